From an optimization exercise on the open Yosys and OpenROAD flow, aimed at small area, a short achievable clock period and few clock cycles; shortcuts taken in it are not production practice. Only simulation tests tie the RTL to the original design; equivalence was not proved. The runs stand in the order in which they began. Some may have run side by side, so a run need not build on the results above it, and the first need not be the original design. Not every run is shown, and edits may drop behaviour that the tests do not exercise.

==> flow/design.v <==
module fp_round_pack #(
    parameter W = 28
) (
    input  wire              sign,
    input  wire              zsign,
    input  wire signed [11:0] exp,
    input  wire [W-1:0]      mant,
    output reg  [31:0]       res,
    output reg               ovf
);
    integer i;
    reg [6:0]          lz;
    reg                found;
    reg [W-1:0]        norm;
    reg signed [12:0]  be;
    reg [12:0]         rs;
    reg [W-1:0]        shifted;
    reg                stk_x;
    reg [23:0]         m24;
    reg                g, st, inc;
    reg [12:0]         efield;
    reg [39:0]         pk;
    always @* begin
        lz = 0;
        found = 1'b0;
        for (i = W - 1; i >= 0; i = i - 1) begin
            if (!found) begin
                if (mant[i]) found = 1'b1;
                else lz = lz + 1;
            end
        end
        norm = mant << lz;
        be = $signed({exp[11], exp}) - $signed({6'b0, lz}) + (W - 1 + 127);
        if (be >= 1) rs = 13'd0;
        else if (be < -W) rs = W + 1;
        else rs = 13'd1 - be;
        shifted = norm >> rs;
        stk_x = 1'b0;
        for (i = 0; i < W; i = i + 1)
            if (i < rs && norm[i]) stk_x = 1'b1;
        m24 = shifted[W-1:W-24];
        g   = shifted[W-25];
        st  = (|shifted[W-26:0]) | stk_x;
        inc = g & (st | m24[0]);
        efield = (be >= 1) ? be - 13'd1 : 13'd0;
        pk = {4'b0, efield, 23'b0} + {16'b0, m24} + {39'b0, inc};
        if (mant == {W{1'b0}}) begin
            res = {zsign, 31'b0};
            ovf = 1'b0;
        end else begin
            ovf = (pk[39:23] >= 17'd255);
            res = ovf ? {sign, 8'hFF, 23'b0} : {sign, pk[30:0]};
        end
    end
endmodule
module fp_add (
    input  wire [31:0] a,
    input  wire [31:0] b,
    input  wire        sub,
    output wire [31:0] res,
    output wire        ovf
);
    wire        sa = a[31];
    wire        sb = b[31] ^ sub;
    wire [30:0] mag_a = a[30:0];
    wire [30:0] mag_b = b[30:0];
    wire        swap = mag_b > mag_a;
    wire [30:0] hi_op   = swap ? mag_b : mag_a;
    wire [30:0] lo_op = swap ? mag_a : mag_b;
    wire        s_big   = swap ? sb : sa;
    wire        s_small = swap ? sa : sb;
    wire [7:0]  e_big   = (hi_op[30:23] == 8'd0) ? 8'd1 : hi_op[30:23];
    wire [7:0]  e_small = (lo_op[30:23] == 8'd0) ? 8'd1 : lo_op[30:23];
    wire [23:0] m_big   = {hi_op[30:23] != 8'd0, hi_op[22:0]};
    wire [23:0] m_small = {lo_op[30:23] != 8'd0, lo_op[22:0]};
    wire [7:0]  d = e_big - e_small;
    reg  [26:0] al;
    reg         stk;
    integer i;
    always @* begin
        if (d > 8'd27) begin
            al  = 27'd0;
            stk = |m_small;
        end else begin
            al  = {m_small, 3'b000} >> d;
            stk = 1'b0;
            for (i = 0; i < 27; i = i + 1)
                if (i < d && ((({m_small, 3'b000}) >> i) & 27'd1) != 27'd0) stk = 1'b1;
        end
    end
    wire [26:0] al_s = {al[26:1], al[0] | stk};
    wire        eff_sub = s_big ^ s_small;
    wire [27:0] sum = eff_sub ? ({1'b0, m_big, 3'b000} - {1'b0, al_s})
                              : ({1'b0, m_big, 3'b000} + {1'b0, al_s});
    wire signed [11:0] ex = $signed({4'b0, e_big}) - 12'sd127 - 12'sd26;
    fp_round_pack #(.W(28)) u_rp (
        .sign (s_big),
        .zsign(sa & sb),
        .exp  (ex),
        .mant (sum),
        .res  (res),
        .ovf  (ovf)
    );
endmodule
module fp_mul (
    input  wire [31:0] a,
    input  wire [31:0] b,
    output wire [31:0] res,
    output wire        ovf
);
    wire [7:0]  ea = (a[30:23] == 8'd0) ? 8'd1 : a[30:23];
    wire [7:0]  eb = (b[30:23] == 8'd0) ? 8'd1 : b[30:23];
    wire [23:0] ma = {a[30:23] != 8'd0, a[22:0]};
    wire [23:0] mb = {b[30:23] != 8'd0, b[22:0]};
    wire [47:0] p  = ma * mb;
    wire signed [11:0] ex = $signed({4'b0, ea}) + $signed({4'b0, eb}) - 12'sd254 - 12'sd46;
    wire s = a[31] ^ b[31];
    fp_round_pack #(.W(48)) u_rp (
        .sign (s),
        .zsign(s),
        .exp  (ex),
        .mant (p),
        .res  (res),
        .ovf  (ovf)
    );
endmodule
module fp_div (
    input  wire               clk,
    input  wire               rst,
    input  wire               start,
    input  wire               sn,
    input  wire [23:0]        mn,
    input  wire signed [11:0] en,
    input  wire               sd,
    input  wire [23:0]        md,
    input  wire signed [11:0] ed,
    output reg                done,
    output wire [31:0]        res,
    output wire               ovf
);
    function [4:0] lzc24(input [23:0] v);
        integer k;
        reg f;
        begin
            lzc24 = 5'd0;
            f = 1'b0;
            for (k = 23; k >= 0; k = k - 1) begin
                if (!f) begin
                    if (v[k]) f = 1'b1;
                    else lzc24 = lzc24 + 5'd1;
                end
            end
        end
    endfunction
    wire [4:0]  lzn = lzc24(mn);
    wire [4:0]  lzd = lzc24(md);
    wire [23:0] nn  = mn << lzn;
    wire [23:0] nd  = md << lzd;
    wire signed [11:0] ex0 = (en - $signed({7'b0, lzn})) - (ed - $signed({7'b0, lzd})) - 12'sd27;
    reg        busy;
    reg [4:0]  cnt;
    reg [25:0] rem;
    reg [23:0] dvs;
    reg [26:0] q;
    reg        sgn;
    reg        zero;
    reg signed [11:0] ex;
    wire [25:0] diff = rem - {2'b0, dvs};
    wire        ge   = (rem >= {2'b0, dvs});
    always @(posedge clk) begin
        if (rst) begin
            busy <= 1'b0;
            done <= 1'b0;
        end else begin
            done <= 1'b0;
            if (start) begin
                busy <= 1'b1;
                cnt  <= 5'd26;
                rem  <= {2'b0, nn};
                dvs  <= nd;
                q    <= 27'd0;
                sgn  <= sn ^ sd;
                zero <= (mn == 24'd0);
                ex   <= ex0;
            end else if (busy) begin
                q   <= {q[25:0], ge};
                rem <= (ge ? diff : rem) << 1;
                cnt <= cnt - 5'd1;
                if (cnt == 5'd0) begin
                    busy <= 1'b0;
                    done <= 1'b1;
                end
            end
        end
    end
    wire [27:0] mant = zero ? 28'd0 : {q, rem != 26'd0};
    fp_round_pack #(.W(28)) u_rp (
        .sign (sgn),
        .zsign(sgn),
        .exp  (ex),
        .mant (mant),
        .res  (res),
        .ovf  (ovf)
    );
endmodule
module ziz_qnt (
    input  wire        clk,
    input  wire        rst,
    input  wire        start,
    input  wire        op,
    input  wire [31:0] opa,
    input  wire [31:0] opb,
    input  wire [31:0] opc,
    output wire        ready,
    output reg         done,
    output reg  [31:0] res,
    output reg         oor,
    output reg  [2:0]  fcode
);
    localparam [31:0] F_ONE = 32'h3F800000;
    localparam [31:0] F_255 = 32'h437F0000;
    localparam [2:0] S_IDLE = 3'd0,
                     S_CHK  = 3'd1,
                     S_G    = 3'd2,
                     S_D    = 3'd3,
                     S_M    = 3'd4,
                     S_DIV  = 3'd5,
                     S_RND  = 3'd6,
                     S_A    = 3'd7;
    reg [2:0]  state;
    reg        op_r;
    reg [31:0] a_r, min_r, max_r;
    reg [31:0] g_r;      
    reg [31:0] x_r;      
    reg        div_go;
    assign ready = (state == S_IDLE);
    function is_finite(input [31:0] f);
        is_finite = (f[30:23] != 8'hFF);
    endfunction
    function is_zero(input [31:0] f);
        is_zero = (f[30:0] == 31'd0);
    endfunction
    wire fin_ok = is_finite(min_r) && is_finite(max_r) && (op_r || is_finite(a_r));
    wire eq_mm  = (max_r == min_r) || (is_zero(max_r) && is_zero(min_r));
    reg  lt_mm;
    always @* begin
        if (eq_mm)
            lt_mm = 1'b0;
        else if (max_r[31] != min_r[31])
            lt_mm = max_r[31];
        else if (!max_r[31])
            lt_mm = max_r[30:0] < min_r[30:0];
        else
            lt_mm = max_r[30:0] > min_r[30:0];
    end
    reg  [31:0] add_a, add_b;
    reg         add_sub;
    wire [31:0] add_res;
    wire        add_ovf;
    always @* begin
        case (state)
            S_G:     begin add_a = max_r; add_b = min_r; add_sub = 1'b1; end
            S_D:     begin add_a = a_r;   add_b = min_r; add_sub = 1'b1; end
            default: begin add_a = min_r; add_b = x_r;   add_sub = 1'b0; end
        endcase
    end
    fp_add u_add (.a(add_a), .b(add_b), .sub(add_sub), .res(add_res), .ovf(add_ovf));
    wire [31:0] mul_a = op_r ? x_r : F_255;
    wire [31:0] mul_b = op_r ? g_r : x_r;
    wire [31:0] mul_res;
    wire        mul_ovf;
    fp_mul u_mul (.a(mul_a), .b(mul_b), .res(mul_res), .ovf(mul_ovf));
    wire [23:0] xm = {x_r[30:23] != 8'd0, x_r[22:0]};
    wire signed [11:0] xe = $signed({4'b0, (x_r[30:23] == 8'd0) ? 8'd1 : x_r[30:23]}) - 12'sd127;
    wire [23:0] gm = {g_r[30:23] != 8'd0, g_r[22:0]};
    wire signed [11:0] ge = $signed({4'b0, (g_r[30:23] == 8'd0) ? 8'd1 : g_r[30:23]}) - 12'sd127;
    wire        div_sn = op_r ? 1'b0 : x_r[31];
    wire [23:0] div_mn = op_r ? {16'd0, a_r[7:0]} : xm;
    wire signed [11:0] div_en = op_r ? 12'sd23 : xe;
    wire        div_sd = op_r ? 1'b0 : g_r[31];
    wire [23:0] div_md = op_r ? 24'd255 : gm;
    wire signed [11:0] div_ed = op_r ? 12'sd23 : ge;
    wire        div_done;
    wire [31:0] div_res;
    wire        div_ovf;
    fp_div u_div (
        .clk(clk), .rst(rst), .start(div_go),
        .sn(div_sn), .mn(div_mn), .en(div_en),
        .sd(div_sd), .md(div_md), .ed(div_ed),
        .done(div_done), .res(div_res), .ovf(div_ovf)
    );
    reg  [7:0]  rnd_byte;
    reg         rnd_oor;
    reg  [23:0] tm;
    reg  signed [9:0] te;
    reg  [48:0] fx;
    reg  [23:0] ip;
    reg         half, stk, up;
    reg  [24:0] mag;
    reg  [31:0] big;
    always @* begin
        tm  = {x_r[30:23] != 8'd0, x_r[22:0]};
        te  = $signed({2'b0, (x_r[30:23] == 8'd0) ? 8'd1 : x_r[30:23]}) - 10'sd127;
        fx  = 49'd0;
        ip  = 24'd0;
        half = 1'b0;
        stk = 1'b0;
        up  = 1'b0;
        mag = 25'd0;
        big = 32'd0;
        rnd_byte = 8'd0;
        rnd_oor  = 1'b0;
        if (te < -10'sd1) begin
            rnd_byte = 8'd0;
            rnd_oor  = 1'b0;
        end else if (te <= 10'sd23) begin
            fx   = {tm, 25'd0} >> (10'sd23 - te);
            ip   = fx[48:25];
            half = fx[24];
            stk  = |fx[23:0];
            up   = half & (stk | ip[0]);
            mag  = {1'b0, ip} + {24'd0, up};
            if (x_r[31]) begin
                rnd_byte = 8'd0 - mag[7:0];
                rnd_oor  = (mag != 25'd0);
            end else begin
                rnd_byte = mag[7:0];
                rnd_oor  = (mag > 25'd255);
            end
        end else if (te <= 10'sd31) begin
            big = {8'd0, tm} << (te - 10'sd23);
            rnd_byte = x_r[31] ? 8'd0 - big[7:0] : big[7:0];
            rnd_oor  = 1'b1;
        end else begin
            rnd_byte = 8'd0;
            rnd_oor  = 1'b1;
        end
    end
    task finish(input [31:0] r, input o, input [2:0] f);
        begin
            state <= S_IDLE;
            done  <= 1'b1;
            res   <= r;
            oor   <= o;
            fcode <= f;
        end
    endtask
    always @(posedge clk) begin
        if (rst) begin
            state  <= S_IDLE;
            done   <= 1'b0;
            div_go <= 1'b0;
            res    <= 32'd0;
            oor    <= 1'b0;
            fcode  <= 3'd0;
        end else begin
            done   <= 1'b0;
            div_go <= 1'b0;
            case (state)
                S_IDLE: begin
                    if (start) begin
                        op_r  <= op;
                        a_r   <= opa;
                        min_r <= opb;
                        max_r <= opc;
                        state <= S_CHK;
                    end
                end
                S_CHK: begin
                    if (!fin_ok)
                        finish(32'd0, 1'b0, 3'd6);
                    else if (lt_mm)
                        finish(32'd0, 1'b0, 3'd7);
                    else
                        state <= S_G;
                end
                S_G: begin
                    if (eq_mm) begin
                        g_r <= F_ONE;
                    end else begin
                        g_r <= add_res;
                    end
                    if (!eq_mm && add_ovf)
                        finish(32'd0, 1'b0, 3'd6);
                    else if (op_r) begin
                        state  <= S_DIV;
                        div_go <= 1'b1;
                    end else
                        state <= S_D;
                end
                S_D: begin
                    x_r <= add_res;
                    if (add_ovf)
                        finish(32'd0, 1'b0, 3'd6);
                    else
                        state <= S_M;
                end
                S_M: begin
                    x_r <= mul_res;
                    if (mul_ovf)
                        finish(32'd0, 1'b0, 3'd6);
                    else if (op_r)
                        state <= S_A;
                    else begin
                        state  <= S_DIV;
                        div_go <= 1'b1;
                    end
                end
                S_DIV: begin
                    if (div_done) begin
                        x_r <= div_res;
                        if (div_ovf)
                            finish(32'd0, 1'b0, 3'd6);
                        else if (op_r)
                            state <= S_M;
                        else
                            state <= S_RND;
                    end
                end
                S_RND: begin
                    finish({24'd0, rnd_byte}, rnd_oor, 3'd0);
                end
                S_A: begin
                    if (add_ovf)
                        finish(32'd0, 1'b0, 3'd6);
                    else
                        finish(add_res, 1'b0, 3'd0);
                end
                default: state <= S_IDLE;
            endcase
        end
    end
endmodule
==> flow/run.sh <==
#!/bin/bash
# synth_recipe.tcl (not shown) runs the flow's synth.tcl, then flattens the netlist and writes it again
# the make line also repeats each setting of config.mk as NAME=value (left out here)
make -C /OpenROAD-flow-scripts/flow DESIGN_CONFIG=/design/flow/config.mk WORK_HOME=/design/flow/orfs CLKGATE_MAP_FILE= SYNTH_SCRIPT=/design/flow/synth_recipe.tcl finish
==> flow/config.mk <==
export PLATFORM = sky130hd
export DESIGN_NAME = ziz_qnt
export DESIGN_NICKNAME = ziz_qnt
export VERILOG_FILES = /design/flow/design.v
export SDC_FILE = /design/flow/constraint.sdc
export NUM_CORES = 4
export LEC_CHECK = 0
export CAP_MARGIN = 20
export CORE_MARGIN = 2
export CORE_UTILIZATION = 40
export PLACE_DENSITY = 0.6
export SLEW_MARGIN = 20
==> flow/constraint.sdc <==
create_clock -name core_clock -period 45.0 [get_ports {clk}]
set_input_delay 9.0000 -clock core_clock [delete_from_list [all_inputs] [get_ports {clk}]]
set_output_delay 9.0000 -clock core_clock [all_outputs]
set_load 0.01 [all_outputs]
==> results of run 1 <==
-- area by class of cell --
type,instances,area share
Clock inverter,25,0.003557
Clock buffer,40,0.009607
Timing Repair Buffer,446,0.03939
Tap cell,2975,0.03905
Multi-Input combinational cell,10420,0.7806
Sequential cell,299,0.08980
Antenna cell,7,0.0001837
Inverter,960,0.03783
-- worst max path at each step --
stage	startpoint	end
3_5_place_dp	op_r	res[27]
4_1_cts	op_r	res[27]
2_1_floorplan	op_r	res[11]
5_1_grt	op_r	res[27]
6_report	state[1]	res[1]
3_3_place_gp	op_r	res[29]
-- cell usage after synthesis (96+ instances only) --
cell | number | area share
xor2_1 | 203 | 0.020
a21oi_1 | 824 | 0.046
nand2_1 | 1658 | 0.070
and2_1 | 173 | 0.012
ha_1 | 560 | 0.079
mux2_2 | 166 | 0.021
xnor2_1 | 386 | 0.038
nand2b_1 | 106 | 0.0075
nor2b_1 | 108 | 0.0076
o21ai_0 | 661 | 0.037
mux2i_1 | 385 | 0.043
o22ai_1 | 96 | 0.0068
nor3_1 | 305 | 0.017
a21o_1 | 136 | 0.011
clkbuf_1 | 539 | 0.023
and3_1 | 282 | 0.020
nand3_1 | 353 | 0.020
o211ai_1 | 119 | 0.010
a31oi_1 | 109 | 0.0077
edfxtp_1 | 257 | 0.087
nor4_1 | 111 | 0.0078
nor2_1 | 1387 | 0.059
inv_1 | 938 | 0.040
nand4_1 | 140 | 0.0099
fa_1 | 499 | 0.11
-- per-layer routing --
metal	vias up	routed length, um
met5	-	56
met4	8	21840
met3	744	32080
met2	4663	167900
met1	46570	165000
li1	43510	-
-- state kept, by name, summed over array words and instances (netlist names), 2 cells and up --
| name | cells |
|---|---|
| a_r | 32 |
| fcode | 2 |
| g_r | 32 |
| max_r | 32 |
| min_r | 32 |
| res | 32 |
| state | 3 |
| u_div.cnt | 5 |
| u_div.dvs | 24 |
| u_div.ex | 12 |
| u_div.q | 27 |
| u_div.rem | 26 |
| x_r | 32 |
-- cells in the final DEF (no fill, tap or decap), types with 108 or more instances in the layout --
master           instances
a21o_1                 136
a21oi_1                821
a31oi_1                108
and2_1                 170
and3_1                 280
buf_4                  298
clkdlybuf4s50_1        136
edfxtp_1               257
fa_1                   499
ha_1                   560
inv_1                  938
mux2_2                 166
mux2i_1                384
nand2_1               1657
nand3_1                353
nand4_1                140
nor2_1                1382
nor3_1                 299
nor4_1                 109
o211ai_1               119
o21ai_0                659
xnor2_1                370
xor2_1                 198
-- logic make-up after synthesis --
kind of cell / after synthesis / synth area share
xor gates and xnor gates: 657 / 0.07464
and+or+nand+nor: 5052 / 0.2671
muxes: 589 / 0.07298
adders and majority gates: 1089 / 0.1945
DFF: 299 / 0.09626
AOI/OAI and AO/OA: 3031 / 0.2234
buffers and inverters: 1637 / 0.07106
-- repair_timing --
item / 4_1_cts / 5_1_grt
setup endpoints to repair: 0 / 71
resized for setup: 0 / 17
setup buffers: 0 / 9
-- worst max-delay path, delay by kind of cell (launching register included) --
| family | cells | cell delay (ns) |
|---|---|---|
| simple gates | 42 | 10.38 |
| mux | 9 | 2.40 |
| xor+xnor | 2 | 0.31 |
| flops | 1 | 0.52 |
| buf+inv | 16 | 2.88 |
| compound gates | 59 | 15.48 |
| fa+ha+maj | 32 | 10.35 |
-- stage by stage --
step	instance area, sq um	utilization
2_1_floorplan	88910	-
3_3_place_gp	93880	0.4235
3_5_place_dp	93900	0.4236
4_1_cts	95150	0.4293
5_1_grt	95320	0.4300
6_report	95330	0.4301
==> run_results.csv, run 1 <==
group,metric,value,unit
min_path,hp-class,"register to register",
grt,grt_pass1_vias,90390,
clock_network,clock_sinks,299,
clock_network,numCtsBuffers,36,
clock_network,clockRootBuffer,"clkbuf_16",
yosys,syn_nets,13510,
yosys,synth-async-reset-ratio,0,
min_path,hold-path-endpoint,"res[4]",
clock_network,cts_max_level,2,
timing,period_needed,42.55,ns
timing,min_period_over_period,0.9456,
timing,slew_headroom,0.2038,
critical_path,worstPathRequired,45.53,ns
yosys,synth-edff-count,257,
routing,drtIter0Drc,10870,
grt,gr-total-overflow,0,
final_layout,area_growth,7.227,%
placement,placed_cells,15090,
grt,grt_antenna_before_repair,10,
routing,drc,0,
floorplan,core,221700,sq um
critical_path,r2r-end,"res[1]",
grt,grt_pass1_wl,576900,um
floorplan,dieArea,226100,sq um
timing,max_freq,23.50,MHz
clock_network,hold_buffers,0,
timing,worst_slew_pin_slew,1.190,ns
final_layout,regArea,8561,sq um
yosys,syn_area,88910,sq um
critical_path,rr_worst_depth,160,
grt,use_met2,0.5081,
floorplan,die_w,475.5,um
timing,slew_viol_final,0,
placement,dp.final_hpwl,309300,um
yosys,ys.flop_type,"edfxtp_1",
timing,final_hold_viol_count,0,
final_layout,nFillCells,22940,
timing,setup_viol,0,
routing,first_pass_iters,6,
clock_network,tritoncts,"built",
timing,whs,0.4548,ns
routing,routed_wl,386800,um
yosys,ys_types,145,
critical_path,critical_path.slowest_cell,"a311oi_2",
yosys,ys_warn_count,5,
critical_path,reg2reg_slack,2.45,ns
timing,finClkSkew,0.03859,ns
grt,grt_max_degree,113,
floorplan,io_pins,138,
grt,grt_util_all_layers,0.3295,
yosys,syn_area_per_cell,7.197,sq um
clock_network,path_clk_slew,0.06,ns
run_status,status,"timing/DRC/antenna clean",
run,cap_viol_max_count,0,
min_path,hold_start,"res[4]",
critical_path,end_kind,"register",
floorplan,die_h,475.5,um
final_layout,nNetsFinal,13320,
placement,io_buffers,137,
grt,met3_usage,0.04477,
critical_path,crit_arrival,43.08,ns
routing,wl_per_cell,25.50,um
floorplan,rows,173,
critical_path,cpMostUsedCell,"ha_1",
clock_network,clkLatencyLatePin,0.61,ns
critical_path,crit-reg2reg-launch,"state[1]",
grt,grt_busiest_layer,"met2",
critical_path,critPathLaunchType,"register",
placement,dp_worst_setup_slack,2.337,ns
timing,fin_ws,2.450,ns
clock_network,clk_path_buf_depth,3,
yosys,ys_ff_latch,299,
routing,viasPerCell,6.295,
final_layout,fin_cells,15170,
routing,vias,95500,
critical_path,cp_max_fo,37,
critical_path,path_class,"register to register",
timing,final.setup.tns,0,ns
yosys,ys_seq_area_frac,0.09626,
critical_path,critPathMaxStageDelay,0.95,ns
final_layout,multi_input_area,74420,sq um
yosys,synthCells,12350,
grt,use_met1,0.4533,
placement,gp_congestion,1.037,
final_layout,drive_gt1_frac,0.06876,
min_path,holdPathStages,2,
floorplan,start_util,0.4011,
routing,final_antenna_net_count,0,
Testbench counts, summed over its fixed seeds: cycles 66,275.
Power of run 1 is left out: the tool's default activity adds up to more than one toggle a clock period on the data nets, which glitch-free logic cannot reach.
==> inputs of run 2 (changes only) <==
==> flow/design.v (replaced) <==
module fp_add (
    input  wire [31:0] a,
    input  wire [31:0] b,
    output wire [31:0] res,
    output wire        ovf
);
    wire        a_n  = a[30:23] != 8'd0;
    wire        b_n  = b[30:23] != 8'd0;
    wire [7:0]  ea   = {a[30:24], a[23] | ~a_n};
    wire [7:0]  eb   = {b[30:24], b[23] | ~b_n};
    wire        swap = b[30:0] > a[30:0];
    wire [7:0]  dab  = ea - eb;
    wire [7:0]  dba  = eb - ea;
    wire [7:0]  dexp = swap ? dba : dab;
    wire [7:0]  e_hi = swap ? eb : ea;
    wire [26:0] m_hi = swap ? {b_n, b[22:0], 3'b000} : {a_n, a[22:0], 3'b000};
    wire [26:0] m_lo = swap ? {a_n, a[22:0], 3'b000} : {b_n, b[22:0], 3'b000};
    wire        s_hi = swap ? b[31] : a[31];
    wire        esub = a[31] ^ b[31];
    wire        far  = dexp[7:5] != 3'd0;
    wire [4:0]  sha  = dexp[4:0];
    wire [26:0] sh   = m_lo >> sha;
    wire [26:0] lost = m_lo & ~({27{1'b1}} << sha);
    wire [26:0] al   = far ? 27'd0 : sh;
    wire        stk  = far ? (|m_lo) : (|lost);
    wire [26:0] al_s = {al[26:1], al[0] | stk};
    wire [27:0] sum  = esub ? ({1'b0, m_hi} - {1'b0, al_s}) : ({1'b0, m_hi} + {1'b0, al_s});
    wire [27:0] stop = (e_hi > 8'd27) ? 28'd0 : (28'd1 << (5'd27 - e_hi[4:0]));
    wire [4:0]  lz;
    fp_lzc28 u_lz (.v(sum | stop), .n(lz));
    wire [27:0] nrm  = sum << lz;
    wire [23:0] mt   = nrm[27:4];
    wire        g    = nrm[3];
    wire        st   = |nrm[2:0];
    wire        inc  = g & (st | mt[0]);
    wire [8:0]  ef   = {1'b0, e_hi} - {4'd0, lz};
    wire [31:0] pk   = {ef, 23'd0} + {8'd0, mt} + {31'd0, inc};
    wire        zero = sum == 28'd0;
    assign ovf = !zero && (pk[31:23] >= 9'd255);
    assign res = zero ? {a[31] & b[31], 31'd0} : {s_hi, pk[30:0]};
endmodule
module fp_lzc28 (
    input  wire [27:0] v,
    output wire [4:0]  n
);
    wire [31:0] x = {v, 4'hF};
    wire z16 = x[31:16] == 16'd0;
    wire [15:0] x1 = z16 ? x[15:0] : x[31:16];
    wire z8 = x1[15:8] == 8'd0;
    wire [7:0] x2 = z8 ? x1[7:0] : x1[15:8];
    wire z4 = x2[7:4] == 4'd0;
    wire [3:0] x3 = z4 ? x2[3:0] : x2[7:4];
    wire z2 = x3[3:2] == 2'd0;
    wire [1:0] x4 = z2 ? x3[1:0] : x3[3:2];
    wire z1 = ~x4[1];
    assign n = {z16, z8, z4, z2, z1};
endmodule
module fp_mul (
    input  wire              deq,
    input  wire              xs,
    input  wire signed [9:0] xe,
    input  wire [23:0]       xm,
    input  wire [7:0]        q,
    output wire [31:0]       res,
    output wire              ovf
);
    wire [2:0] k = q[7] ? 3'd0 : q[6] ? 3'd1 : q[5] ? 3'd2 : q[4] ? 3'd3 :
                   q[3] ? 3'd4 : q[2] ? 3'd5 : q[1] ? 3'd6 : 3'd7;
    wire [7:0]  qn = deq ? (q << k) : 8'hFF;
    wire [31:0] p  = qn * xm;
    wire [47:0] p48 = deq ? ({16'd0, p} + {8'd0, p, 8'd0} + {p, 16'd0} + {24'd0, xm})
                          : {p, 16'd0};
    wire        top = p48[47];
    wire [23:0] m0  = top ? p48[47:24] : p48[46:23];
    wire        g0  = top ? p48[23] : p48[22];
    wire        s0  = top ? (|p48[22:0]) : (|p48[21:0]);
    wire signed [10:0] eb = $signed({xe[9], xe}) + (deq ? -$signed({8'd0, k}) : 11'sd8)
                            - (top ? 11'sd0 : 11'sd1) + 11'sd127;
    wire        sub = eb < 11'sd1;
    wire [10:0] shw = 11'sd1 - eb;
    wire [4:0]  sh  = (shw > 11'd25) ? 5'd25 : shw[4:0];
    wire [24:0] v   = {m0, g0};
    wire [24:0] vs  = sub ? (v >> sh) : v;
    wire        ls  = sub & ((v & ~({25{1'b1}} << sh)) != 25'd0);
    wire [23:0] mt  = vs[24:1];
    wire        g   = vs[0];
    wire        st  = s0 | ls;
    wire        inc = g & (st | mt[0]);
    wire [9:0]  ef  = sub ? 10'd0 : eb[9:0] - 10'd1;
    wire [32:0] pk  = {ef, 23'd0} + {9'd0, mt} + {32'd0, inc};
    wire        zero = (xm == 24'd0) | (deq & (q == 8'd0));
    assign ovf = !zero && (pk[32:23] >= 10'd255);
    assign res = zero ? {xs & ~deq, 31'd0} : {xs, pk[30:0]};
endmodule
module ziz_qnt (
    input  wire        clk,
    input  wire        rst,
    input  wire        start,
    input  wire        op,
    input  wire [31:0] opa,
    input  wire [31:0] opb,
    input  wire [31:0] opc,
    output wire        ready,
    output reg         done,
    output reg  [31:0] res,
    output reg         oor,
    output reg  [2:0]  fcode
);
    localparam integer K  = 5;                  
    localparam integer NC = (26 + K - 1) / K;   
    localparam integer QW = K * NC;             
    localparam [2:0] S_IDLE = 3'd0,
                     S_1    = 3'd1,
                     S_XN   = 3'd2,
                     S_2    = 3'd3,
                     S_DN   = 3'd4,
                     S_DIV  = 3'd5,
                     S_RND  = 3'd6,
                     S_3    = 3'd7;
    reg [2:0]  state;
    reg        op_r;
    reg [31:0] a_r, min_r, max_r;
    reg              xs;
    reg signed [9:0] xe;
    reg [23:0]       xm;
    reg [24:0]       rem;
    reg [23:0]       dvs;
    reg [QW-1:0]     quo;
    reg signed [9:0] tex;
    reg              tsg;
    reg [2:0]        cnt;
    assign ready = (state == S_IDLE);
    wire fin_ok = (min_r[30:23] != 8'hFF) && (max_r[30:23] != 8'hFF) &&
                  (op_r || (a_r[30:23] != 8'hFF));
    wire eq_mm  = (max_r == min_r) || (max_r[30:0] == 31'd0 && min_r[30:0] == 31'd0);
    wire lt_mm  = !eq_mm && ((max_r[31] != min_r[31]) ? max_r[31] :
                  (max_r[31] ? (max_r[30:0] > min_r[30:0]) : (max_r[30:0] < min_r[30:0])));
    wire        add_x = (state == S_3) || (state == S_1 && !op_r);
    wire [31:0] add_a = add_x ? a_r : max_r;
    wire [31:0] add_b = {min_r[31] ^ (state != S_3), min_r[30:0]};
    wire [31:0] add_res;
    wire        add_ovf;
    fp_add u_add (.a(add_a), .b(add_b), .res(add_res), .ovf(add_ovf));
    wire [31:0] g_val = eq_mm ? 32'h3F800000 : add_res;
    wire        g_ovf = !eq_mm && add_ovf;
    wire [31:0] mul_res;
    wire        mul_ovf;
    fp_mul u_mul (.deq(op_r), .xs(xs), .xe(xe), .xm(xm), .q(a_r[7:0]),
                  .res(mul_res), .ovf(mul_ovf));
    reg [24:0]  r_nx;
    reg [K-1:0] q_nx;
    reg [24:0]  df;
    integer i;
    always @* begin
        r_nx = rem;
        for (i = K - 1; i >= 0; i = i - 1) begin
            df      = r_nx - {1'b0, dvs};
            q_nx[i] = !df[24] || r_nx[24];
            r_nx    = (q_nx[i] ? df : r_nx) << 1;
        end
    end
    wire        q_hi = quo[QW-1];
    wire [23:0] t_m0 = q_hi ? quo[QW-1:QW-24] : quo[QW-2:QW-25];
    wire        t_g  = q_hi ? quo[QW-25] : quo[QW-26];
    wire        t_s  = (q_hi ? (|quo[QW-26:0]) : (|quo[QW-27:0])) | (rem != 25'd0);
    wire        t_in = t_g & (t_s | t_m0[0]);
    wire [24:0] t_m1 = {1'b0, t_m0} + {24'd0, t_in};
    wire [23:0] t_m  = t_m1[24] ? 24'h800000 : t_m1[23:0];
    wire signed [10:0] t_e = $signed({tex[9], tex}) - (q_hi ? 11'sd0 : 11'sd1)
                             + (t_m1[24] ? 11'sd1 : 11'sd0);
    wire        t_ovf = t_e > 11'sd127;
    reg  [7:0]  r_byte;
    reg         r_oor;
    reg  [48:0] fx;
    reg  [23:0] ip;
    reg  [31:0] bg;
    reg         hf, sk, up;
    reg  [24:0] mag;
    always @* begin
        fx = 49'd0; ip = 24'd0; hf = 1'b0; sk = 1'b0; up = 1'b0; mag = 25'd0; bg = 32'd0;
        if (t_e < -11'sd1) begin
            r_byte = 8'd0;
            r_oor  = 1'b0;
        end else if (t_e <= 11'sd23) begin
            fx  = {t_m, 25'd0} >> (11'sd23 - t_e);
            ip  = fx[48:25];
            hf  = fx[24];
            sk  = |fx[23:0];
            up  = hf & (sk | ip[0]);
            mag = {1'b0, ip} + {24'd0, up};
            r_byte = tsg ? 8'd0 - mag[7:0] : mag[7:0];
            r_oor  = tsg ? (mag != 25'd0) : (mag > 25'd255);
        end else if (t_e <= 11'sd31) begin
            bg = {8'd0, t_m} << (t_e - 11'sd23);
            r_byte = tsg ? 8'd0 - bg[7:0] : bg[7:0];
            r_oor  = 1'b1;
        end else begin
            r_byte = 8'd0;
            r_oor  = 1'b1;
        end
    end
    wire [23:0] m_man = {mul_res[30:23] != 8'd0, mul_res[22:0]};
    wire [23:0] g_man = {g_val[30:23] != 8'd0, g_val[22:0]};
    wire [7:0]  m_ex  = {mul_res[30:24], mul_res[23] | (mul_res[30:23] == 8'd0)};
    wire [7:0]  g_ex  = {g_val[30:24], g_val[23] | (g_val[30:23] == 8'd0)};
    wire [31:0] x_src  = (op_r) ? g_val : add_res;
    wire        x_nrm  = x_src[30:23] != 8'd0;
    task finish(input [31:0] r, input o, input [2:0] f);
        begin
            state <= S_IDLE;
            done  <= 1'b1;
            res   <= r;
            oor   <= o;
            fcode <= f;
        end
    endtask
    always @(posedge clk) begin
        if (rst) begin
            state <= S_IDLE;
            done  <= 1'b0;
            res   <= 32'd0;
            oor   <= 1'b0;
            fcode <= 3'd0;
        end else begin
            done <= 1'b0;
            case (state)
                S_IDLE: begin
                    if (start) begin
                        op_r  <= op;
                        a_r   <= opa;
                        min_r <= opb;
                        max_r <= opc;
                        state <= S_1;
                    end
                end
                S_1: begin
                    xs <= x_src[31];
                    xe <= $signed({2'b0, x_nrm ? x_src[30:23] : 8'd1}) - 10'sd127;
                    xm <= {x_nrm, x_src[22:0]};
                    if (!fin_ok)
                        finish(32'd0, 1'b0, 3'd6);
                    else if (lt_mm)
                        finish(32'd0, 1'b0, 3'd7);
                    else if (op_r ? g_ovf : add_ovf)
                        finish(32'd0, 1'b0, 3'd6);
                    else if (!x_nrm && x_src[22:0] != 23'd0)
                        state <= S_XN;
                    else
                        state <= S_2;
                end
                S_XN: begin
                    xm <= xm << 1;
                    xe <= xe - 10'sd1;
                    if (xm[22])
                        state <= S_2;
                end
                S_2: begin
                    if (op_r) begin
                        a_r <= mul_res;
                        if (mul_ovf)
                            finish(32'd0, 1'b0, 3'd6);
                        else
                            state <= S_3;
                    end else begin
                        rem <= {1'b0, m_man};
                        dvs <= g_man;
                        tex <= $signed({2'b0, m_ex}) - $signed({2'b0, g_ex});
                        tsg <= mul_res[31];
                        cnt <= 3'd0;
                        if (g_ovf || mul_ovf)
                            finish(32'd0, 1'b0, 3'd6);
                        else if (mul_res[30:0] == 31'd0)
                            finish(32'd0, 1'b0, 3'd0);
                        else if (m_man[23] && g_man[23])
                            state <= S_DIV;
                        else
                            state <= S_DN;
                    end
                end
                S_DN: begin
                    if (!rem[23]) rem <= rem << 1;
                    if (!dvs[23]) dvs <= dvs << 1;
                    tex <= tex - (rem[23] ? 10'sd0 : 10'sd1) + (dvs[23] ? 10'sd0 : 10'sd1);
                    if ((rem[23] || rem[22]) && (dvs[23] || dvs[22]))
                        state <= S_DIV;
                end
                S_DIV: begin
                    rem <= r_nx;
                    quo <= {quo[QW-K-1:0], q_nx};
                    cnt <= cnt + 3'd1;
                    if (cnt == NC - 1)
                        state <= S_RND;
                end
                S_RND: begin
                    if (t_ovf)
                        finish(32'd0, 1'b0, 3'd6);
                    else
                        finish({24'd0, r_byte}, r_oor, 3'd0);
                end
                S_3: begin
                    if (add_ovf)
                        finish(32'd0, 1'b0, 3'd6);
                    else
                        finish(add_res, 1'b0, 3'd0);
                end
                default: state <= S_IDLE;
            endcase
        end
    end
endmodule
==> run 2 against run 1 <==
  * Non-clock buffer count is 195 lower
  * Clock-buffer cell count shrank 1
  * Worst hold slack better by 0.018 ns
  * Setup slack gained 15 ns
  * Area after synthesis fell by 42%
  * Clock skew is essentially flat
  * First-iteration DRC count shrank 40%
  * Die area is 41% lower
  * Largest cell class unchanged
  * Critical endpoint is now tex[6]
  * Final area decreased by 41%
==> run_results.csv, run 2 <==
group,metric,value,unit
critical_path,cp_max_fo,23,
critical_path,critical_path.slowest_cell,"nor2_1",
clock_network,clkLatencyLatePin,0.61,ns
yosys,synth_top_area_cell,"edfxtp_1",
grt,grt_max_degree,75,
min_path,hp-class,"register to register",
placement,io_buffers,137,
routing,routed_wl,213300,um
critical_path,critPathLaunchType,"register",
floorplan,rows,132,
yosys,synthSimpleGateAreaFrac,0.2361,
min_path,holdPathStages,2,
critical_path,end_kind,"register",
timing,max_freq,35.81,MHz
final_layout,nNetsFinal,7595,
critical_path,cpMostUsedCell,"a21oi_1",
yosys,ys.flop_type,"edfxtp_1",
clock_network,numCtsBuffers,35,
yosys,syn_area,51930,sq um
yosys,ys_top_cells_by_area,"edfxtp_1, ha_1, fa_1, nand2_1, a21oi_1",
floorplan,io_pins,138,
timing,worst_slew_pin_slew,1.215,ns
clock_network,clockRootBuffer,"clkbuf_16",
yosys,ys_seq_area_frac,0.1451,
routing,first_pass_iters,8,
grt,grt_util_all_layers,0.3088,
timing,slew_viol_final,0,
timing,rsz0062_at_grt,"false",
yosys,synthAdderAreaFrac,0.1635,
floorplan,die_h,364.3,um
grt,gr-total-overflow,0,
yosys,syn_nets,7660,
clock_network,post_cts_resized,0,
routing,wl_per_cell,24.58,um
run_status,status,"timing/DRC/antenna clean",
yosys,synthCells,6973,
final_layout,mostFrequentLayoutCells,"nand2_1, nor2_1, inv_1",
floorplan,die_w,364.3,um
run,cap_viol_max_count,0,
routing,drtIter0Drc,6494,
final_layout,final_common_cell,"nand2_1",
placement,gp_congestion,0.9996,
yosys,netlist.area_leader.share,0.1301,
placement,dp.final_hpwl,166800,um
routing,viasPerCell,6.345,
timing,setup_viol,0,
yosys,yosysMostFrequentCell,"nand2_1",
critical_path,rr_worst_depth,95,
grt,grt_pass1_vias,51550,
timing,final.setup.tns,0,ns
yosys,syn_area_per_cell,7.448,sq um
clock_network,cts_setup_buffers,0,
yosys,netlist_top_cells_count,"nand2_1, nor2_1, inv_1, a21oi_1, o21ai_0",
critical_path,critPathMaxStageDelay,0.93,ns
yosys,ys_ff_latch,264,
critical_path,crit_arrival,28.25,ns
clock_network,hold_buffers,0,
floorplan,dieArea,132700,sq um
timing,finClkSkew,0.03848,ns
timing,slew_headroom,0.1666,
yosys,synth-async-reset-ratio,0,
yosys,synth_comb_area_leader,"compound AO/OA/AOI/OAI gates",
clock_network,clock_sinks,264,
grt,grt_antenna_before_repair,9,
yosys,ys_warn_count,1,
clock_network,clk_path_buf_depth,3,
critical_path,worstPathRequired,45.33,ns
clock_network,tritoncts,"built",
floorplan,core,129200,sq um
timing,period_needed,27.92,ns
routing,vias,55060,
yosys,synth_xor_area_frac,0.05987,
routing,drc,0,
yosys,synth-compound-area-share,0.2775,
timing,min_period_over_period,0.6205,
clock_network,path_clk_slew,0.07,ns
clock_network,cts_max_level,2,
yosys,synth_mux_area_frac,0.05062,
timing,final_hold_viol_count,0,
yosys,synth-edff-count,225,
placement,placed_cells,8613,
routing,final_antenna_net_count,0,
grt,grt_pass1_wl,319200,um
final_layout,drive_gt1_frac,0.06460,
final_layout,fin_cells,8678,
critical_path,path_class,"register to register",
floorplan,start_util,0.4021,
yosys,ys_types,119,
final_layout,area_growth,8.428,%
-- run 2: path summary, 6_finish.rpt --
check,from,to,slack (ns)
max,a_r[5],tex[6],17.08
min,res[11],res[11],0.47
max reg2reg,a_r[5],tex[6],17.08
min reg2reg,res[11],res[11],0.47
-- run 2: final cells by class --
type / instances / area, sq um
diodes: 1 / 2.502
repair buffers: 251 / 2222
inverters: 544 / 2042
multi-input cells: 5812 / 41100
clock inverters: 25 / 294.0
flip-flops and latches: 264 / 7543
well taps: 1742 / 2180
fillers: 13390 / 72840
clock buffers: 39 / 922.1
-- run 2: per-layer routing --
layer | wire [um] | part of all wire | GRT usage | vias to the layer above
met3 | 17690 | 0.083 | 0.04147 | 595
met5 | 25 | 0.00012 | 0 | -
li1 | - | - | - | 25360
met1 | 91650 | 0.43 | 0.4229 | 26400
met2 | 92860 | 0.44 | 0.4805 | 2704
met4 | 11080 | 0.052 | 0.1432 | 4
-- run 2: critical path, delay by kind of cell (launching register included) --
family          cells  cell delay (ns)
flops               1             0.53
mux                 1             0.39
compound gates     43            10.64
fa+ha+maj          15             5.00
buf+inv            11             1.44
xor+xnor            4             1.11
simple gates       21             8.48
-- run 2: cells by family after synthesis --
family | count (synthesis)
AOI/OAI and AO/OA | 2156
xor gates and xnor gates | 355
adders and majority gates | 587
buffers and inverters | 897
DFF | 264
muxes | 231
and+or+nand+nor | 2483
-- run 2: per-stage QoR --
step	utilization	cell area [sq um]	hold slack, ns	worst slack (ns)
after CTS	0.4358	56280	0.4750	17.59
after detailed placement	0.4264	55070	0.4676	17.70
after global placement	0.4264	55070	0.4609	17.68
after global routing	0.4360	56310	0.4994	15.08
after floorplan	-	51930	0.4244	20.56
final	0.4360	56310	0.4730	17.08
Testbench counts for the RTL of run 2, summed over its fixed seeds: cycles 13,610.
Power of run 2 is left out for the same reason.
==> inputs of run 3 (changes only) <==
==> flow/design.v (replaced) <==
module fp_round_pack (
    input  wire [23:0] x,
    input  wire [5:0]  sa,
    input  wire        sgn,
    input  wire        big,
    output wire [7:0]  byte_o,
    output wire        oor,
    output wire        decisive
);
    wire [32:0] vv   = {x, 9'd0};
    wire [32:0] y    = vv >> sa;
    wire [32:0] lost = vv & ~({33{1'b1}} << sa);
    wire [7:0]  ip   = y[8:1];
    wire        khi  = y[9];
    wire        hf   = y[0];
    wire        sk   = lost != 33'd0;
    wire [32:0] hm   = {33{1'b1}} << sa;
    wire        ones = &(lost[32:9] | hm[32:9]);
    wire        up   = hf & (sk | ip[0]);
    assign byte_o   = (ip ^ {8{sgn}}) + {7'd0, up ^ sgn};
    assign oor      = big | khi | (sgn ? ((ip != 8'd0) | up) : ((ip == 8'hFF) & up));
    assign decisive = hf ? sk : !ones;
endmodule
module fp_add (
    input  wire [31:0] a,
    input  wire [31:0] b,
    output wire [31:0] res,
    output wire        ovf
);
    wire        a_n  = a[30:23] != 8'd0;
    wire        b_n  = b[30:23] != 8'd0;
    wire [7:0]  ea   = {a[30:24], a[23] | ~a_n};
    wire [7:0]  eb   = {b[30:24], b[23] | ~b_n};
    wire        swap = b[30:0] > a[30:0];
    wire [7:0]  dab  = ea - eb;
    wire [7:0]  dba  = eb - ea;
    wire [7:0]  dexp = swap ? dba : dab;
    wire [7:0]  e_hi = swap ? eb : ea;
    wire [26:0] m_hi = swap ? {b_n, b[22:0], 3'b000} : {a_n, a[22:0], 3'b000};
    wire [26:0] m_lo = swap ? {a_n, a[22:0], 3'b000} : {b_n, b[22:0], 3'b000};
    wire        s_hi = swap ? b[31] : a[31];
    wire        esub = a[31] ^ b[31];
    wire        far  = dexp[7:5] != 3'd0;
    wire [4:0]  sha  = dexp[4:0];
    wire [26:0] sh   = m_lo >> sha;
    wire [26:0] lost = m_lo & ~({27{1'b1}} << sha);
    wire [26:0] al   = far ? 27'd0 : sh;
    wire        stk  = far ? (|m_lo) : (|lost);
    wire [26:0] al_s = {al[26:1], al[0] | stk};
    wire [27:0] sum  = esub ? ({1'b0, m_hi} - {1'b0, al_s}) : ({1'b0, m_hi} + {1'b0, al_s});
    wire [27:0] stop = (e_hi > 8'd27) ? 28'd0 : (28'd1 << (5'd27 - e_hi[4:0]));
    wire [4:0]  lz;
    fp_lzc28 u_lz (.v(sum | stop), .n(lz));
    wire [27:0] nrm  = sum << lz;
    wire [23:0] mt   = nrm[27:4];
    wire        g    = nrm[3];
    wire        st   = |nrm[2:0];
    wire        inc  = g & (st | mt[0]);
    wire [8:0]  ef   = {1'b0, e_hi} - {4'd0, lz};
    wire [31:0] pk   = {ef, 23'd0} + {8'd0, mt} + {31'd0, inc};
    wire        zero = sum == 28'd0;
    assign ovf = !zero && (pk[31:23] >= 9'd255);
    assign res = zero ? {a[31] & b[31], 31'd0} : {s_hi, pk[30:0]};
endmodule
module fp_lzc28 (
    input  wire [27:0] v,
    output wire [4:0]  n
);
    wire [31:0] x = {v, 4'hF};
    wire z16 = x[31:16] == 16'd0;
    wire [15:0] x1 = z16 ? x[15:0] : x[31:16];
    wire z8 = x1[15:8] == 8'd0;
    wire [7:0] x2 = z8 ? x1[7:0] : x1[15:8];
    wire z4 = x2[7:4] == 4'd0;
    wire [3:0] x3 = z4 ? x2[3:0] : x2[7:4];
    wire z2 = x3[3:2] == 2'd0;
    wire [1:0] x4 = z2 ? x3[1:0] : x3[3:2];
    wire z1 = ~x4[1];
    assign n = {z16, z8, z4, z2, z1};
endmodule
module fp_mul (
    input  wire              deq,
    input  wire              xs,
    input  wire signed [9:0] xe,
    input  wire [23:0]       xm,
    input  wire [7:0]        qn_i,
    input  wire [2:0]        k,
    output wire [31:0]       res,
    output wire              ovf
);
    wire [7:0]  qn = deq ? qn_i : 8'hFF;
    wire [31:0] r0 = qn[0] ? {8'd0, xm}       : 32'd0;
    wire [31:0] r1 = qn[1] ? {7'd0, xm, 1'd0} : 32'd0;
    wire [31:0] r2 = qn[2] ? {6'd0, xm, 2'd0} : 32'd0;
    wire [31:0] r3 = qn[3] ? {5'd0, xm, 3'd0} : 32'd0;
    wire [31:0] r4 = qn[4] ? {4'd0, xm, 4'd0} : 32'd0;
    wire [31:0] r5 = qn[5] ? {3'd0, xm, 5'd0} : 32'd0;
    wire [31:0] r6 = qn[6] ? {2'd0, xm, 6'd0} : 32'd0;
    wire [31:0] r7 = qn[7] ? {1'd0, xm, 7'd0} : 32'd0;
    wire [31:0] s1 = r0 ^ r1 ^ r2, c1 = ((r0 & r1) | (r0 & r2) | (r1 & r2)) << 1;
    wire [31:0] s2 = r3 ^ r4 ^ r5, c2 = ((r3 & r4) | (r3 & r5) | (r4 & r5)) << 1;
    wire [31:0] s3 = s1 ^ c1 ^ s2, c3 = ((s1 & c1) | (s1 & s2) | (c1 & s2)) << 1;
    wire [31:0] s4 = c2 ^ r6 ^ r7, c4 = ((c2 & r6) | (c2 & r7) | (r6 & r7)) << 1;
    wire [31:0] s5 = s3 ^ c3 ^ s4, c5 = ((s3 & c3) | (s3 & s4) | (c3 & s4)) << 1;
    wire [31:0] ps = s5 ^ c5 ^ c4, pc = ((s5 & c5) | (s5 & c4) | (c5 & c4)) << 1;
    wire [47:0] t0 = deq ? {16'd0, ps} : 48'd0;
    wire [47:0] t1 = deq ? {16'd0, pc} : 48'd0;
    wire [47:0] t2 = deq ? {8'd0, ps, 8'd0} : 48'd0;
    wire [47:0] t3 = deq ? {8'd0, pc, 8'd0} : 48'd0;
    wire [47:0] t4 = {ps, 16'd0};
    wire [47:0] t5 = {pc, 16'd0};
    wire [47:0] t6 = deq ? {24'd0, xm} : 48'd0;
    wire [47:0] u1 = t0 ^ t1 ^ t2, v1 = ((t0 & t1) | (t0 & t2) | (t1 & t2)) << 1;
    wire [47:0] u2 = t3 ^ t4 ^ t5, v2 = ((t3 & t4) | (t3 & t5) | (t4 & t5)) << 1;
    wire [47:0] u3 = u1 ^ v1 ^ u2, v3 = ((u1 & v1) | (u1 & u2) | (v1 & u2)) << 1;
    wire [47:0] u4 = u3 ^ v3 ^ v2, v4 = ((u3 & v3) | (u3 & v2) | (v3 & v2)) << 1;
    wire [47:0] u5 = u4 ^ v4 ^ t6, v5 = ((u4 & v4) | (u4 & t6) | (v4 & t6)) << 1;
    wire [47:0] p48;
    fp_cpa48 u_cpa (.a(u5), .b(v5), .s(p48));
    wire        top = p48[47];
    wire [23:0] m0  = top ? p48[47:24] : p48[46:23];
    wire        g0  = top ? p48[23] : p48[22];
    wire        s0  = (|p48[21:0]) | (top & p48[22]);
    wire signed [10:0] eb = $signed({xe[9], xe}) + (deq ? -$signed({8'd0, k}) : 11'sd8)
                            - (top ? 11'sd0 : 11'sd1) + 11'sd127;
    wire        sub = eb < 11'sd1;
    wire [10:0] shw = 11'sd1 - eb;
    wire [4:0]  sh  = (shw > 11'd25) ? 5'd25 : shw[4:0];
    wire [24:0] v   = {m0, g0};
    wire [24:0] vs  = sub ? (v >> sh) : v;
    wire        ls  = sub & ((v & ~({25{1'b1}} << sh)) != 25'd0);
    wire [23:0] mt  = vs[24:1];
    wire        g   = vs[0];
    wire        st  = s0 | ls;
    wire        inc = g & (st | mt[0]);
    wire [9:0]  ef  = sub ? 10'd0 : eb[9:0] - 10'd1;
    wire [32:0] pk  = {ef, 23'd0} + {9'd0, mt} + {32'd0, inc};
    wire        zero = (xm == 24'd0) | (deq & ~qn_i[7]);
    assign ovf = !zero && (pk[32:23] >= 10'd255);
    assign res = zero ? {xs & ~deq, 31'd0} : {xs, pk[30:0]};
endmodule
module fp_cpa48 (
    input  wire [47:0] a,
    input  wire [47:0] b,
    output wire [47:0] s
);
    reg [47:0] g, p;
    integer l, j;
    always @* begin
        g = a & b;
        p = a ^ b;
        for (l = 1; l < 48; l = l * 2)
            for (j = 0; j < 48; j = j + 1)
                if ((j & l) != 0) begin
                    g[j] = g[j] | (p[j] & g[(j & ~(l - 1)) - 1]);
                    p[j] = p[j] & p[(j & ~(l - 1)) - 1];
                end
    end
    assign s = (a ^ b) ^ {g[46:0], 1'b0};
endmodule
module fp_div #(
    parameter integer K = 4
) (
    input  wire [24:0]  rem,
    input  wire [23:0]  dvs,
    output reg  [24:0]  r_nx,
    output reg  [K-1:0] q_nx,
    output reg  [24:0]  r2,
    output reg  [1:0]   q2
);
    function [25:0] ksub(input [24:0] x, input [24:0] y);
        reg [24:0] g, p, gg, pp, g2, p2;
        integer l, j;
        begin
            g = x & ~y;
            p = ~(x ^ y);
            gg = g;
            pp = p;
            for (l = 1; l < 32; l = l * 2) begin
                g2 = gg;
                p2 = pp;
                for (j = l; j < 25; j = j + 1) begin
                    g2[j] = gg[j] | (pp[j] & gg[j-l]);
                    p2[j] = pp[j] & pp[j-l];
                end
                gg = g2;
                pp = p2;
            end
            ksub[0] = ~p[0];
            for (j = 1; j < 25; j = j + 1)
                ksub[j] = p[j] ^ (gg[j-1] | pp[j-1]);
            ksub[25] = gg[24] | pp[24];
        end
    endfunction
    reg [25:0] s;
    reg [24:0] r;
    integer i;
    always @* begin
        r  = rem;
        r2 = rem;
        q2 = 2'd0;
        for (i = K - 1; i >= 0; i = i - 1) begin
            s       = ksub(r, {1'b0, dvs});
            q_nx[i] = s[25];
            r       = (s[25] ? s[24:0] : r) << 1;
            if (i == K - 1) q2[1] = s[25];
            if (i == K - 2) begin q2[0] = s[25]; r2 = r; end
        end
        r_nx = r;
    end
endmodule
module ziz_qnt (
    input  wire        clk,
    input  wire        rst,
    input  wire        start,
    input  wire        op,
    input  wire [31:0] opa,
    input  wire [31:0] opb,
    input  wire [31:0] opc,
    output wire        ready,
    output reg         done,
    output reg  [31:0] res,
    output reg         oor,
    output reg  [2:0]  fcode
);
    localparam integer K  = 4;                  
    localparam integer NC = 6;                  
    localparam [2:0] S_IDLE = 3'd0,
                     S_1    = 3'd1,
                     S_2    = 3'd2,
                     S_3    = 3'd3,
                     S_DIV  = 3'd4,
                     S_LAST = 3'd5,
                     S_RND  = 3'd6;
    reg [2:0]  state;
    reg        op_r;
    reg [31:0] a_r, min_r, max_r;
    reg        ovf1, ovf2, zero2;
    reg              xs;
    reg signed [9:0] xe;
    reg [23:0]       xm;
    reg [24:0]       rem;
    reg [23:0]       dvs;
    reg [25:0]       quo;
    reg signed [9:0] tex, gex;
    reg              tsg;
    reg [3:0]        cnt;
    assign ready = (state == S_IDLE);
    wire fin_ok = (min_r[30:23] != 8'hFF) && (max_r[30:23] != 8'hFF) &&
                  (op_r || (a_r[30:23] != 8'hFF));
    wire eq_mm  = (max_r == min_r) || (max_r[30:0] == 31'd0 && min_r[30:0] == 31'd0);
    wire lt_mm  = !eq_mm && ((max_r[31] != min_r[31]) ? max_r[31] :
                  (max_r[31] ? (max_r[30:0] > min_r[30:0]) : (max_r[30:0] < min_r[30:0])));
    wire        add_x = (state == S_3) || (state == S_1 && !op_r);
    wire [31:0] add_a = add_x ? a_r : max_r;
    wire [31:0] add_b = {min_r[31] ^ (state != S_3), min_r[30:0]};
    wire [31:0] add_res;
    wire        add_ovf;
    fp_add u_add (.a(add_a), .b(add_b), .res(add_res), .ovf(add_ovf));
    wire [31:0] g_val = eq_mm ? 32'h3F800000 : add_res;
    wire        g_ovf = !eq_mm && add_ovf;
    wire [31:0] mul_res;
    wire        mul_ovf;
    fp_mul u_mul (.deq(op_r), .xs(xs), .xe(xe), .xm(xm), .qn_i(a_r[7:0]), .k(a_r[10:8]),
                  .res(mul_res), .ovf(mul_ovf));
    wire [7:0] q = a_r[7:0];
    wire [2:0] qk = q[7] ? 3'd0 : q[6] ? 3'd1 : q[5] ? 3'd2 : q[4] ? 3'd3 :
                    q[3] ? 3'd4 : q[2] ? 3'd5 : q[1] ? 3'd6 : 3'd7;
    wire [24:0]  r_nx, r_2;
    wire [K-1:0] q_nx;
    wire [1:0]   q_2;
    fp_div #(.K(K)) u_div (.rem(rem), .dvs(dvs), .r_nx(r_nx), .q_nx(q_nx),
                           .r2(r_2), .q2(q_2));
    wire x_norm = xm[23] || (xm == 24'd0);        
    wire d_norm = rem[23] && dvs[23];             
    wire d_wait = (cnt == 4'd0) && !d_norm;       
    wire signed [9:0]  t_ex = tex - gex;
    wire        hi  = quo[25];
    wire [23:0] tm0 = hi ? quo[25:2] : quo[24:1];
    wire        tg  = hi ? quo[1] : quo[0];
    wire        ts  = (hi & quo[0]) | (rem != 25'd0);
    wire        tin = tg & (ts | tm0[0]);
    wire [24:0] tm1 = {1'b0, tm0} + {24'd0, tin};
    wire [23:0] tm  = {tm1[24] | tm1[23], tm1[22:0]};
    wire signed [10:0] te = $signed({t_ex[9], t_ex}) - (hi ? 11'sd0 : 11'sd1)
                            + (tm1[24] ? 11'sd1 : 11'sd0);
    wire        t_ovf = te > 11'sd127;
    wire signed [10:0] sa_x = 11'sd31 - te;
    wire signed [10:0] sa_e = $signed({7'd0, cnt}) * K - $signed({t_ex[9], t_ex}) + 11'sd7;
    wire signed [10:0] sa_w = (state == S_RND) ? sa_x : sa_e;
    wire [5:0]  sa  = (sa_w < 11'sd0) ? 6'd0 : (sa_w > 11'sd63) ? 6'd63 : sa_w[5:0];
    wire [23:0] rx  = (state == S_RND) ? tm : quo[23:0];
    wire        big = (state == S_RND) && (te >= 11'sd8);
    wire [7:0]  r_byte;
    wire        r_oor, r_dec;
    fp_round_pack u_rnd (.x(rx), .sa(sa), .sgn(tsg), .big(big),
                         .byte_o(r_byte), .oor(r_oor), .decisive(r_dec));
    wire early = (t_ex <= 10'sd8) && r_dec;
    wire        m_nrm = mul_res[30:23] != 8'd0;
    wire        g_nrm = g_val[30:23] != 8'd0;
    wire [31:0] x_src = op_r ? g_val : add_res;
    wire        x_nrm = x_src[30:23] != 8'd0;
    reg       fin;
    reg [2:0] f_nx;
    always @* begin
        fin  = 1'b0;
        f_nx = 3'd0;
        case (state)
            S_1: begin
                fin  = !fin_ok || lt_mm;
                f_nx = fin_ok ? 3'd7 : 3'd6;
            end
            S_2: begin
                fin  = ovf1;
                f_nx = 3'd6;
            end
            S_3: begin
                fin  = 1'b1;
                f_nx = (ovf2 || add_ovf) ? 3'd6 : 3'd0;
            end
            S_DIV: begin
                fin  = ovf2 || zero2 || (!d_wait && early);
                f_nx = ovf2 ? 3'd6 : 3'd0;
            end
            S_RND: begin
                fin  = 1'b1;
                f_nx = t_ovf ? 3'd6 : 3'd0;
            end
            default: ;
        endcase
    end
    wire q_ok = (state == S_DIV) ? !(ovf2 || zero2) : !t_ovf;
    always @(posedge clk) begin
        res   <= (state == S_3 && !ovf2 && !add_ovf) ? add_res :
                 ((state == S_DIV || state == S_RND) && q_ok) ? {24'd0, r_byte} : 32'd0;
        oor   <= (state == S_DIV || state == S_RND) && q_ok && r_oor;
        fcode <= f_nx;
    end
    always @(posedge clk) begin
        if (state == S_2) begin
            xm <= xm << 1;
            xe <= xe - 10'sd1;
        end else begin
            xs <= x_src[31];
            xe <= $signed({2'b0, x_nrm ? x_src[30:23] : 8'd1}) - 10'sd127;
            xm <= {x_nrm, x_src[22:0]};
        end
        if (state == S_1)
            ovf1 <= op_r ? g_ovf : add_ovf;
        if (state == S_2) begin
            rem   <= {2'b0, m_nrm, mul_res[22:0]};
            dvs   <= {g_nrm, g_val[22:0]};
            tex   <= $signed({2'b0, mul_res[30:24], mul_res[23] | !m_nrm});
            gex   <= $signed({2'b0, g_val[30:24], g_val[23] | !g_nrm});
            tsg   <= mul_res[31];
            ovf2  <= op_r ? mul_ovf : (g_ovf || mul_ovf);
            zero2 <= mul_res[30:0] == 31'd0;
        end else if (state == S_DIV && d_wait) begin
            if (!rem[23]) begin
                rem <= rem << 1;
                tex <= tex - 10'sd1;
            end
            if (!dvs[23]) begin
                dvs <= dvs << 1;
                gex <= gex - 10'sd1;
            end
        end else if (state == S_LAST) begin
            rem <= r_2;
        end else begin
            rem <= r_nx;
        end
        if (state == S_LAST)
            quo <= {quo[23:0], q_2};
        else if (state == S_DIV && !d_wait)
            quo <= {quo[25-K:0], q_nx};
        else
            quo <= 26'd0;
        cnt <= (state == S_DIV && !d_wait) ? cnt + 4'd1 : 4'd0;
        if (state == S_IDLE) begin
            op_r  <= op;
            a_r   <= opa;
            min_r <= opb;
            max_r <= opc;
        end else if (state == S_1 && op_r) begin
            a_r[10:0] <= {qk, q << qk};
        end else if (state == S_2 && op_r && x_norm) begin
            a_r <= mul_res;
        end
    end
    always @(posedge clk) begin
        if (rst) begin
            state <= S_IDLE;
            done  <= 1'b0;
        end else begin
            done <= fin;
            if (fin)
                state <= S_IDLE;
            else
                case (state)
                    S_IDLE: if (start) state <= S_1;
                    S_1:    state <= S_2;
                    S_2:    if (x_norm) state <= op_r ? S_3 : S_DIV;
                    S_DIV:  if (cnt == NC - 1) state <= S_LAST;
                    S_LAST: state <= S_RND;
                    default: state <= S_IDLE;
                endcase
        end
    end
endmodule
--- a/flow/config.mk
+++ b/flow/config.mk
@@ -7,2 +7,3 @@
 export LEC_CHECK = 0
+export ABC_AREA = 1
 export CAP_MARGIN = 20
==> run 3 against run 2 <==
  * Sequential share of layout area rose by 0.97 points
  * Clock-buffer cell count is 8 higher
  * Utilization rose by 0.37 points
  * Cell count shrank 1.2%
  * Global-route usage is 0.74 points lower
  * Worst hold slack gained 0.048 ns
  * Final area fell by 12%
  * Clock skew fell by 0.0050 ns
  * Setup slack gained 6.8 ns
  * Die area decreased by 12%
  * Flip-flop and latch count grew 10
==> run_results.csv, run 3 <==
group,metric,value,unit
run_status,status,"timing/DRC/antenna clean",
timing,setup_viol,0,
yosys,ys.flop_type,"edfxtp_1",
yosys,synth-edff-count,165,
grt,grt_max_degree,70,
clock_network,cts_max_level,2,
floorplan,die_h,341.9,um
floorplan,io_pins,138,
final_layout,finalInstanceArea,49670,sq um
timing,rsz0062_at_grt,"false",
yosys,syn_area_per_cell,6.504,sq um
yosys,synth-async-reset-ratio,0,
clock_network,path_clk_slew,0.06,ns
routing,drtIter0Drc,4613,
routing,first_pass_iters,8,
yosys,ys_types,78,
routing,viasPerCell,5.608,
critical_path,cpMostUsedCell,"nand2_1",
yosys,yosysMostFrequentCell,"nand2_1",
final_layout,final_common_cell,"nand2_1",
grt,grt_pass1_vias,45400,
routing,wl_per_cell,20.98,um
yosys,synthCells,7024,
critical_path,critical_path.slowest_cell,"inv_1",
yosys,ys_seq_area_frac,0.1562,
final_layout,nNetsFinal,7811,
critical_path,critPathMaxStageDelay,0.98,ns
placement,dp.final_hpwl,147900,um
grt,grt_util_all_layers,0.3015,
clock_network,cts_setup_buffers,0,
floorplan,die_w,341.9,um
run,cap_viol_max_count,0,
critical_path,end_kind,"register",
yosys,netlist_top_cells_count,"nand2_1, inv_1, nor2_1, nand3_1, o21ai_0",
clock_network,clk_path_buf_depth,3,
clock_network,hold_buffers,0,
routing,top_layer_used,"met5",
routing,wl_met2,79380,um
routing,vias,48070,
clock_network,post_cts_resized,0,
critical_path,critical-path-top-delay-family,"compound AO/OA/AOI/OAI gates",
routing,final_antenna_net_count,0,
critical_path,critPathLaunchType,"register",
routing,routed_wl,179800,um
floorplan,dieArea,116900,sq um
placement,placed_cell_area,48450,sq um
grt,grt_antenna_before_repair,4,
yosys,syn_area,45680,sq um
timing,final.setup.tns,0,ns
placement,io_buffers,137,
placement,gp_congestion,1.019,
routing,wl_met1,77930,um
grt,gr-total-overflow,0,
yosys,synth_top_area_cell,"nand2_1",
timing,max_freq,47.33,MHz
timing,slew_headroom,0.1968,
clock_network,clock_sinks,274,
timing,finClkSkew,0.03347,ns
timing,worst_slew_pin_slew,1.199,ns
final_layout,mostFrequentLayoutCells,"nand2_1, inv_1, nor2_1",
yosys,netlist.area_leader.share,0.1389,
routing,drc,0,
floorplan,core,113000,sq um
critical_path,path_buf_inv,13,
yosys,ys_top_cells_by_area,"nand2_1, ha_1, fa_1, edfxtp_1, inv_1",
min_path,hp-class,"register to register",
grt,grt_pass1_wl,273300,um
routing,wl_met3,15620,um
clock_network,clkLatencyLatePin,0.60,ns
final_layout,area_growth,8.734,%
timing,slew_viol_final,0,
final_layout,drive_gt1_frac,0.03805,
floorplan,start_util,0.4044,
critical_path,path_class,"register to register",
clock_network,tritoncts,"built",
floorplan,rows,123,
yosys,ys_warn_count,3,
critical_path,cp_max_fo,34,
timing,period_needed,21.13,ns
clock_network,clockRootBuffer,"clkbuf_16",
yosys,ys_ff_latch,274,
timing,min_period_over_period,0.4695,
clock_network,numCtsBuffers,37,
yosys,syn_nets,7792,
critical_path,crit_arrival,21.55,ns
critical_path,worstPathRequired,45.43,ns
timing,final_hold_viol_count,0,
==> run 3: changes by cell type in the layout (fill, tap and decap cells not counted), sizes merged, moves of 93 or more <==
cell   delta
mux2     -93
xnor2   -149
a21o    -148
inv     +623
fa       +98
nor3    -102
nand2  +1029
nand3   +398
and2    -149
nor2b   -112
a21oi   -192
mux2i   -102
==> run 3: worst min-delay path, stage by stage (launching register included) <==
cell	delay [ns]
dfxtp_1	0.35
a21oi_1	0.05
nor2_1	0.09
==> run 3: cell families after synthesis <==
kind of cell | after synthesis | synth area share
AOI/OAI and AO/OA | 1174 | 0.1469
and+or+nand+nor | 3264 | 0.3055
DFF | 274 | 0.1562
muxes | 20 | 0.004382
adders and majority gates | 668 | 0.2242
xor gates and xnor gates | 236 | 0.04558
buffers and inverters | 1388 | 0.1172
==> run 3: final timing paths <==
check | depth (start not counted) | to | start | slack (ns)
hold / removal | 2 | gex[8] | gex[8] | 0.52
setup reg to reg | 118 | rem[11] | dvs[0] | 23.87
hold reg to reg | 2 | gex[8] | gex[8] | 0.52
setup / recovery | 118 | rem[11] | dvs[0] | 23.87
==> run 3: routing by layer <==
layer | track usage | vias up
met4 | 0.1081 | 2
met2 | 0.4752 | 2032
met5 | 0 | -
met1 | 0.4164 | 22720
li1 | - | 23020
met3 | 0.04716 | 301
==> run 3: final cells by class <==
type                    count  area, sq um
diodes                      1        2.502
clock buffers              47         1005
clock inverters            19        173.9
fillers                 12030        63290
inverters                1179         4431
multi-input cells        5362        33260
flip-flops and latches    274         7137
well taps                1500         1877
repair buffers            189         1789
==> run 3: metrics by stage <==
step                      hold WS [ns]  cells  worst slack, ns    util
after CTS                       0.5157   8568            24.22  0.4393
after floorplan                 0.4598   7024            30.10       -
after global placement          0.4886   8502            24.56  0.4288
after global routing            0.5402   8570            21.68  0.4397
final                           0.5208   8571            23.87  0.4397
after detailed placement        0.5046   8502            24.34  0.4289
Testbench counts for the RTL of run 3, summed over its fixed seeds: cycles 10,197.
Power of run 3 is left out for the same reason.
==> inputs of run 4 (changes only) <==
--- a/flow/design.v
+++ b/flow/design.v
@@ -88,3 +88,7 @@
     output wire [31:0]       res,
-    output wire              ovf
+    output wire              ovf,
+    output wire              sub,
+    output wire [24:0]       pre,
+    output wire              pre_s,
+    output wire [9:0]        pre_e
 );
@@ -125,17 +129,11 @@
                             - (top ? 11'sd0 : 11'sd1) + 11'sd127;
-    wire        sub = eb < 11'sd1;
-    wire [10:0] shw = 11'sd1 - eb;
-    wire [4:0]  sh  = (shw > 11'd25) ? 5'd25 : shw[4:0];
-    wire [24:0] v   = {m0, g0};
-    wire [24:0] vs  = sub ? (v >> sh) : v;
-    wire        ls  = sub & ((v & ~({25{1'b1}} << sh)) != 25'd0);
-    wire [23:0] mt  = vs[24:1];
-    wire        g   = vs[0];
-    wire        st  = s0 | ls;
-    wire        inc = g & (st | mt[0]);
-    wire [9:0]  ef  = sub ? 10'd0 : eb[9:0] - 10'd1;
-    wire [32:0] pk  = {ef, 23'd0} + {9'd0, mt} + {32'd0, inc};
+    wire        inc = g0 & (s0 | m0[0]);
+    wire [32:0] pk  = {eb[9:0] - 10'd1, 23'd0} + {9'd0, m0} + {32'd0, inc};
     wire        zero = (xm == 24'd0) | (deq & ~qn_i[7]);
-    assign ovf = !zero && (pk[32:23] >= 10'd255);
+    assign sub = !zero && (eb < 11'sd1);
+    assign ovf = !zero && !sub && (pk[32:23] >= 10'd255);
     assign res = zero ? {xs & ~deq, 31'd0} : {xs, pk[30:0]};
+    assign pre = {m0, g0};
+    assign pre_s = s0;
+    assign pre_e = eb[9:0];
 endmodule
@@ -225,4 +223,4 @@
 );
-    localparam integer K  = 4;                  
-    localparam integer NC = 6;                  
+    localparam integer K  = 3;                  
+    localparam integer NC = 8;                  
     localparam [2:0] S_IDLE = 3'd0,
@@ -233,3 +231,4 @@
                      S_LAST = 3'd5,
-                     S_RND  = 3'd6;
+                     S_RND  = 3'd6,
+                     S_MS   = 3'd7;
     reg [2:0]  state;
@@ -246,2 +245,3 @@
     reg              tsg;
+    reg              ms_st;
     reg [3:0]        cnt;
@@ -262,5 +262,11 @@
     wire [31:0] mul_res;
-    wire        mul_ovf;
+    wire        mul_ovf, mul_sub, pre_s;
+    wire [24:0] pre;
+    wire [9:0]  pre_e;
     fp_mul u_mul (.deq(op_r), .xs(xs), .xe(xe), .xm(xm), .qn_i(a_r[7:0]), .k(a_r[10:8]),
-                  .res(mul_res), .ovf(mul_ovf));
+                  .res(mul_res), .ovf(mul_ovf), .sub(mul_sub), .pre(pre), .pre_s(pre_s),
+                  .pre_e(pre_e));
+    wire        ms_go  = tex < 10'sd1;
+    wire        ms_inc = rem[0] & (ms_st | rem[1]);
+    wire [23:0] ms_pk  = rem[24:1] + {23'd0, ms_inc};
     wire [7:0] q = a_r[7:0];
@@ -350,9 +356,18 @@
         if (state == S_2) begin
-            rem   <= {2'b0, m_nrm, mul_res[22:0]};
+            rem   <= mul_sub ? pre : {2'b0, m_nrm, mul_res[22:0]};
             dvs   <= {g_nrm, g_val[22:0]};
-            tex   <= $signed({2'b0, mul_res[30:24], mul_res[23] | !m_nrm});
+            tex   <= mul_sub ? $signed(pre_e) : $signed({2'b0, mul_res[30:24], mul_res[23] | !m_nrm});
             gex   <= $signed({2'b0, g_val[30:24], g_val[23] | !g_nrm});
             tsg   <= mul_res[31];
+            ms_st <= pre_s;
             ovf2  <= op_r ? mul_ovf : (g_ovf || mul_ovf);
-            zero2 <= mul_res[30:0] == 31'd0;
+            zero2 <= !mul_sub && mul_res[30:0] == 31'd0;
+        end else if (state == S_MS) begin
+            if (ms_go) begin
+                rem   <= rem >> 1;
+                ms_st <= ms_st | rem[0];
+                tex   <= tex + 10'sd1;
+            end else begin
+                rem   <= {1'b0, ms_pk};
+            end
         end else if (state == S_DIV && d_wait) begin
@@ -385,4 +400,6 @@
             a_r[10:0] <= {qk, q << qk};
-        end else if (state == S_2 && op_r && x_norm) begin
+        end else if (state == S_2 && op_r && x_norm && !mul_sub) begin
             a_r <= mul_res;
+        end else if (state == S_MS && op_r && !ms_go) begin
+            a_r <= {tsg, 7'd0, ms_pk};
         end
@@ -401,3 +418,4 @@
                     S_1:    state <= S_2;
-                    S_2:    if (x_norm) state <= op_r ? S_3 : S_DIV;
+                    S_2:    if (x_norm) state <= mul_sub ? S_MS : op_r ? S_3 : S_DIV;
+                    S_MS:   if (!ms_go) state <= op_r ? S_3 : S_DIV;
                     S_DIV:  if (cnt == NC - 1) state <= S_LAST;
==> run 4 against run 3 <==
  * Still clean
  * Sequential share of layout area up 0.42 points
  * Final area down 2.0%
  * First-iteration DRC count down 1.0%
  * Routed wire length up 1.1%
  * Clock skew up 0.013 ns
  * Global-route usage up 1.3 points
  * Worst hold slack worse by 0.0098 ns
  * Flip-flop and latch count up 1
  * Critical path depth down 35
  * Highest routed layer unchanged
==> run_results.csv, run 4 <==
group,metric,value,unit
yosys,yosysMostFrequentCell,"nand2_1",
critical_path,path_class,"register to register",
yosys,synth_xor_area_frac,0.04499,
final_layout,fin_cells,8327,
grt,grt_max_degree,64,
yosys,syn_area,44580,sq um
timing,max_freq,60.69,MHz
yosys,synth-edff-count,169,
floorplan,core,110700,sq um
critical_path,crit_arrival,16.99,ns
floorplan,rows,122,
floorplan,io_pins,138,
clock_network,cts_max_level,2,
routing,drtIter0Drc,4567,
yosys,ys_seq_area_frac,0.1615,
final_layout,mostFrequentLayoutCells,"nand2_1, inv_1, nor2_1",
timing,final.setup.tns,0,ns
floorplan,die_w,337.8,um
yosys,ys_types,74,
final_layout,finalInstanceArea,48660,sq um
clock_network,cts_setup_buffers,0,
clock_network,hold_buffers,0,
placement,dp_worst_setup_slack,28.73,ns
yosys,netlist.area_leader.share,0.1236,
timing,slew_headroom,0.2734,
yosys,synthSimpleGateAreaFrac,0.2991,
grt,grt_antenna_before_repair,11,
placement,gp_congestion,1.003,
grt,grt_pass1_wl,271000,um
placement,placed_cells,8254,
clock_network,clkLatencyLatePin,0.65,ns
placement,placed_cell_area,47350,sq um
run,cap_viol_max_count,0,
yosys,synth_mux_area_frac,0.001796,
routing,final_antenna_net_count,0,
routing,first_pass_iters,8,
routing,routed_wl,181700,um
final_layout,nNetsFinal,7564,
floorplan,dieArea,114100,sq um
yosys,ys_ff_latch,275,
yosys,ys_warn_count,3,
final_layout,area_growth,9.156,%
critical_path,end_kind,"register",
yosys,synth-compound-area-share,0.1407,
grt,grt_util_all_layers,0.3145,
clock_network,clk_path_buf_depth,3,
timing,min_period_over_period,0.3661,
final_layout,drive_gt1_frac,0.04212,
clock_network,clock_sinks,275,
yosys,syn_nets,7537,
yosys,synthCells,6782,
grt,gr-total-overflow,0,
routing,drc,0,
yosys,synth-async-reset-ratio,0,
timing,final_hold_viol_count,0,
final_layout,final_common_cell,"nand2_1",
timing,setup_viol,0,
yosys,synthAdderAreaFrac,0.2263,
critical_path,critical_path.slowest_cell,"nor2_4",
yosys,syn_area_per_cell,6.573,sq um
timing,slew_viol_final,0,
grt,grt_pass1_vias,44020,
clock_network,numCtsBuffers,38,
critical_path,cpMostUsedCell,"nand2_1",
floorplan,die_h,337.8,um
critical_path,reg2reg_slack,28.52,ns
yosys,synth_top_area_cell,"nand2_1",
routing,viasPerCell,5.558,
final_layout,nFillCells,11740,
critical_path,critPathMaxStageDelay,0.67,ns
yosys,ys_top_cells_by_area,"nand2_1, edfxtp_1, fa_1, ha_1, inv_1",
timing,finClkSkew,0.04689,ns
timing,fin_ws,28.52,ns
yosys,ys.flop_type,"edfxtp_1",
critical_path,worstPathRequired,45.52,ns
critical_path,cp_max_fo,60,
clock_network,tritoncts,"built",
yosys,synth_comb_area_leader,"simple AND/OR/NAND/NOR gates",
min_path,hp-class,"register to register",
clock_network,post_cts_resized,0,
timing,rsz0062_at_grt,"false",
clock_network,path_clk_slew,0.06,ns
clock_network,clockRootBuffer,"clkbuf_16",
critical_path,critPathLaunchType,"register",
routing,wl_per_cell,21.82,um
timing,worst_slew_pin_slew,1.087,ns
routing,vias,46280,
timing,period_needed,16.48,ns
placement,dp.final_hpwl,151000,um
placement,io_buffers,137,
yosys,netlist_top_cells_count,"nand2_1, inv_1, nor2_1, nand3_1, o21ai_0",
floorplan,start_util,0.4028,
run_status,status,"timing/DRC/antenna clean",
-- run 4: area by class of cell --
class,count,area [sq um],share of cell area
Multi-Input combinational cell,5062,31820,0.6540
Sequential cell,275,7197,0.1479
Inverter,1231,4623,0.09501
Timing Repair Buffer,201,1871,0.03844
Tap cell,1488,1862,0.03826
Clock buffer,49,1044,0.02145
Clock inverter,19,234.0,0.004809
Antenna cell,2,5.005,0.0001029
-- run 4: stage by stage --
stage,hold WS [ns],util
6_report,0.5109,0.4397
5_1_grt,0.5292,0.4396
4_1_cts,0.5019,0.4394
3_5_place_dp,0.4902,0.4278
3_3_place_gp,0.4809,0.4273
2_1_floorplan,0.4445,-
-- run 4: critical path: cells and delay by family (launching register included) --
kind / cells / cell delay (ns)
AO/OA/AOI/OAI: 8 / 1.81
XOR/XNOR: 1 / 0.18
adder cells (fa/ha/maj): 5 / 1.49
buffers and inverters: 9 / 2.41
flip-flops: 1 / 0.32
AND/OR/NAND/NOR: 60 / 10.08
-- run 4: path summary, 6_finish.rpt --
check          from     end  depth (start not counted)
min          cnt[0]  cnt[0]                          1
max reg2reg    op_r   xe[4]                         83
min reg2reg  cnt[0]  cnt[0]                          1
max            op_r   xe[4]                         83
-- run 4: cell families (layout without fill, tap and decap cells) --
logic type,count (synthesis),in the layout
fa+ha+maj,655,655
flops,275,275
mux,8,8
buf+inv,1445,1500
simple gates,3087,3087
compound gates,1083,1083
xor+xnor,229,229
other cells,0,2
-- run 4: layer usage --
layer	wire length [um]	vias up	global-route usage
met1	79210	21970	0.4270
met5	92	-	0
met2	79790	1803	0.4952
li1	-	22200	-
met4	7581	14	0.1189
met3	15030	299	0.05841
Testbench counts for the RTL of run 4, summed over its fixed seeds: cycles 10,923.
Power of run 4 is left out for the same reason.
==> inputs of run 5 (changes only) <==
--- a/flow/design.v
+++ b/flow/design.v
@@ -27,3 +27,4 @@
     output wire [31:0] res,
-    output wire        ovf
+    output wire        ovf,
+    output wire        zero
 );
@@ -60,3 +61,3 @@
     wire [31:0] pk   = {ef, 23'd0} + {8'd0, mt} + {31'd0, inc};
-    wire        zero = sum == 28'd0;
+    assign zero = sum == 28'd0;
     assign ovf = !zero && (pk[31:23] >= 9'd255);
@@ -219,3 +220,3 @@
     output reg         done,
-    output reg  [31:0] res,
+    output wire [31:0] res,
     output reg         oor,
@@ -241,3 +242,2 @@
     reg [24:0]       rem;
-    reg [23:0]       dvs;
     reg [25:0]       quo;
@@ -248,7 +248,6 @@
     assign ready = (state == S_IDLE);
+    wire [23:0] dvs = max_r[23:0];
+    assign res = a_r;
     wire fin_ok = (min_r[30:23] != 8'hFF) && (max_r[30:23] != 8'hFF) &&
                   (op_r || (a_r[30:23] != 8'hFF));
-    wire eq_mm  = (max_r == min_r) || (max_r[30:0] == 31'd0 && min_r[30:0] == 31'd0);
-    wire lt_mm  = !eq_mm && ((max_r[31] != min_r[31]) ? max_r[31] :
-                  (max_r[31] ? (max_r[30:0] > min_r[30:0]) : (max_r[30:0] < min_r[30:0])));
     wire        add_x = (state == S_3) || (state == S_1 && !op_r);
@@ -257,4 +256,6 @@
     wire [31:0] add_res;
-    wire        add_ovf;
-    fp_add u_add (.a(add_a), .b(add_b), .res(add_res), .ovf(add_ovf));
+    wire        add_ovf, add_zero;
+    fp_add u_add (.a(add_a), .b(add_b), .res(add_res), .ovf(add_ovf), .zero(add_zero));
+    wire eq_mm = add_zero;
+    wire lt_mm = !add_zero && add_res[31];
     wire [31:0] g_val = eq_mm ? 32'h3F800000 : add_res;
@@ -294,6 +295,6 @@
     wire signed [10:0] sa_x = 11'sd31 - te;
-    wire signed [10:0] sa_e = $signed({7'd0, cnt}) * K - $signed({t_ex[9], t_ex}) + 11'sd7;
+    wire signed [10:0] sa_e = $signed({7'd0, cnt}) * K - $signed({t_ex[9], t_ex}) + 11'sd8;
     wire signed [10:0] sa_w = (state == S_RND) ? sa_x : sa_e;
     wire [5:0]  sa  = (sa_w < 11'sd0) ? 6'd0 : (sa_w > 11'sd63) ? 6'd63 : sa_w[5:0];
-    wire [23:0] rx  = (state == S_RND) ? tm : quo[23:0];
+    wire [23:0] rx  = (state == S_RND) ? tm : {quo[22:0], q_nx[K-1]};
     wire        big = (state == S_RND) && (te >= 11'sd8);
@@ -315,3 +316,3 @@
             S_1: begin
-                fin  = !fin_ok || lt_mm;
+                fin  = !fin_ok || (op_r && lt_mm);
                 f_nx = fin_ok ? 3'd7 : 3'd6;
@@ -319,4 +320,4 @@
             S_2: begin
-                fin  = ovf1;
-                f_nx = 3'd6;
+                fin  = ovf1 || (!op_r && lt_mm);
+                f_nx = (!op_r && lt_mm) ? 3'd7 : 3'd6;
             end
@@ -338,5 +339,5 @@
     wire q_ok = (state == S_DIV) ? !(ovf2 || zero2) : !t_ovf;
+    wire [31:0] res_nx = (state == S_3 && !ovf2 && !add_ovf) ? add_res :
+                         ((state == S_DIV || state == S_RND) && q_ok) ? {24'd0, r_byte} : 32'd0;
     always @(posedge clk) begin
-        res   <= (state == S_3 && !ovf2 && !add_ovf) ? add_res :
-                 ((state == S_DIV || state == S_RND) && q_ok) ? {24'd0, r_byte} : 32'd0;
         oor   <= (state == S_DIV || state == S_RND) && q_ok && r_oor;
@@ -357,3 +358,3 @@
             rem   <= mul_sub ? pre : {2'b0, m_nrm, mul_res[22:0]};
-            dvs   <= {g_nrm, g_val[22:0]};
+            if (x_norm) max_r[23:0] <= {g_nrm, g_val[22:0]};
             tex   <= mul_sub ? $signed(pre_e) : $signed({2'b0, mul_res[30:24], mul_res[23] | !m_nrm});
@@ -378,3 +379,3 @@
             if (!dvs[23]) begin
-                dvs <= dvs << 1;
+                max_r[23:0] <= dvs << 1;
                 gex <= gex - 10'sd1;
@@ -398,5 +399,7 @@
             max_r <= opc;
+        end else if (fin) begin
+            a_r <= res_nx;
         end else if (state == S_1 && op_r) begin
             a_r[10:0] <= {qk, q << qk};
-        end else if (state == S_2 && op_r && x_norm && !mul_sub) begin
+        end else if (state == S_2 && op_r && x_norm) begin
             a_r <= mul_res;
==> flow/flow/run.sh (new file) <==
#!/bin/bash
# The standard layout, with the resizer's setup repair aiming for 13 ns paths
# (a setup margin of 32 ns on the 45 ns clock) instead of stopping at 45 ns.
set -euo pipefail
bash standard.sh SETUP_SLACK_MARGIN=32 finish > standard.log 2>&1
==> flow/standard.sh (new file) <==
#!/bin/bash
# synth_recipe.tcl (not shown) runs the flow's synth.tcl, then flattens the netlist and writes it again
# the make line also repeats each setting of config.mk as NAME=value (left out here)
make -C /OpenROAD-flow-scripts/flow DESIGN_CONFIG=/design/flow/config.mk WORK_HOME=/design/flow/orfs CLKGATE_MAP_FILE= SYNTH_SCRIPT=/design/flow/synth_recipe.tcl "${@:-finish}"
removed: flow/run.sh
==> run 5 against run 4 <==
  * First-iteration DRC count is 27% higher
  * Maximum frequency increased by 32%
  * Global-route usage fell by 0.35 points
  * Critical path type unchanged
  * Critical endpoint is now zero2
==> run_results.csv, run 5 <==
group,metric,value,unit
yosys,synth-async-reset-ratio,0,
critical_path,worstPathRequired,45.45,ns
critical_path,r2r-end,"zero2",
floorplan,start_util,0.4027,
critical_path,crit-reg2reg-launch,"op_r",
yosys,syn_nets,7484,
timing,finClkSkew,0.05745,ns
yosys,syn_area,43050,sq um
timing,setup_viol,0,
timing,worst_slew_pin_slew,1.258,ns
grt,grt_pass1_vias,44170,
floorplan,die_w,332.1,um
final_layout,area_growth,19.37,%
final_layout,final_common_cell,"nand2_1",
timing,period_needed,12.46,ns
clock_network,path_clk_slew,0.06,ns
min_path,holdPathStages,1,
critical_path,critPathLaunchType,"register",
placement,gp_congestion,1.029,
timing,max_freq,80.25,MHz
clock_network,numCtsBuffers,31,
yosys,synth_top_area_cell,"nand2_1",
min_path,hp-class,"register to register",
final_layout,finalInstanceArea,51390,sq um
yosys,synth-edff-count,145,
routing,drc,0,
final_layout,nFillCells,11080,
yosys,ys_seq_area_frac,0.1356,
timing,final_hold_viol_count,0,
yosys,ys_types,72,
placement,dp_worst_setup_slack,27.88,ns
clock_network,clockRootBuffer,"clkbuf_16",
grt,grt_pass1_wl,267600,um
grt,grt_max_degree,86,
final_layout,final_core_util,0.4807,
clock_network,clkLatencyLatePin,0.66,ns
critical_path,critPathMaxStageDelay,0.59,ns
critical_path,crit_arrival,12.91,ns
floorplan,die_h,332.1,um
critical_path,critical_path.slowest_cell,"fa_1",
clock_network,clock_sinks,219,
clock_network,clk_path_buf_depth,3,
critical_path,cp_max_fo,12,
placement,io_buffers,137,
grt,grt_antenna_before_repair,8,
final_layout,multi_input_area,34060,sq um
timing,slew_viol_final,0,
routing,first_pass_iters,14,
yosys,ys_top_cells_by_area,"nand2_1, fa_1, ha_1, inv_1, edfxtp_1",
clock_network,cts_max_level,1,
yosys,ys_ff_latch,219,
placement,dp.final_hpwl,141500,um
yosys,ys_warn_count,3,
yosys,syn_area_per_cell,6.368,sq um
floorplan,rows,120,
routing,wl_per_cell,21.64,um
floorplan,io_pins,138,
timing,fin_ws,32.54,ns
timing,rsz0062_at_grt,"false",
final_layout,regArea,5843,sq um
run_status,status,"timing/DRC/antenna clean",
timing,final.setup.tns,0,ns
timing,min_period_over_period,0.2769,
routing,vias,48190,
floorplan,dieArea,110300,sq um
critical_path,rr_worst_depth,65,
grt,gr-total-overflow,0,
final_layout,biggestRegsByFlops,"a_r (32), max_r (32), min_r (32)",
final_layout,mostFrequentLayoutCells,"nand2_1, inv_1, nor2_1",
yosys,synthCells,6760,
min_path,hold-path-endpoint,"cnt[0]",
grt,grt_util_all_layers,0.3110,
routing,final_antenna_net_count,0,
critical_path,reg2reg_slack,32.54,ns
clock_network,hold_buffers,0,
yosys,yosysMostFrequentCell,"nand2_1",
routing,routed_wl,183100,um
min_path,hold_start,"cnt[0]",
floorplan,core,106900,sq um
critical_path,end_kind,"register",
routing,viasPerCell,5.696,
final_layout,drive_gt1_frac,0.1264,
yosys,netlist.area_leader.share,0.1320,
yosys,netlist_top_cells_count,"nand2_1, inv_1, nor2_1, nand3_1, o21ai_0",
placement,placed_cell_area,45620,sq um
run,cap_viol_max_count,0,
critical_path,path_class,"register to register",
clock_network,tritoncts,"built",
timing,slew_headroom,0.1607,
final_layout,nNetsFinal,7755,
yosys,ys.flop_type,"edfxtp_1",
routing,drtIter0Drc,5810,
==> run 5: cell types whose count changed after synthesis, sizes merged, moves of 24 or more <==
cell	change
inv	-26
edfxtp	-24
ha	-31
a21oi	+41
o22ai	-50
dfxtp	-32
xor2	+28
nand3	+59
nand2	+48
nand4	-24
==> run 5: worst max-delay path by stage <==
stage              end  slack (ns)  cells past startpoint  startpoint
2_1_floorplan  rem[15]       32.42                     59        op_r
3_3_place_gp   rem[12]       27.89                     57        op_r
3_5_place_dp   rem[12]       27.88                     57        op_r
4_1_cts        rem[14]       32.01                     88    max_r[2]
5_1_grt          xe[6]       31.76                    100    state[1]
6_report         zero2       32.54                     65        op_r
==> run 5: routing by layer <==
metal	up-vias	routed length (um)	GRT usage
met1	22710	75160	0.4227
met4	8	9363	0.1329
met2	2441	79560	0.4809
li1	22550	-	-
met5	-	55	0
met3	482	18940	0.05891
==> run 5: what timing repair did <==
action / CTS / global route
setup endpoints to repair: 174 / 166
setup buffers: 52 / 168
cloned: 26 / 21
gates resized for setup: 170 / 445
pin swaps: 29 / 191
==> run 5: through the flow <==
| stage | cells | hold slack, ns |
|---|---|---|
| floorplan | 6760 | 0.4295 |
| global placement | 8134 | 0.4630 |
| detailed placement | 8134 | 0.4670 |
| CTS | 8269 | 0.4811 |
| global route | 8459 | 0.4994 |
| finish | 8460 | 0.4778 |
==> run 5: area by class of cell <==
class | instances | area share
diodes | 2 | 0.00009739
clock buffers | 36 | 0.01609
clock inverters | 21 | 0.003384
inverters | 1214 | 0.09150
multi-input cells | 5143 | 0.6627
flip-flops and latches | 219 | 0.1137
well taps | 1403 | 0.03416
repair buffers | 413 | 0.07706
repair inverters | 9 | 0.001315
==> run 5: worst max-delay path: cells and delay by family (launching register included) <==
family          cells  cell delay (ns)
compound gates      9             1.32
buf+inv            15             1.39
xor+xnor            1             0.25
simple gates       27             3.27
flops               1             0.34
fa+ha+maj          13             5.72
==> run 5: cells by family after synthesis <==
logic type / after synthesis / synth area share
AOI/OAI and AO/OA: 1093 / 0.1456
xor gates and xnor gates: 245 / 0.05002
adders and majority gates: 624 / 0.2253
buffers and inverters: 1429 / 0.1285
DFF: 219 / 0.1356
muxes: 4 / 0.0009301
and+or+nand+nor: 3146 / 0.3141
Testbench counts for the RTL of run 5, summed over its fixed seeds: cycles 10,693.
Power of run 5 is left out for the same reason.
==> inputs of run 6 (changes only) <==
--- a/flow/design.v
+++ b/flow/design.v
@@ -96,10 +96,20 @@
     wire [7:0]  qn = deq ? qn_i : 8'hFF;
-    wire [31:0] r0 = qn[0] ? {8'd0, xm}       : 32'd0;
-    wire [31:0] r1 = qn[1] ? {7'd0, xm, 1'd0} : 32'd0;
-    wire [31:0] r2 = qn[2] ? {6'd0, xm, 2'd0} : 32'd0;
-    wire [31:0] r3 = qn[3] ? {5'd0, xm, 3'd0} : 32'd0;
-    wire [31:0] r4 = qn[4] ? {4'd0, xm, 4'd0} : 32'd0;
-    wire [31:0] r5 = qn[5] ? {3'd0, xm, 5'd0} : 32'd0;
-    wire [31:0] r6 = qn[6] ? {2'd0, xm, 6'd0} : 32'd0;
-    wire [31:0] r7 = qn[7] ? {1'd0, xm, 7'd0} : 32'd0;
+    wire [8:0]  qe = {qn, 1'b0};
+    reg  [31:0] bro [0:3];
+    reg  [3:0]  bneg;
+    reg  [24:0] mag;
+    reg         one, two;
+    integer i;
+    always @* begin
+        for (i = 0; i < 4; i = i + 1) begin
+            one     = qe[2*i+1] ^ qe[2*i];
+            two     = (qe[2*i+2] & ~qe[2*i+1] & ~qe[2*i]) | (~qe[2*i+2] & qe[2*i+1] & qe[2*i]);
+            bneg[i] = qe[2*i+2];
+            mag     = one ? {1'b0, xm} : two ? {xm, 1'b0} : 25'd0;
+            bro[i]  = {{7{bneg[i]}}, mag ^ {25{bneg[i]}}} << (2 * i);
+        end
+    end
+    wire [31:0] r0 = bro[0], r1 = bro[1], r2 = bro[2], r3 = bro[3];
+    wire [31:0] r4 = qn[7] ? {xm, 8'd0} : 32'd0;
+    wire [31:0] r5 = {25'd0, bneg[3], 1'b0, bneg[2], 1'b0, bneg[1], 1'b0, bneg[0]};
     wire [31:0] s1 = r0 ^ r1 ^ r2, c1 = ((r0 & r1) | (r0 & r2) | (r1 & r2)) << 1;
@@ -107,17 +117,12 @@
     wire [31:0] s3 = s1 ^ c1 ^ s2, c3 = ((s1 & c1) | (s1 & s2) | (c1 & s2)) << 1;
-    wire [31:0] s4 = c2 ^ r6 ^ r7, c4 = ((c2 & r6) | (c2 & r7) | (r6 & r7)) << 1;
-    wire [31:0] s5 = s3 ^ c3 ^ s4, c5 = ((s3 & c3) | (s3 & s4) | (c3 & s4)) << 1;
-    wire [31:0] ps = s5 ^ c5 ^ c4, pc = ((s5 & c5) | (s5 & c4) | (c5 & c4)) << 1;
-    wire [47:0] t0 = deq ? {16'd0, ps} : 48'd0;
-    wire [47:0] t1 = deq ? {16'd0, pc} : 48'd0;
-    wire [47:0] t2 = deq ? {8'd0, ps, 8'd0} : 48'd0;
-    wire [47:0] t3 = deq ? {8'd0, pc, 8'd0} : 48'd0;
-    wire [47:0] t4 = {ps, 16'd0};
-    wire [47:0] t5 = {pc, 16'd0};
-    wire [47:0] t6 = deq ? {24'd0, xm} : 48'd0;
+    wire [31:0] ps = s3 ^ c3 ^ c2, pc = ((s3 & c3) | (s3 & c2) | (c3 & c2)) << 1;
+    wire [47:0] y48;
+    fp_cpa48 u_cpy (.a({16'd0, ps}), .b({16'd0, pc}), .s(y48));
+    wire [31:0] y = y48[31:0];
+    wire [47:0] t0 = deq ? {16'd0, y} : 48'd0;
+    wire [47:0] t1 = deq ? {8'd0, y, 8'd0} : 48'd0;
+    wire [47:0] t2 = {y, 16'd0};
+    wire [47:0] t3 = deq ? {24'd0, xm} : 48'd0;
     wire [47:0] u1 = t0 ^ t1 ^ t2, v1 = ((t0 & t1) | (t0 & t2) | (t1 & t2)) << 1;
-    wire [47:0] u2 = t3 ^ t4 ^ t5, v2 = ((t3 & t4) | (t3 & t5) | (t4 & t5)) << 1;
-    wire [47:0] u3 = u1 ^ v1 ^ u2, v3 = ((u1 & v1) | (u1 & u2) | (v1 & u2)) << 1;
-    wire [47:0] u4 = u3 ^ v3 ^ v2, v4 = ((u3 & v3) | (u3 & v2) | (v3 & v2)) << 1;
-    wire [47:0] u5 = u4 ^ v4 ^ t6, v5 = ((u4 & v4) | (u4 & t6) | (v4 & t6)) << 1;
+    wire [47:0] u5 = u1 ^ v1 ^ t3, v5 = ((u1 & v1) | (u1 & t3) | (v1 & t3)) << 1;
     wire [47:0] p48;
==> run 6 against run 5 <==
  * Routed wire length up 2.2%
  * First-iteration DRC count down 1.6%
  * Sequential share of layout area about the same
  * Non-clock buffer count up 95
  * Register-to-register slack worse by 0.36 ns
  * Maximum frequency down 2.8%
  * Highest routed layer unchanged
  * Global-route usage up 2.0 points
  * Flip-flop and latch count unchanged
  * Still clean on timing, DRC and antenna
  * Die area down 4.2%
==> run_results.csv, run 6 <==
group,metric,value,unit
run_status,status,"timing/DRC/antenna clean",
critical_path,crit_start,"op_r",
critical_path,end_kind,"register",
critical_path,critPathMaxStageDelay,0.57,ns
grt,grt_pass1_vias,44040,
critical_path,crit_end,"state[2]",
floorplan,io_pins,138,
critical_path,cp_max_fo,12,
final_layout,area_growth,24.76,%
final_layout,final_common_cell,"nand2_1",
floorplan,die_w,325.0,um
critical_path,critical-path-top-delay-family,"adder cells",
critical_path,path_class,"register to register",
critical_path,critPathLaunchType,"register",
yosys,syn_area_per_cell,6.249,sq um
timing,period_needed,12.82,ns
final_layout,mostFrequentLayoutCells,"nand2_1, inv_1, nand3_1",
yosys,synthCells,6595,
grt,grt_util_all_layers,0.3305,
timing,worst_slew_pin_slew,1.427,ns
placement,gp_congestion,1.008,
critical_path,crit_arrival,13.44,ns
critical_path,critical_path.slowest_cell,"fa_1",
timing,min_period_over_period,0.2849,
yosys,synth-edff-count,145,
yosys,netlist.area_leader.share,0.1429,
yosys,ys_types,72,
clock_network,clockRootBuffer,"clkbuf_16",
yosys,yosysMostFrequentCell,"nand2_1",
run,cap_viol_max_count,0,
routing,wl_per_cell,22.52,um
clock_network,cts_max_level,1,
clock_network,tritoncts,"built",
grt,gr-total-overflow,0,
yosys,syn_area,41210,sq um
yosys,ys_seq_area_frac,0.1416,
final_layout,biggestRegsByFlops,"a_r (32), max_r (32), min_r (32)",
placement,dp.final_hpwl,139100,um
routing,first_pass_iters,8,
floorplan,start_util,0.4039,
final_layout,fin_cells,8311,
clock_network,clkLatencyLatePin,0.69,ns
routing,viasPerCell,5.821,
critical_path,r2r-end,"state[2]",
final_layout,nNetsFinal,7527,
timing,max_freq,77.99,MHz
routing,final_antenna_net_count,0,
clock_network,path_clk_slew,0.07,ns
yosys,netlist_top_cells_count,"nand2_1, inv_1, nand3_1, nor2_1, o21ai_0",
timing,final_hold_viol_count,0,
timing,final.setup.tns,0,ns
yosys,ys_top_cells_by_area,"nand2_1, ha_1, edfxtp_1, nand3_1, inv_1",
critical_path,cpMostUsedCell,"nand2_2",
yosys,syn_nets,7204,
yosys,synth_top_area_cell,"nand2_1",
floorplan,die_h,325.0,um
placement,placed_cells,7917,
routing,routed_wl,187200,um
critical_path,reg2reg_slack,32.18,ns
timing,setup_viol,0,
routing,drc,0,
placement,io_buffers,137,
clock_network,clk_path_buf_depth,3,
critical_path,crit-reg2reg-launch,"op_r",
routing,vias,48380,
floorplan,dieArea,105600,sq um
yosys,ys_ff_latch,219,
clock_network,clock_sinks,219,
yosys,ys_warn_count,5,
timing,rsz0062_at_grt,"true",
grt,grt_max_degree,106,
timing,slew_headroom,0.04642,
routing,drtIter0Drc,5717,
min_path,hold_start,"cnt[0]",
critical_path,path_depth,83,
floorplan,rows,117,
min_path,hp-class,"register to register",
timing,slew_viol_final,0,
grt,grt_pass1_wl,271600,um
grt,grt_antenna_before_repair,6,
clock_network,hold_buffers,0,
critical_path,worstPathRequired,45.61,ns
critical_path,path_buf_inv,27,
yosys,ys.flop_type,"edfxtp_1",
yosys,synth-async-reset-ratio,0,
clock_network,numCtsBuffers,30,
final_layout,drive_gt1_frac,0.1612,
critical_path,rr_worst_depth,83,
timing,finClkSkew,0.1317,ns
floorplan,core,102000,sq um
## run 6: changes by cell type after synthesis, moves of 55 or more
cell and change:
inv_1 -267, nor2_1 -147, fa_1 -127, xor2_1 +92
o22ai_1 +75, nand3_1 +71, nand2_1 +55
## run 6: logic make-up after synthesis
| kind of cell | after synthesis | synth area share |
|---|---|---|
| buf+inv | 1215 | 0.1157 |
| xor+xnor | 341 | 0.07247 |
| mux | 3 | 0.0007287 |
| flops | 219 | 0.1416 |
| compound gates | 1193 | 0.1667 |
| simple gates | 3115 | 0.3256 |
| fa+ha+maj | 509 | 0.1773 |
## run 6: how the worst min path moves through the flow
stage | end | slack (ns) | cells past startpoint
CTS | cnt[0] | 0.47 | 1
finish | cnt[0] | 0.47 | 1
global route | cnt[0] | 0.52 | 1
global placement | cnt[0] | 0.45 | 1
detailed placement | cnt[0] | 0.46 | 1
floorplan | cnt[0] | 0.43 | 1
## run 6: layout make-up
type / instances / area (sq um)
sequential: 219 / 5844
clock inverter: 23 / 291.5
inverter: 974 / 3841
timing repair inverter: 7 / 57.56
multi-input combinational: 5178 / 33830
fill: 10500 / 50620
timing repair buffer: 508 / 5076
clock buffer: 33 / 762.0
antenna: 1 / 2.502
tap: 1368 / 1712
## run 6: layer usage
metal	part of all wire	GRT usage
met5	0.00037	0
met4	0.056	0.1509
met3	0.11	0.06726
met2	0.42	0.5033
met1	0.41	0.4481
## run 6: what timing repair did
item                                    CTS  global route
pin swaps                               137           242
endpoints found under the setup margin  174           147
gates cloned                             36            16
gates resized for setup                 398           476
setup buffers                           144           141
## run 6: metrics by stage
step | cell area, sq um | utilization | hold slack (ns) | setup slack [ns]
2_1_floorplan | 41210 | - | 0.4297 | 32.08
3_3_place_gp | 43670 | 0.4280 | 0.4521 | 26.94
3_5_place_dp | 43670 | 0.4280 | 0.4585 | 26.93
4_1_cts | 48130 | 0.4717 | 0.4718 | 31.94
5_1_grt | 51410 | 0.5039 | 0.5229 | 31.34
6_report | 51410 | 0.5039 | 0.4706 | 32.18
## run 6: worst reg2reg max path, delay by kind of cell (launching register included)
kind	cells	cell delay [ns]
and+or+nand+nor	29	3.02
xor gates and xnor gates	2	0.43
buffers and inverters	27	2.86
DFF	1	0.39
AOI/OAI and AO/OA	14	1.86
adders and majority gates	11	4.17
Testbench counts for the RTL of run 6, summed over its fixed seeds: cycles 10,693.
Power of run 6 is left out for the same reason.
==> inputs of run 7 (changes only) <==
--- a/flow/design.v
+++ b/flow/design.v
@@ -90,2 +90,3 @@
     output wire              ovf,
+    output wire              zero,
     output wire              sub,
@@ -95,21 +96,11 @@
 );
-    wire [7:0]  qn = deq ? qn_i : 8'hFF;
-    wire [8:0]  qe = {qn, 1'b0};
-    reg  [31:0] bro [0:3];
-    reg  [3:0]  bneg;
-    reg  [24:0] mag;
-    reg         one, two;
-    integer i;
-    always @* begin
-        for (i = 0; i < 4; i = i + 1) begin
-            one     = qe[2*i+1] ^ qe[2*i];
-            two     = (qe[2*i+2] & ~qe[2*i+1] & ~qe[2*i]) | (~qe[2*i+2] & qe[2*i+1] & qe[2*i]);
-            bneg[i] = qe[2*i+2];
-            mag     = one ? {1'b0, xm} : two ? {xm, 1'b0} : 25'd0;
-            bro[i]  = {{7{bneg[i]}}, mag ^ {25{bneg[i]}}} << (2 * i);
-        end
-    end
-    wire [31:0] r0 = bro[0], r1 = bro[1], r2 = bro[2], r3 = bro[3];
-    wire [31:0] r4 = qn[7] ? {xm, 8'd0} : 32'd0;
-    wire [31:0] r5 = {25'd0, bneg[3], 1'b0, bneg[2], 1'b0, bneg[1], 1'b0, bneg[0]};
+    wire [7:0]  qn = qn_i;
+    wire [31:0] r0 = qn[0] ? {8'd0, xm}       : 32'd0;
+    wire [31:0] r1 = qn[1] ? {7'd0, xm, 1'd0} : 32'd0;
+    wire [31:0] r2 = qn[2] ? {6'd0, xm, 2'd0} : 32'd0;
+    wire [31:0] r3 = qn[3] ? {5'd0, xm, 3'd0} : 32'd0;
+    wire [31:0] r4 = qn[4] ? {4'd0, xm, 4'd0} : 32'd0;
+    wire [31:0] r5 = qn[5] ? {3'd0, xm, 5'd0} : 32'd0;
+    wire [31:0] r6 = qn[6] ? {2'd0, xm, 6'd0} : 32'd0;
+    wire [31:0] r7 = qn[7] ? {1'd0, xm, 7'd0} : 32'd0;
     wire [31:0] s1 = r0 ^ r1 ^ r2, c1 = ((r0 & r1) | (r0 & r2) | (r1 & r2)) << 1;
@@ -117,12 +108,17 @@
     wire [31:0] s3 = s1 ^ c1 ^ s2, c3 = ((s1 & c1) | (s1 & s2) | (c1 & s2)) << 1;
-    wire [31:0] ps = s3 ^ c3 ^ c2, pc = ((s3 & c3) | (s3 & c2) | (c3 & c2)) << 1;
-    wire [47:0] y48;
-    fp_cpa48 u_cpy (.a({16'd0, ps}), .b({16'd0, pc}), .s(y48));
-    wire [31:0] y = y48[31:0];
-    wire [47:0] t0 = deq ? {16'd0, y} : 48'd0;
-    wire [47:0] t1 = deq ? {8'd0, y, 8'd0} : 48'd0;
-    wire [47:0] t2 = {y, 16'd0};
-    wire [47:0] t3 = deq ? {24'd0, xm} : 48'd0;
+    wire [31:0] s4 = c2 ^ r6 ^ r7, c4 = ((c2 & r6) | (c2 & r7) | (r6 & r7)) << 1;
+    wire [31:0] s5 = s3 ^ c3 ^ s4, c5 = ((s3 & c3) | (s3 & s4) | (c3 & s4)) << 1;
+    wire [31:0] ps = s5 ^ c5 ^ c4, pc = ((s5 & c5) | (s5 & c4) | (c5 & c4)) << 1;
+    wire [47:0] t0 = deq ? {16'd0, ps} : 48'd0;
+    wire [47:0] t1 = deq ? {16'd0, pc} : 48'd0;
+    wire [47:0] t2 = deq ? {8'd0, ps, 8'd0} : 48'd0;
+    wire [47:0] t3 = deq ? {8'd0, pc, 8'd0} : 48'd0;
+    wire [47:0] t4 = {ps, 16'd0};
+    wire [47:0] t5 = {pc, 16'd0};
+    wire [47:0] t6 = deq ? {24'd0, xm} : 48'd0;
     wire [47:0] u1 = t0 ^ t1 ^ t2, v1 = ((t0 & t1) | (t0 & t2) | (t1 & t2)) << 1;
-    wire [47:0] u5 = u1 ^ v1 ^ t3, v5 = ((u1 & v1) | (u1 & t3) | (v1 & t3)) << 1;
+    wire [47:0] u2 = t3 ^ t4 ^ t5, v2 = ((t3 & t4) | (t3 & t5) | (t4 & t5)) << 1;
+    wire [47:0] u3 = u1 ^ v1 ^ u2, v3 = ((u1 & v1) | (u1 & u2) | (v1 & u2)) << 1;
+    wire [47:0] u4 = u3 ^ v3 ^ v2, v4 = ((u3 & v3) | (u3 & v2) | (v3 & v2)) << 1;
+    wire [47:0] u5 = u4 ^ v4 ^ t6, v5 = ((u4 & v4) | (u4 & t6) | (v4 & t6)) << 1;
     wire [47:0] p48;
@@ -134,6 +130,6 @@
     wire signed [10:0] eb = $signed({xe[9], xe}) + (deq ? -$signed({8'd0, k}) : 11'sd8)
-                            - (top ? 11'sd0 : 11'sd1) + 11'sd127;
+                            - (top ? 11'sd0 : 11'sd1);
     wire        inc = g0 & (s0 | m0[0]);
     wire [32:0] pk  = {eb[9:0] - 10'd1, 23'd0} + {9'd0, m0} + {32'd0, inc};
-    wire        zero = (xm == 24'd0) | (deq & ~qn_i[7]);
+    assign zero = (xm == 24'd0) | ~qn_i[7];
     assign sub = !zero && (eb < 11'sd1);
@@ -268,3 +264,3 @@
     wire [31:0] mul_res;
-    wire        mul_ovf, mul_sub, pre_s;
+    wire        mul_ovf, mul_sub, mul_zero, pre_s;
     wire [24:0] pre;
@@ -272,3 +268,3 @@
     fp_mul u_mul (.deq(op_r), .xs(xs), .xe(xe), .xm(xm), .qn_i(a_r[7:0]), .k(a_r[10:8]),
-                  .res(mul_res), .ovf(mul_ovf), .sub(mul_sub), .pre(pre), .pre_s(pre_s),
+                  .res(mul_res), .ovf(mul_ovf), .zero(mul_zero), .sub(mul_sub), .pre(pre), .pre_s(pre_s),
                   .pre_e(pre_e));
@@ -356,3 +352,3 @@
             xs <= x_src[31];
-            xe <= $signed({2'b0, x_nrm ? x_src[30:23] : 8'd1}) - 10'sd127;
+            xe <= $signed({2'b0, x_nrm ? x_src[30:23] : 8'd1});
             xm <= {x_nrm, x_src[22:0]};
@@ -369,3 +365,3 @@
             ovf2  <= op_r ? mul_ovf : (g_ovf || mul_ovf);
-            zero2 <= !mul_sub && mul_res[30:0] == 31'd0;
+            zero2 <= mul_zero;
         end else if (state == S_MS) begin
@@ -406,4 +402,4 @@
             a_r <= res_nx;
-        end else if (state == S_1 && op_r) begin
-            a_r[10:0] <= {qk, q << qk};
+        end else if (state == S_1) begin
+            a_r[10:0] <= op_r ? {qk, q << qk} : {3'd0, 8'hFF};
         end else if (state == S_2 && op_r && x_norm) begin
==> run 7 against run 6 <==
  * Synthesized cell count increased by 3.6%
  * Sequential share of layout area is 0.082 points higher
  * Worst hold slack improved by 0.0013 ns
  * Critical path type unchanged
  * Critical endpoint is now tex[5]
  * Largest cell class unchanged
==> run_results.csv, run 7 <==
group,metric,value,unit
final_layout,drive_gt1_frac,0.1174,
final_layout,mostFrequentLayoutCells,"nand2_1, inv_1, nand3_1",
yosys,ys_ff_latch,219,
grt,grt_pass1_vias,43700,
clock_network,clock_sinks,219,
yosys,yosysMostFrequentCell,"nand2_1",
critical_path,cpMostUsedCell,"nand2_2",
yosys,synth-async-reset-ratio,0,
final_layout,area_growth,18.22,%
yosys,syn_nets,7548,
clock_network,path_clk_slew,0.06,ns
yosys,netlist_top_cells_count,"nand2_1, inv_1, nand3_1, nor2_1, o21ai_0",
yosys,syn_area_per_cell,6.316,sq um
critical_path,path_class,"register to register",
timing,max_freq,80.16,MHz
final_layout,nFillCells,11170,
placement,io_buffers,137,
routing,routed_wl,185500,um
yosys,netlist.area_leader.share,0.1446,
timing,final.setup.tns,0,ns
critical_path,cp_max_fo,7,
routing,viasPerCell,5.616,
placement,dp.final_hpwl,143500,um
clock_network,clk_path_buf_depth,3,
floorplan,core,107100,sq um
yosys,synthCells,6831,
final_layout,final_common_cell,"nand2_1",
floorplan,start_util,0.4030,
run,cap_viol_max_count,0,
routing,drtIter0Drc,5294,
floorplan,dieArea,110500,sq um
routing,drc,0,
final_layout,biggestRegsByFlops,"a_r (32), max_r (32), min_r (32)",
grt,gr-total-overflow,0,
run_status,status,"timing/DRC/antenna clean",
clock_network,numCtsBuffers,30,
grt,grt_max_degree,68,
yosys,ys_top_cells_by_area,"nand2_1, fa_1, inv_1, ha_1, edfxtp_1",
grt,grt_util_all_layers,0.3157,
critical_path,critical_path.slowest_cell,"fa_2",
routing,final_antenna_net_count,0,
timing,rsz0062_at_grt,"false",
floorplan,rows,120,
floorplan,die_w,332.4,um
clock_network,cts_max_level,1,
timing,min_period_over_period,0.2772,
yosys,ys.flop_type,"edfxtp_1",
critical_path,crit_arrival,12.91,ns
critical_path,reg2reg_slack,32.52,ns
timing,worst_slew_pin_slew,1.169,ns
yosys,syn_area,43140,sq um
floorplan,io_pins,138,
timing,slew_viol_final,0,
clock_network,tritoncts,"built",
timing,finClkSkew,0.02879,ns
clock_network,clockRootBuffer,"clkbuf_16",
grt,grt_pass1_wl,270000,um
yosys,ys_warn_count,3,
timing,slew_headroom,0.2169,
grt,grt_antenna_before_repair,5,
yosys,ys_seq_area_frac,0.1353,
final_layout,nNetsFinal,7746,
critical_path,worstPathRequired,45.44,ns
critical_path,critPathLaunchType,"register",
floorplan,die_h,332.4,um
placement,gp_congestion,1.038,
timing,period_needed,12.48,ns
min_path,hp-class,"register to register",
critical_path,end_kind,"register",
clock_network,clkLatencyLatePin,0.62,ns
yosys,synth-edff-count,145,
routing,wl_per_cell,21.94,um
routing,first_pass_iters,9,
yosys,ys_types,75,
timing,final_hold_viol_count,0,
yosys,synth_top_area_cell,"nand2_1",
routing,vias,47500,
timing,setup_viol,0,
critical_path,critPathMaxStageDelay,0.58,ns
-- run 7: changes by cell type after synthesis, moves of 14 or more --
cell      change
nand2_1      +93
clkbuf_1     +19
o22ai_1      -72
a21oi_1      -25
ha_1         -17
inv_1       +368
xor2_1      -102
nand3_1      -99
clkinv_1     -22
inv_2        -16
o21ai_0      -23
nor2_1       +14
nand4_1      -23
fa_1        +125
-- run 7: cells by family (layout without fill, tap and decap cells) --
logic type,after synthesis,count (layout),synth area share
adder cells (fa/ha/maj),617,617,0.2224
XOR/XNOR,235,235,0.04771
AND/OR/NAND/NOR,3116,3135,0.3085
buffers and inverters,1555,1758,0.1403
multiplexers,2,2,0.0004640
other,0,1,0
flip-flops,219,219,0.1353
AO/OA/AOI/OAI,1087,1087,0.1454
-- run 7: critical path, delay by kind of cell (launching register included) --
family	cells	cell delay [ns]
AO/OA/AOI/OAI	8	1.22
adder cells (fa/ha/maj)	12	5.28
flip-flops	1	0.50
XOR/XNOR	1	0.18
AND/OR/NAND/NOR	38	3.37
buffers and inverters	16	1.73
-- run 7: routing by layer --
metal | global-route usage | vias up | routed length [um]
li1 | - | 22400 | -
met3 | 0.04338 | 415 | 16590
met1 | 0.4277 | 22380 | 76920
met4 | 0.1369 | 0 | 10150
met5 | 0 | - | 0
met2 | 0.5012 | 2304 | 81890
-- run 7: path summary, 6_finish.rpt --
check | cells after the start | startpoint | end
max | 75 | a_r[0] | tex[5]
min | 1 | cnt[0] | cnt[0]
max reg2reg | 75 | a_r[0] | tex[5]
min reg2reg | 1 | cnt[0] | cnt[0]
-- run 7: what timing repair did --
item                                    4_1_cts  5_1_grt
endpoints found under the setup margin      171      169
pin swaps                                    41      165
cloned                                       15       23
hold buffers                                  0        0
endpoints found under the hold margin         0        0
setup buffers                                55      116
resized for setup                           174      397
-- run 7: cell type report --
| class | count | area, sq um | share of cell area |
|---|---|---|---|
| Timing Repair Buffer | 394 | 3862 | 0.07573 |
| Antenna cell | 1 | 2.502 | 0.00004907 |
| Clock buffer | 38 | 853.3 | 0.01673 |
| Multi-Input combinational cell | 5076 | 33410 | 0.6551 |
| Tap cell | 1403 | 1755 | 0.03442 |
| Clock inverter | 18 | 212.7 | 0.004171 |
| Timing Repair inverter | 4 | 32.53 | 0.0006378 |
| Sequential cell | 219 | 5839 | 0.1145 |
| Inverter | 1304 | 5034 | 0.09869 |
-- run 7: through the flow --
| stage | util | worst slack, ns | instance area [sq um] | std cells | hold slack (ns) |
|---|---|---|---|---|---|
| 2_1_floorplan | - | 32.59 | 43140 | 6831 | 0.4295 |
| 3_3_place_gp | 0.4268 | 28.35 | 45690 | 8190 | 0.4562 |
| 3_5_place_dp | 0.4269 | 28.19 | 45700 | 8191 | 0.4657 |
| 4_1_cts | 0.4497 | 32.00 | 48140 | 8317 | 0.4793 |
| 5_1_grt | 0.4764 | 31.80 | 51000 | 8456 | 0.5236 |
| 6_report | 0.4764 | 32.52 | 51000 | 8457 | 0.4719 |
Testbench counts for the RTL of run 7, summed over its fixed seeds: cycles 10,693.
Power of run 7 is left out for the same reason.
==> inputs of run 8 (changes only) <==
--- a/flow/design.v
+++ b/flow/design.v
@@ -296,6 +296,6 @@
     wire signed [10:0] sa_x = 11'sd31 - te;
-    wire signed [10:0] sa_e = $signed({7'd0, cnt}) * K - $signed({t_ex[9], t_ex}) + 11'sd8;
+    wire signed [10:0] sa_e = $signed({7'd0, cnt}) * K - $signed({t_ex[9], t_ex}) + 11'sd9;
     wire signed [10:0] sa_w = (state == S_RND) ? sa_x : sa_e;
     wire [5:0]  sa  = (sa_w < 11'sd0) ? 6'd0 : (sa_w > 11'sd63) ? 6'd63 : sa_w[5:0];
-    wire [23:0] rx  = (state == S_RND) ? tm : {quo[22:0], q_nx[K-1]};
+    wire [23:0] rx  = (state == S_RND) ? tm : {quo[21:0], q_nx[K-1:K-2]};
     wire        big = (state == S_RND) && (te >= 11'sd8);
==> run 8 against run 7 <==
  * Largest cell class unchanged
  * Maximum frequency increased by 0.24%
  * Final area decreased by 0.93%
  * Non-clock buffer count is 59 lower
  * Flip-flop and latch count did not move
  * Routed wire length grew 3.9%
  * Setup slack better by 0.030 ns
  * Critical endpoint is now max_r[7]
  * Utilization is 1.2 points lower
  * First-iteration DRC count up 11%
  * Critical path type unchanged
  * Global-route usage rose by 1.5 points
  * Area after synthesis grew 1.4%
==> run_results.csv, run 8 <==
group,metric,value,unit
routing,vias,48510,
run_status,status,"timing/DRC/antenna clean",
placement,gp_congestion,1.044,
final_layout,drive_gt1_frac,0.09412,
yosys,netlist.area_leader.share,0.1436,
final_layout,final_core_util,0.4648,
yosys,synth_top_area_cell,"nand2_1",
yosys,synthCells,6945,
critical_path,path_depth,77,
clock_network,clockRootBuffer,"clkbuf_16",
routing,wl_met3,19290,um
final_layout,biggestRegsByFlops,"a_r (32), max_r (32), min_r (32)",
floorplan,rows,121,
yosys,ys_top_cells_by_area,"nand2_1, fa_1, inv_1, ha_1, edfxtp_1",
timing,min_period_over_period,0.2766,
critical_path,r2r-end,"max_r[7]",
critical_path,critical-path-top-delay-family,"simple AND/OR/NAND/NOR gates",
timing,setup_viol,0,
yosys,syn_area,43740,sq um
timing,period_needed,12.45,ns
timing,slew_viol_final,0,
final_layout,mostFrequentLayoutCells,"nand2_1, inv_1, nand3_1",
final_layout,final_common_cell,"nand2_1",
yosys,netlist_top_cells_count,"nand2_1, inv_1, nand3_1, nor2_1, o21ai_0",
min_path,hp-class,"register to register",
run,cap_viol_max_count,0,
routing,drtIter0Drc,5896,
clock_network,clock_sinks,219,
yosys,ys_warn_count,3,
timing,rsz0062_at_grt,"false",
clock_network,hold_buffers,0,
critical_path,worstPathRequired,45.39,ns
yosys,yosysMostFrequentCell,"nand2_1",
routing,top_layer_used,"met5",
clock_network,clkLatencyLatePin,0.68,ns
timing,finClkSkew,0.05856,ns
critical_path,crit_start,"state[0]",
routing,wl_per_cell,22.65,um
clock_network,cts_max_level,1,
placement,placed_cell_area,46310,sq um
min_path,hold_start,"xe[8]",
grt,grt_pass1_wl,282600,um
floorplan,start_util,0.4023,
routing,final_antenna_net_count,0,
critical_path,crit-reg2reg-launch,"state[0]",
critical_path,crit_end,"max_r[7]",
final_layout,finalInstanceArea,50530,sq um
clock_network,tritoncts,"built",
grt,gr-total-overflow,0,
floorplan,io_pins,138,
grt,grt_pass1_vias,44860,
critical_path,cp_max_fo,26,
grt,grt_antenna_before_repair,4,
placement,placed_cells,8311,
timing,max_freq,80.35,MHz
critical_path,rr_worst_depth,77,
clock_network,numCtsBuffers,30,
floorplan,dieArea,112000,sq um
routing,wl_met2,81910,um
routing,first_pass_iters,9,
grt,grt_util_all_layers,0.3303,
final_layout,fin_cells,8512,
final_layout,area_growth,15.53,%
yosys,syn_area_per_cell,6.297,sq um
floorplan,die_w,334.7,um
critical_path,path_class,"register to register",
yosys,ys_ff_latch,219,
routing,drc,0,
critical_path,crit_arrival,12.84,ns
floorplan,die_h,334.7,um
critical_path,path_buf_inv,12,
grt,grt_max_degree,72,
yosys,synth-edff-count,145,
clock_network,clk_path_buf_depth,3,
yosys,ys_seq_area_frac,0.1334,
final_layout,nNetsFinal,7790,
floorplan,core,108700,sq um
critical_path,critical_path.slowest_cell,"o21ai_1",
yosys,syn_nets,7662,
yosys,synth-async-reset-ratio,0,
routing,wl_met1,82480,um
placement,io_buffers,137,
yosys,ys_types,77,
critical_path,end_kind,"register",
timing,worst_slew_pin_slew,1.223,ns
timing,final.setup.tns,0,ns
placement,dp.final_hpwl,150900,um
timing,final_hold_viol_count,0,
critical_path,critPathMaxStageDelay,0.80,ns
critical_path,reg2reg_slack,32.55,ns
routing,routed_wl,192800,um
clock_network,path_clk_slew,0.06,ns
timing,slew_headroom,0.1761,
yosys,ys.flop_type,"edfxtp_1",
routing,viasPerCell,5.699,
critical_path,critPathLaunchType,"register",
-- run 8: timing repair --
action / CTS / global route
setup endpoints to repair: 169 / 169
setup buffers: 25 / 92
cloned: 11 / 15
gates resized for setup: 143 / 279
pin swaps: 12 / 104
-- run 8: metal layers --
layer	GRT usage	vias up
met5	0	-
met4	0.1330	2
met3	0.05222	398
met2	0.5030	2503
met1	0.4648	22990
li1	-	22620
-- run 8: stage by stage --
step	hold slack (ns)	worst slack, ns
floorplan	0.4445	32.99
global placement	0.4662	29.27
detailed placement	0.4695	28.98
CTS	0.4807	32.03
global route	0.4893	31.78
finish	0.4767	32.55
-- run 8: how the worst min path moves through the flow --
stage / to / slack, ns / cells past startpoint
4_1_cts: xe[8] / 0.48 / 2
2_1_floorplan: cnt[0] / 0.44 / 1
5_1_grt: xe[8] / 0.49 / 2
6_report: xe[8] / 0.48 / 2
3_5_place_dp: xe[8] / 0.47 / 2
3_3_place_gp: xe[8] / 0.47 / 2
-- run 8: final cells by class --
cell class / instances / area, sq um
Tap cell: 1414 / 1769
Multi-Input combinational cell: 5158 / 33290
Fill cell: 11480 / 58170
Timing Repair Buffer: 335 / 3368
Timing Repair inverter: 4 / 32.53
Inverter: 1325 / 5071
Clock buffer: 38 / 873.3
Antenna cell: 1 / 2.502
Sequential cell: 219 / 5846
Clock inverter: 18 / 279.0
-- run 8: cell families (layout without fill, tap and decap cells) --
logic type / Yosys count / count (layout) / synth area share
AND/OR/NAND/NOR: 3190 / 3197 / 0.3140
buffers and inverters: 1575 / 1720 / 0.1394
AO/OA/AOI/OAI: 1099 / 1099 / 0.1442
adder cells (fa/ha/maj): 617 / 617 / 0.2194
XOR/XNOR: 241 / 241 / 0.04861
flip-flops: 219 / 219 / 0.1334
multiplexers: 4 / 4 / 0.0009155
other: 0 / 1 / 0
-- run 8: worst register-to-register path: cells and delay by family (launching register included) --
| family | cells | cell delay [ns] |
|---|---|---|
| buffers and inverters | 12 | 1.69 |
| DFF | 1 | 0.37 |
| AOI/OAI and AO/OA | 7 | 1.99 |
| xor gates and xnor gates | 1 | 0.18 |
| and+or+nand+nor | 54 | 7.25 |
| adders and majority gates | 3 | 0.72 |
Testbench counts for the RTL of run 8, summed over its fixed seeds: cycles 10,272.
Power of run 8 is left out for the same reason.
==> inputs of run 9 (changes only) <==
==> flow/flow/run.sh (replaced) <==
#!/bin/bash
# The standard layout, with the resizer's setup repair aiming for 14 ns paths
# (a setup margin of 31 ns on the 45 ns clock) instead of stopping at 45 ns.
set -euo pipefail
bash standard.sh SETUP_SLACK_MARGIN=31 finish > standard.log 2>&1
==> run 9 against run 8 <==
  * Synthesized cell count is the same
  * Critical endpoint is now rem[13]
  * Utilization shrank 1.6 points
  * Highest routed layer is now met4
  * Die area is the same
  * Area after synthesis is the same
  * Maximum frequency shrank 5.4%
==> run_results.csv, run 9 <==
group,metric,value,unit
final_layout,finalInstanceArea,48840,sq um
floorplan,die_w,334.7,um
yosys,syn_area,43740,sq um
min_path,hp-class,"register to register",
critical_path,end_kind,"register",
critical_path,r2r-end,"rem[13]",
yosys,synth_mux_area_frac,0.0009155,
critical_path,rr_worst_depth,81,
grt,grt_max_degree,72,
clock_network,path_clk_slew,0.07,ns
timing,max_freq,76.03,MHz
yosys,ys_top_cells_by_area,"nand2_1, fa_1, inv_1, ha_1, edfxtp_1",
yosys,synth_top_area_cell,"nand2_1",
final_layout,nNetsFinal,7703,
critical_path,critPathMaxStageDelay,0.42,ns
run_status,status,"timing/DRC/antenna clean",
routing,routed_wl,189900,um
grt,grt_util_all_layers,0.3264,
clock_network,numCtsBuffers,30,
clock_network,tritoncts,"built",
yosys,yosysMostFrequentCell,"nand2_1",
critical_path,reg2reg_slack,31.85,ns
timing,final.setup.tns,0,ns
grt,grt_pass1_vias,44470,
yosys,ys.flop_type,"edfxtp_1",
floorplan,rows,121,
final_layout,nFillCells,11600,
floorplan,core,108700,sq um
timing,finClkSkew,0.06438,ns
critical_path,crit_start,"max_r[7]",
grt,gr-total-overflow,0,
routing,vias,47750,
routing,first_pass_iters,6,
timing,rsz0062_at_grt,"false",
yosys,synth_xor_area_frac,0.04861,
placement,io_buffers,137,
routing,final_antenna_net_count,0,
critical_path,critical_path.slowest_cell,"ha_1",
routing,wl_per_cell,22.54,um
floorplan,io_pins,138,
critical_path,path_class,"register to register",
timing,slew_headroom,0.02465,
yosys,ys_seq_area_frac,0.1334,
yosys,synth-compound-area-share,0.1442,
routing,drtIter0Drc,5903,
final_layout,drive_gt1_frac,0.06205,
clock_network,clock_sinks,219,
critical_path,critPathLaunchType,"register",
critical_path,crit_arrival,13.56,ns
clock_network,cts_max_level,1,
final_layout,biggestRegsByFlops,"a_r (32), max_r (32), min_r (32)",
yosys,synth_comb_area_leader,"simple AND/OR/NAND/NOR gates",
critical_path,cpMostUsedCell,"nand2_1",
timing,period_needed,13.15,ns
yosys,synth-async-reset-ratio,0,
critical_path,crit_end,"rem[13]",
final_layout,area_growth,11.67,%
timing,worst_slew_pin_slew,1.459,ns
floorplan,dieArea,112000,sq um
timing,min_period_over_period,0.2923,
critical_path,worstPathRequired,45.41,ns
final_layout,final_common_cell,"nand2_1",
yosys,ys_ff_latch,219,
floorplan,start_util,0.4023,
placement,dp_worst_setup_slack,28.98,ns
timing,final_hold_viol_count,0,
timing,fin_ws,31.85,ns
yosys,netlist.area_leader.share,0.1436,
final_layout,mostFrequentLayoutCells,"nand2_1, inv_1, nand3_1",
placement,gp_congestion,1.044,
timing,slew_viol_final,0,
timing,setup_viol,0,
run,cap_viol_max_count,0,
clock_network,clkLatencyLatePin,0.68,ns
final_layout,regArea,5838,sq um
yosys,syn_area_per_cell,6.297,sq um
routing,drc,0,
yosys,ys_types,77,
yosys,synthSimpleGateAreaFrac,0.3140,
grt,grt_antenna_before_repair,4,
placement,placed_cell_area,46310,sq um
final_layout,final_core_util,0.4493,
clock_network,clockRootBuffer,"clkbuf_16",
yosys,syn_nets,7662,
yosys,synthCells,6945,
placement,dp.final_hpwl,150900,um
yosys,netlist_top_cells_count,"nand2_1, inv_1, nand3_1, nor2_1, o21ai_0",
clock_network,clk_path_buf_depth,3,
routing,viasPerCell,5.667,
yosys,synth-edff-count,145,
yosys,synthAdderAreaFrac,0.2194,
final_layout,multi_input_area,32460,sq um
grt,grt_pass1_wl,279500,um
yosys,ys_warn_count,3,
critical_path,cp_max_fo,32,
floorplan,die_h,334.7,um
critical_path,crit-reg2reg-launch,"max_r[7]",
==> run 9: repair_timing <==
item | CTS | global route
hold buffers | 0 | 0
gates resized for setup | 51 | 139
cloned | 4 | 12
endpoints found under the setup margin | 132 | 160
setup buffers | 7 | 33
pin swaps | 2 | 22
==> run 9: how the worst min path moves through the flow <==
stage / from / end / cells past startpoint
after detailed placement: xe[8] / xe[8] / 2
after global routing: xe[8] / xe[8] / 2
after global placement: xe[8] / xe[8] / 2
final: xe[8] / xe[8] / 2
after CTS: xe[8] / xe[8] / 2
after floorplan: cnt[0] / cnt[0] / 1
==> run 9: critical path, delay by kind of cell (launching register included) <==
kind,cells,cell delay [ns]
AO/OA/AOI/OAI,32,5.39
buffers and inverters,15,2.45
AND/OR/NAND/NOR,31,3.46
adder cells (fa/ha/maj),3,1.14
flip-flops,1,0.32
==> run 9: layer usage <==
metal / GRT usage / wire, um / vias up
met2: 0.4951 / 79950 / 2394
met4: 0.1299 / 8994 / 0
met1: 0.4610 / 82050 / 22550
met3: 0.05256 / 18950 / 360
met5: 0 / 0 / -
li1: - / - / 22450
==> run 9: metrics by stage <==
stage                     std cells  hold slack, ns
final                          8426          0.4765
after CTS                      8378          0.4807
after global routing           8424          0.4893
after global placement         8311          0.4662
after floorplan                6945          0.4445
after detailed placement       8311          0.4695
==> run 9: layout make-up <==
class | instances | area share
Antenna cell | 2 | 0.0001025
Tap cell | 1414 | 0.03623
Clock inverter | 18 | 0.005713
Timing Repair inverter | 2 | 0.0002562
Sequential cell | 219 | 0.1195
Inverter | 1325 | 0.1031
Clock buffer | 38 | 0.01788
Timing Repair Buffer | 252 | 0.05265
Multi-Input combinational cell | 5156 | 0.6646
==> run 9: logic make-up after synthesis <==
| family | Yosys count |
|---|---|
| adders and majority gates | 617 |
| and+or+nand+nor | 3190 |
| xor gates and xnor gates | 241 |
| AOI/OAI and AO/OA | 1099 |
| muxes | 4 |
| DFF | 219 |
| buffers and inverters | 1575 |
Power of run 9 is left out for the same reason.

port drivers added, routing unchanged:
No port has a modelled driver above. Below, the same layouts with a new extraction and two added sets of constraints.
Step 1 sets driving cells, clkbuf_16 on the clock port and buf_2 on the other inputs (assumed; they add their load-dependent delay and slew).
Step 2 also shifts input and output timing later by t, the mid clock arrival at the registers, as if the neighbouring blocks saw the same clock.
Slacks: ideal / step 1 / step 2; pairs: ideal / step 1.
| run | t (ns) | slack for setup (ns) | worst slew at a driven data input, ns |
|---|---|---|---|
| run 1 | 0.676 | 2.450 / 2.450 / 2.450 | 0.22 |
| run 2 | 0.661 | 17.078 / 17.078 / 17.078 | 0.05 |
| run 3 | 0.653 | 23.873 / 23.873 / 23.873 | 0.09 |
| run 4 | 0.688 | 28.524 / 28.524 / 28.524 | 0.09 |
| run 5 | 0.700 | 32.540 / 32.540 / 32.540 | 0.11 |
| run 6 | 0.695 | 32.178 / 32.178 / 32.178 | 0.15 |
| run 7 | 0.665 | 32.525 / 32.525 / 32.525 | 0.07 |
| run 8 | 0.722 | 32.555 / 32.555 / 32.555 | 0.16 |
| run 9 | 0.726 | 31.847 / 31.847 / 31.847 | 0.17 |
After both steps every run listed still meets setup and hold.
